What follows belongs to an exercise in optimizing a design on an open flow for small area, a short achievable clock period and few clock cycles per item; a production flow would make more cautious choices.
RTL that was checked went through simulation tests only; none was proved equivalent to the original.
The runs stand in the order in which they began. Some may have run side by side, so a run need not build on the results above it, and the first need not be the original design.
Not every run is shown, and edits may drop behaviour that the tests do not exercise.
The RTL of runs 2 to 6 and 8 was laid out without a check of its function.
No activity file was given, so power comes from the tool's default toggle rates.

`design/flow/run.sh`:
```
#!/bin/bash
# synth_recipe.tcl (not shown) runs the flow's synth.tcl, then flattens the netlist and writes it again
# the make line also repeats each setting of config.mk as NAME=value (left out here)
make -C /OpenROAD-flow-scripts/flow DESIGN_CONFIG=/design/flow/config.mk WORK_HOME=/design/flow/orfs CLKGATE_MAP_FILE= SYNTH_SCRIPT=/design/flow/synth_recipe.tcl finish
```
`design/flow/config.mk`:
```
export PLATFORM = sky130hd
export DESIGN_NAME = sha256_hex
export DESIGN_NICKNAME = sha256_hex
export VERILOG_FILES = /design/flow/design.v
export SDC_FILE = /design/flow/constraint.sdc
export NUM_CORES = 4
export LEC_CHECK = 0
export CAP_MARGIN = 20
export CORE_MARGIN = 2
export CORE_UTILIZATION = 40
export PLACE_DENSITY = 0.6
export SLEW_MARGIN = 20
```
`design/flow/constraint.sdc`:
```
create_clock -name core_clock -period 10.0 [get_ports {clk}]
set_input_delay 2.0000 -clock core_clock [delete_from_list [all_inputs] [get_ports {clk}]]
set_output_delay 2.0000 -clock core_clock [all_outputs]
set_load 0.01 [all_outputs]
```
`design/flow/design.v`:
```
module sha256_hex (
  input  wire         clk,
  input  wire         rst,         
  input  wire         in_valid,
  output wire         in_ready,
  input  wire [7:0]   in_data,
  input  wire         in_keep,     
  input  wire         in_last,     
  output wire         out_valid,
  input  wire         out_ready,
  output wire [511:0] out_hex      
);
  localparam [2:0] S_LOAD   = 3'd0,    
                   S_PAD    = 3'd1,    
                   S_ROUND  = 3'd2,    
                   S_UPDATE = 3'd3,    
                   S_DONE   = 3'd4;    
  localparam [255:0] H_INIT = {
    32'h6a09e667, 32'hbb67ae85, 32'h3c6ef372, 32'ha54ff53a,
    32'h510e527f, 32'h9b05688c, 32'h1f83d9ab, 32'h5be0cd19};
  reg  [2:0]   state;
  reg  [511:0] blk;         
  reg  [5:0]   bcnt;        
  reg  [15:0]  mlen;        
  reg          msg_end;     
  reg          pad80;       
  reg          len_here;    
  reg          final_blk;   
  reg  [5:0]   rnd;
  reg  [31:0]  a, b, c, d, e, f, g, h;
  reg  [255:0] hs;          
  reg [31:0] k_t;           
  always @(*) begin
    case (rnd)
      6'd0:  k_t = 32'h428a2f98; 6'd1:  k_t = 32'h71374491;
      6'd2:  k_t = 32'hb5c0fbcf; 6'd3:  k_t = 32'he9b5dba5;
      6'd4:  k_t = 32'h3956c25b; 6'd5:  k_t = 32'h59f111f1;
      6'd6:  k_t = 32'h923f82a4; 6'd7:  k_t = 32'hab1c5ed5;
      6'd8:  k_t = 32'hd807aa98; 6'd9:  k_t = 32'h12835b01;
      6'd10: k_t = 32'h243185be; 6'd11: k_t = 32'h550c7dc3;
      6'd12: k_t = 32'h72be5d74; 6'd13: k_t = 32'h80deb1fe;
      6'd14: k_t = 32'h9bdc06a7; 6'd15: k_t = 32'hc19bf174;
      6'd16: k_t = 32'he49b69c1; 6'd17: k_t = 32'hefbe4786;
      6'd18: k_t = 32'h0fc19dc6; 6'd19: k_t = 32'h240ca1cc;
      6'd20: k_t = 32'h2de92c6f; 6'd21: k_t = 32'h4a7484aa;
      6'd22: k_t = 32'h5cb0a9dc; 6'd23: k_t = 32'h76f988da;
      6'd24: k_t = 32'h983e5152; 6'd25: k_t = 32'ha831c66d;
      6'd26: k_t = 32'hb00327c8; 6'd27: k_t = 32'hbf597fc7;
      6'd28: k_t = 32'hc6e00bf3; 6'd29: k_t = 32'hd5a79147;
      6'd30: k_t = 32'h06ca6351; 6'd31: k_t = 32'h14292967;
      6'd32: k_t = 32'h27b70a85; 6'd33: k_t = 32'h2e1b2138;
      6'd34: k_t = 32'h4d2c6dfc; 6'd35: k_t = 32'h53380d13;
      6'd36: k_t = 32'h650a7354; 6'd37: k_t = 32'h766a0abb;
      6'd38: k_t = 32'h81c2c92e; 6'd39: k_t = 32'h92722c85;
      6'd40: k_t = 32'ha2bfe8a1; 6'd41: k_t = 32'ha81a664b;
      6'd42: k_t = 32'hc24b8b70; 6'd43: k_t = 32'hc76c51a3;
      6'd44: k_t = 32'hd192e819; 6'd45: k_t = 32'hd6990624;
      6'd46: k_t = 32'hf40e3585; 6'd47: k_t = 32'h106aa070;
      6'd48: k_t = 32'h19a4c116; 6'd49: k_t = 32'h1e376c08;
      6'd50: k_t = 32'h2748774c; 6'd51: k_t = 32'h34b0bcb5;
      6'd52: k_t = 32'h391c0cb3; 6'd53: k_t = 32'h4ed8aa4a;
      6'd54: k_t = 32'h5b9cca4f; 6'd55: k_t = 32'h682e6ff3;
      6'd56: k_t = 32'h748f82ee; 6'd57: k_t = 32'h78a5636f;
      6'd58: k_t = 32'h84c87814; 6'd59: k_t = 32'h8cc70208;
      6'd60: k_t = 32'h90befffa; 6'd61: k_t = 32'ha4506ceb;
      6'd62: k_t = 32'hbef9a3f7; default: k_t = 32'hc67178f2;
    endcase
  end
  wire        take     = (state == S_LOAD) && in_valid;
  wire [63:0] bitlen   = {45'd0, mlen, 3'd0};
  wire [2:0]  lidx     = bcnt[2:0];                  
  wire [7:0]  len_byte = bitlen[63 - 8*lidx -: 8];
  reg        push;
  reg  [7:0] push_byte;
  always @(*) begin
    push      = 1'b0;
    push_byte = 8'h00;
    if (state == S_LOAD) begin
      push      = in_valid && in_keep;
      push_byte = in_data;
    end else if (state == S_PAD) begin
      push = 1'b1;
      if (!pad80)
        push_byte = 8'h80;
      else if (len_here && bcnt >= 6'd56)
        push_byte = len_byte;
      else
        push_byte = 8'h00;
    end
  end
  wire last_pad = (state == S_PAD) && pad80 && len_here && (bcnt == 6'd63);
  wire [31:0] w0  = blk[511:480];
  wire [31:0] w1  = blk[479:448];
  wire [31:0] w9  = blk[223:192];
  wire [31:0] w14 = blk[63:32];
  wire [31:0] ss0   = {w1[6:0], w1[31:7]} ^ {w1[17:0], w1[31:18]} ^ (w1 >> 3);
  wire [31:0] ss1   = {w14[16:0], w14[31:17]} ^ {w14[18:0], w14[31:19]} ^ (w14 >> 10);
  wire [31:0] w_new = w0 + ss0 + w9 + ss1;
  wire [31:0] bs1 = {e[5:0], e[31:6]} ^ {e[10:0], e[31:11]} ^ {e[24:0], e[31:25]};
  wire [31:0] bs0 = {a[1:0], a[31:2]} ^ {a[12:0], a[31:13]} ^ {a[21:0], a[31:22]};
  wire [31:0] ch  = (e & f) ^ (~e & g);
  wire [31:0] maj = (a & b) ^ (a & c) ^ (b & c);
  wire [31:0] t1  = h + bs1 + ch + k_t + w0;
  wire [31:0] t2  = bs0 + maj;
  always @(posedge clk) begin
    if (rst) begin
      state     <= S_LOAD;
      bcnt      <= 6'd0;
      mlen      <= 16'd0;
      msg_end   <= 1'b0;
      pad80     <= 1'b0;
      len_here  <= 1'b0;
      final_blk <= 1'b0;
      rnd       <= 6'd0;
      hs        <= H_INIT;
    end else begin
      if (push) begin
        blk  <= {blk[503:0], push_byte};
        bcnt <= bcnt + 6'd1;
        if (bcnt == 6'd63) begin
          state <= S_ROUND;
          rnd   <= 6'd0;
          {a, b, c, d, e, f, g, h} <= hs;
        end
      end
      case (state)
        S_LOAD: begin
          if (take) begin
            if (in_keep)
              mlen <= mlen + 16'd1;
            if (in_last) begin
              msg_end <= 1'b1;
              if (!(in_keep && bcnt == 6'd63))
                state <= S_PAD;
            end
          end
        end
        S_PAD: begin
          if (!pad80) begin
            pad80    <= 1'b1;
            len_here <= (bcnt <= 6'd55);
          end
          if (last_pad)
            final_blk <= 1'b1;
        end
        S_ROUND: begin
          blk <= {blk[479:0], w_new};
          {a, b, c, d, e, f, g, h} <= {t1 + t2, a, b, c, d + t1, e, f, g};
          rnd <= rnd + 6'd1;
          if (rnd == 6'd63)
            state <= S_UPDATE;
        end
        S_UPDATE: begin
          hs <= {hs[255:224] + a, hs[223:192] + b, hs[191:160] + c, hs[159:128] + d,
                 hs[127:96]  + e, hs[95:64]    + f, hs[63:32]    + g, hs[31:0]     + h};
          if (final_blk)
            state <= S_DONE;
          else if (msg_end) begin
            state    <= S_PAD;
            len_here <= 1'b1;       
          end else
            state <= S_LOAD;
        end
        S_DONE: begin
          if (out_ready) begin
            state     <= S_LOAD;
            bcnt      <= 6'd0;
            mlen      <= 16'd0;
            msg_end   <= 1'b0;
            pad80     <= 1'b0;
            len_here  <= 1'b0;
            final_blk <= 1'b0;
            hs        <= H_INIT;
          end
        end
        default: state <= S_LOAD;
      endcase
    end
  end
  assign in_ready  = (state == S_LOAD);
  assign out_valid = (state == S_DONE);
  genvar k;
  generate
    for (k = 0; k < 64; k = k + 1) begin : g_hex
      wire [3:0] nib = hs[255 - 4*k -: 4];
      assign out_hex[511 - 8*k -: 8] = (nib <= 4'd9) ? {4'h3, nib} : (8'h57 + {4'h0, nib});
    end
  endgenerate
endmodule
```
==> impl_metrics.env, run 1 <==
export IMPL_status="timing/DRC/antenna clean"
export IMPL_row_count=160
export IMPL_synth_cells=8894
export IMPL_fin_setup_tns_ps=0
export IMPL_hpwl_mm=217
export IMPL_crit_type="reg -> reg"
export IMPL_yosysWarnings=1
export IMPL_overflow=0
export IMPL_grt_max_degree=189
export IMPL_worst_slew_pin_slew_ps=1290
export IMPL_stdcell_count=11700
export IMPL_hold_path_class="reg -> reg"
export IMPL_arrival_ps=8340
export IMPL_drive_above_1_share_pct=3.79
export IMPL_pin_count=528
export IMPL_dieWidth_um=443
export IMPL_nets=9849
export IMPL_root_buffer="clkbuf_16"
export IMPL_dr_pass1_iters=6
export IMPL_layout_common_cells="nand2_1 (2109), edfxtp_1 (768), o21ai_0 (717)"
export IMPL_gr_usage_met1_pct=39.8
export IMPL_busiest_layer="met2"
export IMPL_period_needed_ps=7800
export IMPL_synth_seq_area_share_pct=38.4
export IMPL_power_density_mw_per_mm2=140
export IMPL_cp_common_cell="fa_1"
export IMPL_rsz0062_at_grt="no"
export IMPL_globalRouteTotalUtil_pct=28.8
export IMPL_antenna_found_initial=12
export IMPL_p_leak_nw=36.9
export IMPL_num_vias=66700
export IMPL_cts_htree_levels=4
export IMPL_clk_pin_slew_ps=60
export IMPL_drtIter0Drc=7249
export IMPL_wirelength_mm=290
export IMPL_slew_headroom_pct=13.9
export IMPL_critPathCaptureType="flop"
export IMPL_crit_path_max_incr_delay_ps=570
export IMPL_wire_per_inst_um=24.7
export IMPL_cts_resized=0
export IMPL_placed_cells=11500
export IMPL_die_h_um=443
export IMPL_p_total_mw=12.3
export IMPL_grt_use_met3_pct=4.27
export IMPL_final_common_cell="nand2_1"
export IMPL_critical_path_startpoint_type="flop"
export IMPL_fin_util_pct=46.2
export IMPL_synth_seq_cells=1091
export IMPL_area_delta_synth_final_pct=14.4
export IMPL_cpMaxStageDelayCell="fa_1"
export IMPL_gp_congestion=0.983
export IMPL_initial_core_util_pct=40.4
export IMPL_clock_skew_ps=35.9
export IMPL_vdd_drop_max_mv=0.184
export IMPL_drc=0
export IMPL_setup_viol=0
export IMPL_synthArstFlopShare_pct=0
export IMPL_dieArea_mm2=0.196
export IMPL_grtUsageMet2_pct=44.7
export IMPL_post_route_period_util_pct=78.0
export IMPL_synth_area_mm2=0.0769
export IMPL_io_buffers=463
export IMPL_synth_avg_cell_area_um2=8.65
export IMPL_cap_violations=0
export IMPL_max_freq_mhz=128
export IMPL_seq_area_mm2=0.0295
export IMPL_hold_viol=0
export IMPL_final_fill_count=18700
export IMPL_grt_pass1_wl_mm=424
export IMPL_viasPerCell=5.68
export IMPL_place_ws_ps=2270
export IMPL_synth_edf_count=768
export IMPL_worst_slack_ps=2200
export IMPL_cts_num_sinks=1091
export IMPL_postCtsHoldBufs=0
export IMPL_cp_required_ps=10540
export IMPL_ys_flop_type="edfxtp_1"
export IMPL_grt_pass1_vias=63400
export IMPL_finalMaxSlewViolations=0
export IMPL_postCtsSetupBuffers=0
export IMPL_clock_latency_ps=840
export IMPL_core_mm2=0.191
export IMPL_cts_tree="built"
export IMPL_ant_nets=0
export IMPL_numCtsBuffers=135
export IMPL_critPathMaxFanout=6
export IMPL_synth_cell_type_count=91
export IMPL_multi_input_area_mm2=0.0430
export IMPL_clock_path_buffers=3
[worst max-delay path, delay by kind of cell (launching register included)]
family | cells | cell delay, ps
AOI/OAI and AO/OA | 10 | 2060
xor gates and xnor gates | 4 | 1140
adders and majority gates | 6 | 2600
buffers and inverters | 1 | 60
DFF | 1 | 560
and+or+nand+nor | 5 | 1090
[path summary, 6_finish.rpt]
| kind | to | depth (start not counted) | slack, ps | start |
|---|---|---|---|---|
| hold reg to reg | msg_end | 2 | 470 | msg_end |
| hold / removal | msg_end | 2 | 470 | msg_end |
| setup / recovery | a[31] | 26 | 2200 | e[12] |
| setup reg to reg | a[31] | 26 | 2200 | e[12] |
[logic make-up after synthesis]
| family | share of synthesized area, % |
|---|---|
| xor gates and xnor gates | 7.24 |
| DFF | 38.4 |
| AOI/OAI and AO/OA | 17.1 |
| and+or+nand+nor | 16.6 |
| other | 0.00487 |
| muxes | 0.633 |
| adders and majority gates | 13.8 |
| buffers and inverters | 6.22 |
[flip-flops by register name, indices dropped and copies added, names as in the netlist, 3 cells and up]
register and flops:
blk 512, bcnt 6, c 32, h 32, b 32, state 3, rnd 6, e 32
d 32, mlen 16, g 32, hs 256, f 32, k_t 32, a 32
[through the flow]
stage	hold WS, ps	area [um2]
3_5_place_dp	466	83600
2_1_floorplan	437	77200
5_1_grt	509	88000
4_1_cts	468	88000
3_3_place_gp	452	83600
6_report	466	88000
[power by group]
part | internal [mW] | total, mW | switching (mW) | leakage [nW]
Combinational | 0.827 | 2.31 | 1.48 | 25.2
Sequential | 4.94 | 5.03 | 0.0863 | 9.64
Clock | 2.81 | 4.97 | 2.16 | 2.14
Total | 8.58 | 12.3 | 3.73 | 36.9
[layer usage]
metal	wire [um]	part of all wire (%)
met1	126000	44
met2	129000	44
met3	21300	7.3
met4	13500	4.7
met5	37	0.013
[synthesized netlist by cell type, types with 15 or more instances]
cell	instances	area, um2
a211o_1	20	175
a211oi_1	62	465
a21boi_0	75	563
a21o_1	174	1310
a21oi_1	427	2140
a221oi_1	18	158
a22oi_1	62	465
a31oi_1	56	350
and2_1	16	100
and3_1	32	200
buf_1	25	93.8
buf_2	18	90.1
buf_4	64	480
clkbuf_1	412	1550
dfxtp_1	323	6470
edfxtp_1	768	23100
fa_1	195	3900
ha_1	520	6510
inv_1	680	2550
maj3_1	23	230
mux2i_1	34	340
nand2_1	2115	7940
nand2b_1	59	369
nand3_1	123	616
nand4_1	28	175
nor2_1	382	1430
nor2b_1	40	250
nor3_1	105	526
o211ai_1	36	270
o21a_1	58	435
o21ai_0	718	3590
o21ai_1	24	120
o21bai_1	108	811
o22ai_1	90	563
o311ai_0	19	166
o31ai_1	30	225
or2_2	15	93.8
or3_1	29	181
or4_1	67	503
xnor2_1	429	3760
xor2_1	201	1760
[layout make-up]
cell class | instances | area share (%)
multi-input combinational | 6662 | 48.8
sequential | 1091 | 33.5
tap | 2511 | 3.57
timing repair buffer | 545 | 6.12
clock buffer | 180 | 4.18
inverter | 685 | 2.92
antenna | 5 | 0.0142
clock inverter | 64 | 0.843
Testbench counts, summed over its fixed seeds: cycles 31,933, items 192.
==> run 2, diff against run 1 <==
==> design/flow/design.v (replaced) <==
module sha256_hex (
  input  wire         clk,
  input  wire         rst,         
  input  wire         in_valid,
  output wire         in_ready,
  input  wire [7:0]   in_data,
  input  wire         in_keep,     
  input  wire         in_last,     
  output wire         out_valid,
  input  wire         out_ready,
  output wire [511:0] out_hex      
);
  localparam [255:0] H_INIT = {
    32'h6a09e667, 32'hbb67ae85, 32'h3c6ef372, 32'ha54ff53a,
    32'h510e527f, 32'h9b05688c, 32'h1f83d9ab, 32'h5be0cd19};
  localparam [1:0] P_LOAD  = 2'd0,    
                   P_SCHED = 2'd1,    
                   P_DRAIN = 2'd2,    
                   P_UPD   = 2'd3;    
  reg  [23:0] acc;         
  reg  [1:0]  na;          
  reg         adone;       
  reg  [31:0] wb;          
  reg         wb_v;
  reg  [2:0]  wb_nb;       
  reg         wb_last;     
  reg         wb_p80;      
  wire        wb_take;     
  wire        wb_free = !wb_v || wb_take;
  assign in_ready = !adone && (na != 2'd3 || wb_free);
  wire   beat     = in_valid && in_ready;
  wire [2:0]  n_cur  = adone ? {1'b0, na} : ({1'b0, na} + {2'b0, in_keep});
  wire        l_cur  = adone || in_last;
  wire [31:0] b_cur  = {acc, in_data};
  wire        ncase  = adone ? 1'b0 : 1'b1;    
  reg  [31:0] w_pack;
  integer j;
  always @(*) begin
    for (j = 0; j < 4; j = j + 1) begin
      if (j < na)
        w_pack[31-8*j -: 8] = acc[23-8*j -: 8];
      else if (j == na && ncase && in_keep)
        w_pack[31-8*j -: 8] = in_data;
      else if (j == n_cur && l_cur)
        w_pack[31-8*j -: 8] = 8'h80;
      else
        w_pack[31-8*j -: 8] = 8'h00;
    end
  end
  wire emit_beat = beat && ((in_keep && na == 2'd3) || in_last);
  wire emit      = (adone || emit_beat) && wb_free;
  reg  [1:0]   ph;
  reg  [5:0]   k;           
  reg  [5:0]   kidx;        
  reg  [1:0]   ucnt;
  reg          v1, v2;      
  reg  [511:0] win;         
  reg  [31:0]  kw;
  reg  [31:0]  a, b, c, d, e, f, g, h;
  reg  [127:0] hsa;        
  reg  [127:0] hse;        
  reg  [15:0]  mlen;
  reg          pend;        
  reg          p80;         
  reg          fin;         
  reg          first;       
  reg          ufin, ufirst, uquiet;
  reg          ov;
  reg [31:0] k_t;
  always @(*) begin
    case (kidx)
      6'd0:  k_t = 32'h428a2f98; 6'd1:  k_t = 32'h71374491;
      6'd2:  k_t = 32'hb5c0fbcf; 6'd3:  k_t = 32'he9b5dba5;
      6'd4:  k_t = 32'h3956c25b; 6'd5:  k_t = 32'h59f111f1;
      6'd6:  k_t = 32'h923f82a4; 6'd7:  k_t = 32'hab1c5ed5;
      6'd8:  k_t = 32'hd807aa98; 6'd9:  k_t = 32'h12835b01;
      6'd10: k_t = 32'h243185be; 6'd11: k_t = 32'h550c7dc3;
      6'd12: k_t = 32'h72be5d74; 6'd13: k_t = 32'h80deb1fe;
      6'd14: k_t = 32'h9bdc06a7; 6'd15: k_t = 32'hc19bf174;
      6'd16: k_t = 32'he49b69c1; 6'd17: k_t = 32'hefbe4786;
      6'd18: k_t = 32'h0fc19dc6; 6'd19: k_t = 32'h240ca1cc;
      6'd20: k_t = 32'h2de92c6f; 6'd21: k_t = 32'h4a7484aa;
      6'd22: k_t = 32'h5cb0a9dc; 6'd23: k_t = 32'h76f988da;
      6'd24: k_t = 32'h983e5152; 6'd25: k_t = 32'ha831c66d;
      6'd26: k_t = 32'hb00327c8; 6'd27: k_t = 32'hbf597fc7;
      6'd28: k_t = 32'hc6e00bf3; 6'd29: k_t = 32'hd5a79147;
      6'd30: k_t = 32'h06ca6351; 6'd31: k_t = 32'h14292967;
      6'd32: k_t = 32'h27b70a85; 6'd33: k_t = 32'h2e1b2138;
      6'd34: k_t = 32'h4d2c6dfc; 6'd35: k_t = 32'h53380d13;
      6'd36: k_t = 32'h650a7354; 6'd37: k_t = 32'h766a0abb;
      6'd38: k_t = 32'h81c2c92e; 6'd39: k_t = 32'h92722c85;
      6'd40: k_t = 32'ha2bfe8a1; 6'd41: k_t = 32'ha81a664b;
      6'd42: k_t = 32'hc24b8b70; 6'd43: k_t = 32'hc76c51a3;
      6'd44: k_t = 32'hd192e819; 6'd45: k_t = 32'hd6990624;
      6'd46: k_t = 32'hf40e3585; 6'd47: k_t = 32'h106aa070;
      6'd48: k_t = 32'h19a4c116; 6'd49: k_t = 32'h1e376c08;
      6'd50: k_t = 32'h2748774c; 6'd51: k_t = 32'h34b0bcb5;
      6'd52: k_t = 32'h391c0cb3; 6'd53: k_t = 32'h4ed8aa4a;
      6'd54: k_t = 32'h5b9cca4f; 6'd55: k_t = 32'h682e6ff3;
      6'd56: k_t = 32'h748f82ee; 6'd57: k_t = 32'h78a5636f;
      6'd58: k_t = 32'h84c87814; 6'd59: k_t = 32'h8cc70208;
      6'd60: k_t = 32'h90befffa; 6'd61: k_t = 32'ha4506ceb;
      6'd62: k_t = 32'hbef9a3f7; default: k_t = 32'hc67178f2;
    endcase
  end
  wire in_load = (ph == P_LOAD) || (ph == P_UPD && ucnt[1]);
  wire load_ok = in_load && (pend || wb_v);
  assign wb_take = in_load && !pend && wb_v;
  wire [31:0] w0  = win[511:480];
  wire [31:0] w1  = win[479:448];
  wire [31:0] w9  = win[223:192];
  wire [31:0] w14 = win[63:32];
  wire [31:0] ss0   = {w1[6:0], w1[31:7]} ^ {w1[17:0], w1[31:18]} ^ (w1 >> 3);
  wire [31:0] ss1   = {w14[16:0], w14[31:17]} ^ {w14[18:0], w14[31:19]} ^ (w14 >> 10);
  wire [31:0] w_new = w0 + ss0 + w9 + ss1;
  wire        len_slot = fin && (k[3:0] == 4'd15);
  wire [31:0] w_pad = !p80 ? 32'h80000000 : (len_slot ? {13'd0, mlen, 3'd0} : 32'd0);
  wire [31:0] w_load = pend ? w_pad : wb;
  wire        ins = load_ok || (ph == P_SCHED);
  wire [31:0] w_ins = (ph == P_SCHED) ? w_new : w_load;
  wire put80 = load_ok && (pend ? !p80 : wb_p80);
  wire [31:0] bs1 = {e[5:0], e[31:6]} ^ {e[10:0], e[31:11]} ^ {e[24:0], e[31:25]};
  wire [31:0] bs0 = {a[1:0], a[31:2]} ^ {a[12:0], a[31:13]} ^ {a[21:0], a[31:22]};
  wire [31:0] ch  = (e & f) ^ (~e & g);
  wire [31:0] maj = (a & b) ^ (a & c) ^ (b & c);
  wire [31:0] as1 = h ^ kw ^ maj;
  wire [31:0] ac1 = {(h[30:0] & kw[30:0]) | (h[30:0] & maj[30:0]) | (kw[30:0] & maj[30:0]), 1'b0};
  wire [31:0] as2 = bs1 ^ ch ^ bs0;
  wire [31:0] ac2 = {(bs1[30:0] & ch[30:0]) | (bs1[30:0] & bs0[30:0]) | (ch[30:0] & bs0[30:0]), 1'b0};
  wire [31:0] as3 = as1 ^ ac1 ^ as2;
  wire [31:0] ac3 = {(as1[30:0] & ac1[30:0]) | (as1[30:0] & as2[30:0]) | (ac1[30:0] & as2[30:0]), 1'b0};
  wire [31:0] as4 = as3 ^ ac3 ^ ac2;
  wire [31:0] ac4 = {(as3[30:0] & ac3[30:0]) | (as3[30:0] & ac2[30:0]) | (ac3[30:0] & ac2[30:0]), 1'b0};
  wire [31:0] a_new = as4 + ac4;
  wire [31:0] es1 = d ^ h ^ kw;
  wire [31:0] ec1 = {(d[30:0] & h[30:0]) | (d[30:0] & kw[30:0]) | (h[30:0] & kw[30:0]), 1'b0};
  wire [31:0] es2 = bs1 ^ ch ^ es1;
  wire [31:0] ec2 = {(bs1[30:0] & ch[30:0]) | (bs1[30:0] & es1[30:0]) | (ch[30:0] & es1[30:0]), 1'b0};
  wire [31:0] es3 = es2 ^ ec2 ^ ec1;
  wire [31:0] ec3 = {(es2[30:0] & ec2[30:0]) | (es2[30:0] & ec1[30:0]) | (ec2[30:0] & ec1[30:0]), 1'b0};
  wire [31:0] e_new = es3 + ec3;
  reg [31:0] iva_u, ive_u;                 
  always @(*) begin
    case (ucnt[1:0])
      2'd0: begin iva_u = 32'ha54ff53a; ive_u = 32'h5be0cd19; end
      2'd1: begin iva_u = 32'h3c6ef372; ive_u = 32'h1f83d9ab; end
      2'd2: begin iva_u = 32'hbb67ae85; ive_u = 32'h9b05688c; end
      default: begin iva_u = 32'h6a09e667; ive_u = 32'h510e527f; end
    endcase
  end
  wire [31:0] ua_sum = (ufirst ? iva_u : hsa[31:0]) + d;
  wire [31:0] ue_sum = (ufirst ? ive_u : hse[31:0]) + h;
  wire [31:0] ua_in  = ufin ? iva_u : ua_sum;
  wire [31:0] ue_in  = ufin ? ive_u : ue_sum;
  wire upd_go = (ph == P_DRAIN) && !v1 && !ov;
  always @(posedge clk) begin
    if (rst) begin
      na     <= 2'd0;
      adone  <= 1'b0;
      wb_v   <= 1'b0;
      ph     <= P_UPD;             
      ucnt   <= 2'd0;
      ufin   <= 1'b1;
      ufirst <= 1'b1;
      uquiet <= 1'b1;
      k      <= 6'd0;
      v1     <= 1'b0;
      v2     <= 1'b0;
      mlen   <= 16'd0;
      pend   <= 1'b0;
      p80    <= 1'b0;
      fin    <= 1'b0;
      first  <= 1'b1;
      ov     <= 1'b0;
    end else begin
      if (emit) begin
        wb      <= w_pack;
        wb_nb   <= n_cur;
        wb_last <= l_cur;
        wb_p80  <= l_cur && !n_cur[2];
        wb_v    <= 1'b1;
        na      <= 2'd0;
        adone   <= 1'b0;
      end else begin
        if (wb_take)
          wb_v <= 1'b0;
        if (beat) begin
          if (in_keep)
            acc[23-8*na -: 8] <= in_data;
          na    <= na + {1'b0, in_keep};
          adone <= in_last;
        end
      end
      v1 <= ins;
      v2 <= v1;
      if (ins) begin
        win  <= {win[479:0], w_ins};
        kidx <= k;
        k    <= k + 6'd1;
      end
      kw <= k_t + win[31:0];
      if (load_ok) begin
        if (!pend) begin
          mlen <= mlen + {13'd0, wb_nb};
          if (wb_last) pend <= 1'b1;
        end
        if (put80) begin
          p80 <= 1'b1;
          if (k[3:0] <= 4'd13) fin <= 1'b1;
        end else if (k[3:0] == 4'd0 && pend && p80)
          fin <= 1'b1;
      end
      case (ph)
        P_LOAD:  if (load_ok && k[3:0] == 4'd15) ph <= P_SCHED;
        P_SCHED: if (k == 6'd63) ph <= P_DRAIN;
        P_DRAIN: if (upd_go) begin
          ph     <= P_UPD;
          ucnt   <= 2'd0;
          ufin   <= fin;
          ufirst <= first;
          uquiet <= 1'b0;
          first  <= fin;
          fin    <= 1'b0;
          if (fin) begin
            pend <= 1'b0;
            p80  <= 1'b0;
            mlen <= 16'd0;
          end
        end
        default: begin
          ucnt <= ucnt + 2'd1;
          if (ucnt == 2'd3) begin
            ph <= P_LOAD;
            if (ufin && !uquiet) ov <= 1'b1;
          end
        end
      endcase
      if (ov && out_ready) ov <= 1'b0;
    end
    if (v2)
      {a, b, c, d, e, f, g, h} <= {a_new, a, b, c, e_new, e, f, g};
    else if (ph == P_UPD)
      {a, b, c, d, e, f, g, h} <= {ua_in, a, b, c, ue_in, e, f, g};
    if (ph == P_UPD) begin
      hsa <= {ua_sum, hsa[127:32]};
      hse <= {ue_sum, hse[127:32]};
    end
  end
  assign out_valid = ov;
  wire [255:0] hsx = {hsa, hse};
  genvar q;
  generate
    for (q = 0; q < 64; q = q + 1) begin : g_hex
      wire [3:0] nib = hsx[255 - 4*q -: 4];
      assign out_hex[511 - 8*q -: 8] = (nib <= 4'd9) ? {4'h3, nib} : (8'h57 + {4'h0, nib});
    end
  endgenerate
endmodule
--- a/design/flow/config.mk
+++ b/design/flow/config.mk
@@ -9,4 +9,5 @@
 export CORE_MARGIN = 2
 export CORE_UTILIZATION = 40
 export PLACE_DENSITY = 0.6
+export SETUP_SLACK_MARGIN = 5.0
 export SLEW_MARGIN = 20
==> impl_metrics.env, run 2 <==
export IMPL_grtUsageMet2_pct=34.8
export IMPL_nets=6937
export IMPL_ys_flop_type="edfxtp_1"
export IMPL_hold_path_class="reg -> reg"
export IMPL_synth_cell_type_count=100
export IMPL_cts_htree_levels=4
export IMPL_setup_viol=0
export IMPL_ys_top_cells_by_area="edfxtp_1 (51%), fa_1 (8.5%), ha_1 (6.7%)"
export IMPL_num_vias=46100
export IMPL_arrival_ps=5950
export IMPL_final_fill_count=14600
export IMPL_cts_num_sinks=1194
export IMPL_crit_type="reg -> reg"
export IMPL_timing_rr_start="e[14]"
export IMPL_min_to="win[183]"
export IMPL_antenna_cells=0
export IMPL_seq_area_mm2=0.0352
export IMPL_antenna_found_initial=9
export IMPL_hold_viol=0
export IMPL_postCtsHoldBufs=0
export IMPL_yosysTopAreaCell="edfxtp_1"
export IMPL_synth_seq_area_share_pct=52.7
export IMPL_clock_path_buffers=3
export IMPL_synthArstFlopShare_pct=0
export IMPL_final_common_cell="edfxtp_1"
export IMPL_synth_area_mm2=0.0667
export IMPL_globalRouteTotalUtil_pct=23.1
export IMPL_top_register="win"
export IMPL_overflow=0
export IMPL_busiest_layer="met2"
export IMPL_cp_common_cell="fa_1"
export IMPL_rsz0062_at_grt="yes"
export IMPL_synth_edf_count=1123
export IMPL_hold_start="win[151]"
export IMPL_whs_path_depth=0
export IMPL_numCtsBuffers=136
export IMPL_clock_skew_ps=32.1
export IMPL_ant_nets=0
export IMPL_die_h_um=412
export IMPL_synth_avg_cell_area_um2=12.0
export IMPL_critical_path_startpoint_type="flop"
export IMPL_io_buffers=463
export IMPL_r2r_slack_ps=4580
export IMPL_fin_setup_tns_ps=0
export IMPL_gp_congestion=0.978
export IMPL_hpwl_mm=148
export IMPL_cts_tree="built"
export IMPL_dieWidth_um=412
export IMPL_grt_pass1_wl_mm=290
export IMPL_wire_per_inst_um=23.4
export IMPL_viasPerCell=5.37
export IMPL_multi_input_area_mm2=0.0296
export IMPL_wirelength_mm=200
export IMPL_yosys_top_cells_count="edfxtp_1 (1123), inv_1 (713), nand2_1 (418)"
export IMPL_synth_most_common_cell="edfxtp_1"
export IMPL_pin_count=528
export IMPL_netlist_area_leader_share_pct=50.6
export IMPL_synth_cells=5555
export IMPL_regToRegEndpoint="a[31]"
export IMPL_row_count=149
export IMPL_finalMaxSlewViolations=0
export IMPL_crit_chain="xnor2_2 > xnor2_2 > inv_1 > fa_1 > fa_1 > fa_1 > inv_2 > ha_4 > a211o_1 > a211oi_4 > nor4_4 > o31a_1 > a221oi_2 > nand2b_4 > a21oi_4 > and3_4 > o32a_1"
export IMPL_critPathCaptureType="flop"
export IMPL_largest_register_ffs=512
export IMPL_status="timing/DRC/antenna clean"
export IMPL_clk_pin_slew_ps=60
export IMPL_yosysWarnings=2
export IMPL_critPathMaxFanout=3
export IMPL_grt_max_degree=91
export IMPL_layout_common_cells="edfxtp_1 (1123), inv_1 (702), clkdlybuf4s50_1 (406)"
export IMPL_drtIter0Drc=4826
export IMPL_drc=0
export IMPL_rr_worst_depth=17
export IMPL_grt_pass1_vias=44100
export IMPL_area_delta_synth_final_pct=21.9
export IMPL_grt_use_met3_pct=4.72
export IMPL_worst_slew_pin_slew_ps=1160
export IMPL_slew_headroom_pct=22.5
export IMPL_gr_usage_met1_pct=32.7
export IMPL_synth_seq_cells=1194
export IMPL_root_buffer="clkbuf_16"
export IMPL_cap_violations=0
export IMPL_dr_pass1_iters=6
export IMPL_cp_required_ps=10530
export IMPL_crit_path_max_incr_delay_ps=560
export IMPL_cpMaxStageDelayCell="edfxtp_1"
export IMPL_dieArea_mm2=0.170
export IMPL_drive_above_1_share_pct=12.3
export IMPL_core_mm2=0.165
export IMPL_clock_latency_ps=800
export IMPL_post_route_period_util_pct=54.2
export IMPL_initial_core_util_pct=40.3
export IMPL_top_regs="win (512), hsa (128), hse (128)"
export IMPL_max_freq_mhz=185
export IMPL_period_needed_ps=5420
run 2: worst max path at each step:
stage	cells after the start	startpoint	slack (ps)	to
floorplan	13	ph[1]	230	k_t[15]
global placement	12	rst	3720	k_t[0]
detailed placement	12	rst	3700	k_t[0]
CTS	18	e[21]	4680	a[27]
global route	18	e[14]	4450	a[27]
finish	17	e[14]	4580	a[31]
run 2: layout make-up:
| cell class | count | area share [%] |
|---|---|---|
| clock buffer | 166 | 4.36 |
| clock inverter | 80 | 1.01 |
| inverter | 717 | 3.32 |
| multi-input combinational | 3511 | 36.4 |
| sequential | 1194 | 43.2 |
| tap | 2189 | 3.37 |
| timing repair buffer | 724 | 8.26 |
| timing repair inverter | 1 | 0.00616 |
run 2: per-layer routing:
metal | up-vias | share of wire, % | routed length, um
li1 | 20900 | - | -
met1 | 22900 | 44 | 87600
met2 | 1863 | 44 | 89100
met3 | 340 | 8.1 | 16300
met4 | 6 | 3.7 | 7480
met5 | - | 0.021 | 43
run 2: logic make-up after synthesis:
group | share of synthesized area [%]
XOR/XNOR | 6.59
multiplexers | 0.882
flip-flops | 52.7
other | 0.00562
buffers and inverters | 5.58
AO/OA/AOI/OAI | 11.8
adder cells (fa/ha/maj) | 15.6
AND/OR/NAND/NOR | 6.82
run 2: what timing repair did:
| action | CTS | global route |
|---|---|---|
| gates resized for setup | 175 | 158 |
| pin swaps | 69 | 85 |
| cloned | 1 | 2 |
| endpoints found under the setup margin | 140 | 115 |
| setup buffers | 144 | 70 |
run 2: critical path: cells and delay by family (launching register included):
family / cells / cell delay, ps
AO/OA/AOI/OAI: 6 / 1760
adder cells (fa/ha/maj): 4 / 1720
flip-flops: 1 / 560
AND/OR/NAND/NOR: 3 / 470
XOR/XNOR: 2 / 470
buffers and inverters: 2 / 170
run 2: metrics by stage:
stage	hold WS (ps)	setup slack, ps	util [%]	std cells	instance area (um2)
5_1_grt	408	4450	49.2	8582	81300
3_3_place_gp	400	3720	44.6	8119	73800
3_5_place_dp	405	3700	44.6	8119	73800
6_report	405	4580	49.2	8582	81300
2_1_floorplan	400	231	-	5618	67200
4_1_cts	401	4680	48.4	8510	80000
Power of run 2 is left out: the tool's default activity adds up to more than one toggle a clock period on the data nets, which glitch-free logic cannot reach.
==> run 3, diff against run 2 <==
--- a/design/flow/design.v
+++ b/design/flow/design.v
@@ -20,13 +20,19 @@
   reg  [23:0] acc;         
   reg  [1:0]  na;          
   reg         adone;       
-  reg  [31:0] wb;          
-  reg         wb_v;
-  reg  [2:0]  wb_nb;       
-  reg         wb_last;     
-  reg         wb_p80;      
+  localparam FD = 8;
+  localparam FW = 3;                       
+  reg  [36:0]   fq [0:FD-1];
+  reg  [FW:0]   fcnt;
+  reg  [FW-1:0] frd, fwr;
+  wire [36:0]   fhead   = fq[frd];
+  wire [31:0]   wb      = fhead[36:5];   
+  wire [2:0]    wb_nb   = fhead[4:2];    
+  wire          wb_last = fhead[1];      
+  wire          wb_p80  = fhead[0];      
+  wire          wb_v    = (fcnt != 0);
   wire        wb_take;     
-  wire        wb_free = !wb_v || wb_take;
+  wire        wb_free = (fcnt != FD) || wb_take;
   assign in_ready = !adone && (na != 2'd3 || wb_free);
   wire   beat     = in_valid && in_ready;
   wire [2:0]  n_cur  = adone ? {1'b0, na} : ({1'b0, na} + {2'b0, in_keep});
@@ -55,7 +61,7 @@
   reg  [1:0]   ucnt;
   reg          v1, v2;      
   reg  [511:0] win;         
-  reg  [31:0]  kw;
+  reg  [31:0]  hk;          
   reg  [31:0]  a, b, c, d, e, f, g, h;
   reg  [127:0] hsa;        
   reg  [127:0] hse;        
@@ -106,13 +112,14 @@
   wire in_load = (ph == P_LOAD) || (ph == P_UPD && ucnt[1]);
   wire load_ok = in_load && (pend || wb_v);
   assign wb_take = in_load && !pend && wb_v;
-  wire [31:0] w0  = win[511:480];
   wire [31:0] w1  = win[479:448];
-  wire [31:0] w9  = win[223:192];
+  wire [31:0] w2  = win[447:416];
+  wire [31:0] w10 = win[191:160];
   wire [31:0] w14 = win[63:32];
-  wire [31:0] ss0   = {w1[6:0], w1[31:7]} ^ {w1[17:0], w1[31:18]} ^ (w1 >> 3);
+  wire [31:0] ss0   = {w2[6:0], w2[31:7]} ^ {w2[17:0], w2[31:18]} ^ (w2 >> 3);
   wire [31:0] ss1   = {w14[16:0], w14[31:17]} ^ {w14[18:0], w14[31:19]} ^ (w14 >> 10);
-  wire [31:0] w_new = w0 + ss0 + w9 + ss1;
+  reg  [31:0] sp;
+  wire [31:0] w_new = ss1 + sp;
   wire        len_slot = fin && (k[3:0] == 4'd15);
   wire [31:0] w_pad = !p80 ? 32'h80000000 : (len_slot ? {13'd0, mlen, 3'd0} : 32'd0);
   wire [31:0] w_load = pend ? w_pad : wb;
@@ -123,22 +130,18 @@
   wire [31:0] bs0 = {a[1:0], a[31:2]} ^ {a[12:0], a[31:13]} ^ {a[21:0], a[31:22]};
   wire [31:0] ch  = (e & f) ^ (~e & g);
   wire [31:0] maj = (a & b) ^ (a & c) ^ (b & c);
-  wire [31:0] as1 = h ^ kw ^ maj;
-  wire [31:0] ac1 = {(h[30:0] & kw[30:0]) | (h[30:0] & maj[30:0]) | (kw[30:0] & maj[30:0]), 1'b0};
-  wire [31:0] as2 = bs1 ^ ch ^ bs0;
-  wire [31:0] ac2 = {(bs1[30:0] & ch[30:0]) | (bs1[30:0] & bs0[30:0]) | (ch[30:0] & bs0[30:0]), 1'b0};
-  wire [31:0] as3 = as1 ^ ac1 ^ as2;
-  wire [31:0] ac3 = {(as1[30:0] & ac1[30:0]) | (as1[30:0] & as2[30:0]) | (ac1[30:0] & as2[30:0]), 1'b0};
-  wire [31:0] as4 = as3 ^ ac3 ^ ac2;
-  wire [31:0] ac4 = {(as3[30:0] & ac3[30:0]) | (as3[30:0] & ac2[30:0]) | (ac3[30:0] & ac2[30:0]), 1'b0};
-  wire [31:0] a_new = as4 + ac4;
-  wire [31:0] es1 = d ^ h ^ kw;
-  wire [31:0] ec1 = {(d[30:0] & h[30:0]) | (d[30:0] & kw[30:0]) | (h[30:0] & kw[30:0]), 1'b0};
-  wire [31:0] es2 = bs1 ^ ch ^ es1;
-  wire [31:0] ec2 = {(bs1[30:0] & ch[30:0]) | (bs1[30:0] & es1[30:0]) | (ch[30:0] & es1[30:0]), 1'b0};
-  wire [31:0] es3 = es2 ^ ec2 ^ ec1;
-  wire [31:0] ec3 = {(es2[30:0] & ec2[30:0]) | (es2[30:0] & ec1[30:0]) | (ec2[30:0] & ec1[30:0]), 1'b0};
-  wire [31:0] e_new = es3 + ec3;
+  wire [31:0] as1 = hk ^ maj ^ ch;
+  wire [31:0] ac1 = {(hk[30:0] & maj[30:0]) | (hk[30:0] & ch[30:0]) | (maj[30:0] & ch[30:0]), 1'b0};
+  wire [31:0] as2 = bs1 ^ bs0 ^ as1;
+  wire [31:0] ac2 = {(bs1[30:0] & bs0[30:0]) | (bs1[30:0] & as1[30:0]) | (bs0[30:0] & as1[30:0]), 1'b0};
+  wire [31:0] as3 = as2 ^ ac2 ^ ac1;
+  wire [31:0] ac3 = {(as2[30:0] & ac2[30:0]) | (as2[30:0] & ac1[30:0]) | (ac2[30:0] & ac1[30:0]), 1'b0};
+  wire [31:0] a_new = as3 + ac3;
+  wire [31:0] es1 = d ^ hk ^ ch;
+  wire [31:0] ec1 = {(d[30:0] & hk[30:0]) | (d[30:0] & ch[30:0]) | (hk[30:0] & ch[30:0]), 1'b0};
+  wire [31:0] es2 = bs1 ^ es1 ^ ec1;
+  wire [31:0] ec2 = {(bs1[30:0] & es1[30:0]) | (bs1[30:0] & ec1[30:0]) | (es1[30:0] & ec1[30:0]), 1'b0};
+  wire [31:0] e_new = es2 + ec2;
   reg [31:0] iva_u, ive_u;                 
   always @(*) begin
     case (ucnt[1:0])
@@ -157,7 +160,9 @@
     if (rst) begin
       na     <= 2'd0;
       adone  <= 1'b0;
-      wb_v   <= 1'b0;
+      fcnt   <= 0;
+      frd    <= 0;
+      fwr    <= 0;
       ph     <= P_UPD;             
       ucnt   <= 2'd0;
       ufin   <= 1'b1;
@@ -174,16 +179,11 @@
       ov     <= 1'b0;
     end else begin
       if (emit) begin
-        wb      <= w_pack;
-        wb_nb   <= n_cur;
-        wb_last <= l_cur;
-        wb_p80  <= l_cur && !n_cur[2];
-        wb_v    <= 1'b1;
+        fq[fwr] <= {w_pack, n_cur, l_cur, l_cur && !n_cur[2]};
+        fwr     <= (fwr == FD - 1) ? 0 : fwr + 1'b1;
         na      <= 2'd0;
         adone   <= 1'b0;
       end else begin
-        if (wb_take)
-          wb_v <= 1'b0;
         if (beat) begin
           if (in_keep)
             acc[23-8*na -: 8] <= in_data;
@@ -191,6 +191,12 @@
           adone <= in_last;
         end
       end
+      if (wb_take)
+        frd <= (frd == FD - 1) ? 0 : frd + 1'b1;
+      if (emit && !wb_take)
+        fcnt <= fcnt + 1'b1;
+      else if (!emit && wb_take)
+        fcnt <= fcnt - 1'b1;
       v1 <= ins;
       v2 <= v1;
       if (ins) begin
@@ -198,7 +204,8 @@
         kidx <= k;
         k    <= k + 6'd1;
       end
-      kw <= k_t + win[31:0];
+      hk <= k_t + win[31:0] + ((v2 || ph == P_UPD) ? g : h);
+      sp <= w1 + ss0 + w10;
       if (load_ok) begin
         if (!pend) begin
           mlen <= mlen + {13'd0, wb_nb};
==> impl_metrics.env, run 3 <==
export IMPL_antenna_found_initial=13
export IMPL_busiest_layer="met2"
export IMPL_globalRouteTotalUtil_pct=22.5
export IMPL_drive_above_1_share_pct=11.7
export IMPL_io_buffers=463
export IMPL_r2r_slack_ps=4530
export IMPL_ant_nets=0
export IMPL_hold_viol=0
export IMPL_final_fill_count=17100
export IMPL_core_mm2=0.193
export IMPL_viasPerCell=5.42
export IMPL_multi_input_area_mm2=0.0321
export IMPL_hpwl_mm=166
export IMPL_pin_count=528
export IMPL_numCtsBuffers=161
export IMPL_synth_cells=6261
export IMPL_synth_avg_cell_area_um2=12.4
export IMPL_yosysWarnings=2
export IMPL_whs_path_depth=0
export IMPL_timing_rr_start="a[28]"
export IMPL_wire_per_inst_um=23.9
export IMPL_hold_path_class="reg -> reg"
export IMPL_regToRegEndpoint="a[28]"
export IMPL_wirelength_mm=228
export IMPL_initial_core_util_pct=40.4
export IMPL_synthArstFlopShare_pct=0
export IMPL_drc=0
export IMPL_crit_type="reg -> reg"
export IMPL_top_regs="win (480), fq (296)"
export IMPL_synth_area_mm2=0.0779
export IMPL_rr_worst_depth=16
export IMPL_setup_viol=0
export IMPL_grt_pass1_vias=50000
export IMPL_num_vias=51800
export IMPL_ys_flop_type="edfxtp_1"
export IMPL_grt_use_met3_pct=4.78
export IMPL_dieArea_mm2=0.198
export IMPL_netlist_area_leader_share_pct=53.3
export IMPL_grt_max_degree=89
export IMPL_cts_htree_levels=4
export IMPL_synth_seq_area_share_pct=55.4
export IMPL_overflow=0
export IMPL_top_register="win"
export IMPL_cap_violations=0
export IMPL_synth_compound_area_share_pct=11.0
export IMPL_largest_register_ffs=480
export IMPL_critPathMaxFanout=5
export IMPL_synth_most_common_cell="edfxtp_1"
export IMPL_clock_path_buffers=3
export IMPL_cts_num_sinks=1465
export IMPL_die_h_um=445
export IMPL_arrival_ps=5960
export IMPL_yosysTopAreaCell="edfxtp_1"
export IMPL_gr_usage_met1_pct=32.2
export IMPL_gp_congestion=0.954
export IMPL_postPlaceCellArea_mm2=0.0855
export IMPL_holdWs_ps=388
export IMPL_synthAdderAreaFrac_pct=12.1
export IMPL_clk_pin_slew_ps=60
export IMPL_critPathCaptureType="flop"
export IMPL_grtUsageMet2_pct=34.8
export IMPL_synthMuxAreaShare_pct=3.89
export IMPL_seq_area_mm2=0.0432
export IMPL_slew_headroom_pct=21.2
export IMPL_synth_comb_area_leader="adder cells"
export IMPL_yosys_top_cells_count="edfxtp_1 (1382), inv_1 (772), o21ai_0 (425)"
export IMPL_cts_tree="built"
export IMPL_clock_skew_ps=49.3
export IMPL_worst_slack_ps=4530
export IMPL_final_common_cell="edfxtp_1"
export IMPL_synth_edf_count=1382
export IMPL_finalMaxSlewViolations=0
export IMPL_cp_required_ps=10490
export IMPL_fin_setup_tns_ps=0
export IMPL_place_ws_ps=3580
export IMPL_hold_start="win[329]"
export IMPL_dieWidth_um=445
export IMPL_nets=7537
export IMPL_worst_slew_pin_slew_ps=1170
export IMPL_max_freq_mhz=183
export IMPL_min_to="win[361]"
export IMPL_stdcell_area_mm2=0.0929
export IMPL_synthSimpleGateAreaFrac_pct=6.29
export IMPL_post_route_period_util_pct=54.7
export IMPL_critical_path_startpoint_type="flop"
export IMPL_drtIter0Drc=5210
export IMPL_row_count=161
export IMPL_period_needed_ps=5470
export IMPL_status="timing/DRC/antenna clean"
export IMPL_ys_top_cells_by_area="edfxtp_1 (53%), ha_1 (6.3%), fa_1 (5.8%)"
export IMPL_layout_common_cells="edfxtp_1 (1382), inv_1 (765), clkdlybuf4s50_1 (404)"
export IMPL_clock_latency_ps=820
export IMPL_synth_xor_area_share_pct=5.99
export IMPL_area_delta_synth_final_pct=19.2
export IMPL_synth_cell_type_count=96
export IMPL_grt_pass1_wl_mm=331
export IMPL_synth_seq_cells=1465
export IMPL_rsz0062_at_grt="yes"
export IMPL_dr_pass1_iters=6
export IMPL_root_buffer="clkbuf_16"
-- run 3: cell types whose count changed in the layout (fill, tap and decap cells not counted), sizes merged, moves of 52 or more --
cell	previous run	this run
inv	730	782
nor2	222	279
edfxtp	1123	1382
fa	282	224
mux4	1	76
buf	261	207
mux2i	22	88
xnor2	367	419
-- run 3: cell families after synthesis --
| logic type | after synthesis |
|---|---|
| AO/OA/AOI/OAI | 1352 |
| flip-flops | 1465 |
| adder cells (fa/ha/maj) | 617 |
| XOR/XNOR | 533 |
| other | 1 |
| multiplexers | 201 |
| buffers and inverters | 1027 |
| AND/OR/NAND/NOR | 1065 |
-- run 3: how the worst max path moves through the flow --
stage	startpoint	cells past startpoint	to
2_1_floorplan	ph[0]	4	a[0]
3_3_place_gp	rst	7	win[266]
3_5_place_dp	rst	7	win[298]
4_1_cts	e[2]	18	a[28]
5_1_grt	e[2]	18	a[28]
6_report	a[28]	16	a[28]
-- run 3: routing by layer --
layer | part of all wire [%] | wire, um | up-vias
li1 | - | - | 23500
met1 | 44 | 101000 | 26200
met2 | 45 | 104000 | 1843
met3 | 7.8 | 17900 | 300
met4 | 2.4 | 5470 | 12
met5 | 0.034 | 78 | -
-- run 3: worst max-delay path, cell delays in order, from the launching register on --
cell and delay, ps:
edfxtp_1 620, xnor2_1 250, xnor2_1 500, fa_1 550, fa_1 500, ha_1 360
a21oi_2 150, nor2b_1 70, o311a_4 380, o221a_4 250, a221o_2 400, a31o_4 250
a41oi_4 260, nand3_2 140, a31oi_1 230, xor2_1 180, a22oi_1 100
-- run 3: timing repair --
item,CTS,global route
setup buffers,96,51
pin swaps,41,20
endpoints found under the setup margin,203,119
hold buffers,0,0
cloned,0,1
gates resized for setup,158,145
-- run 3: final cells by class --
class	count	area share (%)
antenna	4	0.0108
clock buffer	197	4.53
clock inverter	96	1.06
inverter	776	3.15
multi-input combinational	3833	34.6
sequential	1465	46.5
tap	2526	3.40
timing repair buffer	670	6.77
-- run 3: metrics by stage --
| step | utilization (%) | std cells |
|---|---|---|
| after global placement | 44.3 | 9122 |
| after floorplan | - | 6324 |
| after detailed placement | 44.3 | 9122 |
| after CTS | 47.6 | 9511 |
| after global routing | 48.1 | 9563 |
| final | 48.1 | 9567 |
Power of run 3 is left out for the same reason.
==> run 4, diff against run 3 <==
--- a/design/flow/config.mk
+++ b/design/flow/config.mk
@@ -8,6 +8,7 @@
 export CAP_MARGIN = 20
 export CORE_MARGIN = 2
 export CORE_UTILIZATION = 40
+export CTS_BUF_LIST = sky130_fd_sc_hd__clkbuf_4 sky130_fd_sc_hd__clkbuf_8
 export PLACE_DENSITY = 0.6
 export SETUP_SLACK_MARGIN = 5.0
-export SLEW_MARGIN = 20
+export SLEW_MARGIN = 35
==> impl_metrics.env, run 4 <==
export IMPL_status="timing/DRC/antenna clean"
export IMPL_synth_area_mm2=0.0779
export IMPL_dieArea_mm2=0.198
export IMPL_yosys_top_cells_count="edfxtp_1 (1382), inv_1 (772), o21ai_0 (425)"
export IMPL_wire_per_inst_um=23.5
export IMPL_row_count=161
export IMPL_rsz0062_at_grt="yes"
export IMPL_ant_nets=0
export IMPL_yosysTopAreaCell="edfxtp_1"
export IMPL_synth_seq_area_share_pct=55.4
export IMPL_layout_common_cells="edfxtp_1 (1382), inv_1 (761), xnor2_1 (397)"
export IMPL_critical_path_startpoint_type="flop"
export IMPL_gp_congestion=0.954
export IMPL_r2r_slack_ps=4470
export IMPL_critPathCaptureType="flop"
export IMPL_cts_tree="built"
export IMPL_hpwl_mm=167
export IMPL_overflow=0
export IMPL_critPathMaxFanout=5
export IMPL_arrival_ps=6210
export IMPL_final_fill_count=17300
export IMPL_ys_flop_type="edfxtp_1"
export IMPL_cap_violations=0
export IMPL_synth_compound_area_share_pct=11.0
export IMPL_drtIter0Drc=5031
export IMPL_finalMaxSlewViolations=0
export IMPL_top_regs="win (480), fq (296)"
export IMPL_globalRouteTotalUtil_pct=22.7
export IMPL_multi_input_area_mm2=0.0322
export IMPL_yosysWarnings=2
export IMPL_clock_path_buffers=4
export IMPL_largest_register_ffs=480
export IMPL_clock_skew_ps=90.1
export IMPL_place_ws_ps=3870
export IMPL_grt_max_degree=89
export IMPL_setup_viol=0
export IMPL_synthMuxAreaShare_pct=3.89
export IMPL_synth_cells=6261
export IMPL_post_route_period_util_pct=55.3
export IMPL_synth_most_common_cell="edfxtp_1"
export IMPL_max_freq_mhz=181
export IMPL_hold_viol=0
export IMPL_num_vias=52700
export IMPL_grt_pass1_wl_mm=335
export IMPL_synth_xor_area_share_pct=5.99
export IMPL_crit_type="reg -> reg"
export IMPL_cts_htree_levels=5
export IMPL_numCtsBuffers=277
export IMPL_core_mm2=0.193
export IMPL_synthSimpleGateAreaFrac_pct=6.29
export IMPL_io_buffers=463
export IMPL_worst_slew_pin_slew_ps=1050
export IMPL_antenna_found_initial=13
export IMPL_die_h_um=445
export IMPL_clock_latency_ps=1040
export IMPL_worst_slack_ps=4470
export IMPL_synthAdderAreaFrac_pct=12.1
export IMPL_viasPerCell=5.39
export IMPL_initial_core_util_pct=40.4
export IMPL_cts_num_sinks=1465
export IMPL_area_delta_synth_final_pct=19.6
export IMPL_cp_required_ps=10680
export IMPL_synth_comb_area_leader="adder cells"
export IMPL_synth_avg_cell_area_um2=12.4
export IMPL_hold_path_class="reg -> reg"
export IMPL_synth_seq_cells=1465
export IMPL_pin_count=528
export IMPL_dr_pass1_iters=6
export IMPL_grt_pass1_vias=51300
export IMPL_synthArstFlopShare_pct=0
export IMPL_netlist_area_leader_share_pct=53.3
export IMPL_final_common_cell="edfxtp_1"
export IMPL_synth_cell_type_count=96
export IMPL_seq_area_mm2=0.0432
export IMPL_fin_setup_tns_ps=0
export IMPL_drc=0
export IMPL_root_buffer="clkbuf_8"
export IMPL_period_needed_ps=5530
export IMPL_synth_edf_count=1382
export IMPL_postCtsHoldBufs=0
export IMPL_dieWidth_um=445
export IMPL_clk_pin_slew_ps=60
export IMPL_nets=7699
export IMPL_wirelength_mm=230
export IMPL_drive_above_1_share_pct=15.3
export IMPL_top_register="win"
export IMPL_slew_headroom_pct=29.3
export IMPL_ys_top_cells_by_area="edfxtp_1 (53%), ha_1 (6.3%), fa_1 (5.8%)"
## run 4: cell type report
| type | instances | area share [%] |
|---|---|---|
| inverters | 776 | 3.14 |
| diodes | 9 | 0.0242 |
| well taps | 2526 | 3.39 |
| multi-input cells | 3833 | 34.6 |
| clock inverters | 94 | 0.596 |
| clock buffers | 370 | 4.90 |
| flip-flops and latches | 1465 | 46.3 |
| repair buffers | 716 | 7.02 |
## run 4: cells by family after synthesis
logic type	after synthesis
compound gates	1352
mux	201
simple gates	1065
xor+xnor	533
buf+inv	1027
fa+ha+maj	617
other cells	1
flops	1465
## run 4: worst paths after layout
| kind | endpoint | cells past startpoint | from |
|---|---|---|---|
| max | a[31] | 16 | e[20] |
| min | win[160] | 0 | win[128] |
| max reg2reg | a[31] | 16 | e[20] |
| min reg2reg | win[160] | 0 | win[128] |
## run 4: what timing repair did
action / 4_1_cts / 5_1_grt
resized for setup: 318 / 177
setup buffers: 149 / 42
endpoints found under the setup margin: 294 / 151
pin swaps: 59 / 36
gates cloned: 0 / 1
## run 4: stage by stage
step | cell area, um2 | hold WS [ps] | cells | util, %
final | 93200 | 376 | 9789 | 48.3
after global routing | 93100 | 376 | 9781 | 48.3
after CTS | 92300 | 368 | 9736 | 47.8
after detailed placement | 85600 | 405 | 9123 | 44.3
after global placement | 85500 | 400 | 9122 | 44.3
after floorplan | 78600 | 400 | 6324 | -
## run 4: critical path: stages (launching register included)
cell and delay, ps:
edfxtp_1 560, mux2i_4 410, fa_1 470, inv_1 80
fa_1 430, fa_1 490, ha_1 420, a21oi_1 410
nand2b_1 160, a2111oi_4 390, a211oi_2 130, a311oi_2 440
a21oi_2 140, a211o_1 330, a21oi_2 130, xnor2_1 130
mux2i_1 90
## run 4: layer usage
layer | up-vias | wire length (um) | track usage [%] | part of all wire (%)
li1 | 23900 | - | - | -
met3 | 391 | 20400 | 5.30 | 8.8
met2 | 2056 | 103000 | 34.9 | 45
met5 | - | 49 | 0 | 0.021
met4 | 8 | 6880 | 6.88 | 3.0
met1 | 26400 | 100000 | 32.0 | 43
Power of run 4 is left out for the same reason.
==> run 5, diff against run 4 <==
--- a/design/flow/design.v
+++ b/design/flow/design.v
@@ -136,12 +136,65 @@
   wire [31:0] ac2 = {(bs1[30:0] & bs0[30:0]) | (bs1[30:0] & as1[30:0]) | (bs0[30:0] & as1[30:0]), 1'b0};
   wire [31:0] as3 = as2 ^ ac2 ^ ac1;
   wire [31:0] ac3 = {(as2[30:0] & ac2[30:0]) | (as2[30:0] & ac1[30:0]) | (ac2[30:0] & ac1[30:0]), 1'b0};
-  wire [31:0] a_new = as3 + ac3;
   wire [31:0] es1 = d ^ hk ^ ch;
   wire [31:0] ec1 = {(d[30:0] & hk[30:0]) | (d[30:0] & ch[30:0]) | (hk[30:0] & ch[30:0]), 1'b0};
   wire [31:0] es2 = bs1 ^ es1 ^ ec1;
   wire [31:0] ec2 = {(bs1[30:0] & es1[30:0]) | (bs1[30:0] & ec1[30:0]) | (es1[30:0] & ec1[30:0]), 1'b0};
-  wire [31:0] e_new = es2 + ec2;
+  wire [31:0] a_new, e_new;
+  wire [31:0] ka_p0 = as3 ^ ac3, ka_g0 = as3 & ac3;
+  wire [31:0] ke_p0 = es2 ^ ec2, ke_g0 = es2 & ec2;
+  wire [31:0] ka_g1, ka_p1, ka_g2, ka_p2, ka_g3, ka_p3, ka_g4, ka_p4, ka_g5;
+  wire [31:0] ke_g1, ke_p1, ke_g2, ke_p2, ke_g3, ke_p3, ke_g4, ke_p4, ke_g5;
+  genvar i;
+  generate
+    for (i = 0; i < 32; i = i + 1) begin : g_ks
+      if (i >= 1) begin : l1
+        assign ka_g1[i] = ka_g0[i] | (ka_p0[i] & ka_g0[i-1]);
+        assign ka_p1[i] = ka_p0[i] & ka_p0[i-1];
+        assign ke_g1[i] = ke_g0[i] | (ke_p0[i] & ke_g0[i-1]);
+        assign ke_p1[i] = ke_p0[i] & ke_p0[i-1];
+      end else begin : l1
+        assign ka_g1[i] = ka_g0[i];  assign ka_p1[i] = ka_p0[i];
+        assign ke_g1[i] = ke_g0[i];  assign ke_p1[i] = ke_p0[i];
+      end
+      if (i >= 2) begin : l2
+        assign ka_g2[i] = ka_g1[i] | (ka_p1[i] & ka_g1[i-2]);
+        assign ka_p2[i] = ka_p1[i] & ka_p1[i-2];
+        assign ke_g2[i] = ke_g1[i] | (ke_p1[i] & ke_g1[i-2]);
+        assign ke_p2[i] = ke_p1[i] & ke_p1[i-2];
+      end else begin : l2
+        assign ka_g2[i] = ka_g1[i];  assign ka_p2[i] = ka_p1[i];
+        assign ke_g2[i] = ke_g1[i];  assign ke_p2[i] = ke_p1[i];
+      end
+      if (i >= 4) begin : l3
+        assign ka_g3[i] = ka_g2[i] | (ka_p2[i] & ka_g2[i-4]);
+        assign ka_p3[i] = ka_p2[i] & ka_p2[i-4];
+        assign ke_g3[i] = ke_g2[i] | (ke_p2[i] & ke_g2[i-4]);
+        assign ke_p3[i] = ke_p2[i] & ke_p2[i-4];
+      end else begin : l3
+        assign ka_g3[i] = ka_g2[i];  assign ka_p3[i] = ka_p2[i];
+        assign ke_g3[i] = ke_g2[i];  assign ke_p3[i] = ke_p2[i];
+      end
+      if (i >= 8) begin : l4
+        assign ka_g4[i] = ka_g3[i] | (ka_p3[i] & ka_g3[i-8]);
+        assign ka_p4[i] = ka_p3[i] & ka_p3[i-8];
+        assign ke_g4[i] = ke_g3[i] | (ke_p3[i] & ke_g3[i-8]);
+        assign ke_p4[i] = ke_p3[i] & ke_p3[i-8];
+      end else begin : l4
+        assign ka_g4[i] = ka_g3[i];  assign ka_p4[i] = ka_p3[i];
+        assign ke_g4[i] = ke_g3[i];  assign ke_p4[i] = ke_p3[i];
+      end
+      if (i >= 16) begin : l5
+        assign ka_g5[i] = ka_g4[i] | (ka_p4[i] & ka_g4[i-16]);
+        assign ke_g5[i] = ke_g4[i] | (ke_p4[i] & ke_g4[i-16]);
+      end else begin : l5
+        assign ka_g5[i] = ka_g4[i];
+        assign ke_g5[i] = ke_g4[i];
+      end
+    end
+  endgenerate
+  assign a_new = ka_p0 ^ {ka_g5[30:0], 1'b0};
+  assign e_new = ke_p0 ^ {ke_g5[30:0], 1'b0};
   reg [31:0] iva_u, ive_u;                 
   always @(*) begin
     case (ucnt[1:0])
--- a/design/flow/config.mk
+++ b/design/flow/config.mk
@@ -8,7 +8,6 @@
 export CAP_MARGIN = 20
 export CORE_MARGIN = 2
 export CORE_UTILIZATION = 40
-export CTS_BUF_LIST = sky130_fd_sc_hd__clkbuf_4 sky130_fd_sc_hd__clkbuf_8
 export PLACE_DENSITY = 0.6
 export SETUP_SLACK_MARGIN = 5.0
-export SLEW_MARGIN = 35
+export SLEW_MARGIN = 30
==> impl_metrics.env, run 5 <==
export IMPL_area_delta_synth_final_pct=19.7
export IMPL_yosysTopAreaCell="edfxtp_1"
export IMPL_crit_path_max_incr_delay_ps=610
export IMPL_clock_latency_ps=830
export IMPL_cts_htree_levels=4
export IMPL_cap_violations=0
export IMPL_synth_most_common_cell="edfxtp_1"
export IMPL_setup_viol=0
export IMPL_die_h_um=447
export IMPL_wire_per_inst_um=24.0
export IMPL_grt_pass1_vias=50300
export IMPL_status="timing/DRC/antenna clean"
export IMPL_path_delay_family="compound AO/OA/AOI/OAI gates"
export IMPL_netlist_area_leader_share_pct=52.9
export IMPL_seq_area_mm2=0.0432
export IMPL_timing_rr_start="a[29]"
export IMPL_root_buffer="clkbuf_16"
export IMPL_largest_register_ffs=480
export IMPL_ant_nets=0
export IMPL_numCtsBuffers=161
export IMPL_crit_start="a[29]"
export IMPL_ys_top_cells_by_area="edfxtp_1 (53%), ha_1 (6.3%), fa_1 (5.7%)"
export IMPL_critPathMaxFanout=5
export IMPL_antenna_found_initial=10
export IMPL_drc=0
export IMPL_grt_max_degree=88
export IMPL_globalRouteTotalUtil_pct=23.1
export IMPL_hold_start="win[251]"
export IMPL_hpwl_mm=174
export IMPL_multi_input_area_mm2=0.0322
export IMPL_synth_seq_cells=1465
export IMPL_arrival_ps=5520
export IMPL_crit_buf_inv=0
export IMPL_synth_area_mm2=0.0785
export IMPL_critPathCaptureType="flop"
export IMPL_finalMaxSlewViolations=0
export IMPL_row_count=162
export IMPL_synth_seq_area_share_pct=55.0
export IMPL_drive_above_1_share_pct=11.2
export IMPL_clock_skew_ps=58.9
export IMPL_pin_count=528
export IMPL_clk_pin_slew_ps=60
export IMPL_synth_edf_count=1382
export IMPL_grt_pass1_wl_mm=340
export IMPL_hold_viol=0
export IMPL_cts_tree="built"
export IMPL_slew_headroom_pct=25.8
export IMPL_clock_path_buffers=3
export IMPL_nets=7716
export IMPL_dieArea_mm2=0.200
export IMPL_crit_chain="xnor2_1 > xnor2_1 > fa_1 > fa_1 > ha_1 > o21a_1 > o21ai_2 > a21oi_2 > o2111a_2 > o211a_4 > o311ai_4 > nand2_1 > a31oi_2 > xor2_1 > a21oi_1"
export IMPL_layout_common_cells="edfxtp_1 (1382), inv_1 (870), clkdlybuf4s50_1 (402)"
export IMPL_cts_num_sinks=1465
export IMPL_final_common_cell="edfxtp_1"
export IMPL_synth_cells=6415
export IMPL_post_route_period_util_pct=49.9
export IMPL_critical_path_startpoint_type="flop"
export IMPL_r2r_slack_ps=5010
export IMPL_synth_cell_type_count=86
export IMPL_drtIter0Drc=5636
export IMPL_core_mm2=0.195
export IMPL_synthArstFlopShare_pct=0
export IMPL_wirelength_mm=236
export IMPL_gp_congestion=1.01
export IMPL_yosys_top_cells_count="edfxtp_1 (1382), inv_1 (876), o21ai_0 (434)"
export IMPL_dieWidth_um=447
export IMPL_overflow=0
export IMPL_yosysWarnings=2
export IMPL_viasPerCell=5.36
export IMPL_ys_flop_type="edfxtp_1"
export IMPL_initial_core_util_pct=40.2
export IMPL_postCtsHoldBufs=0
export IMPL_worst_slew_pin_slew_ps=1100
export IMPL_final_fill_count=17400
export IMPL_fin_setup_tns_ps=0
export IMPL_top_register="win"
export IMPL_max_freq_mhz=201
export IMPL_hold_path_class="reg -> reg"
export IMPL_cp_required_ps=10540
export IMPL_rsz0062_at_grt="yes"
export IMPL_synth_avg_cell_area_um2=12.2
export IMPL_crit_type="reg -> reg"
export IMPL_io_buffers=463
export IMPL_cpMaxStageDelayCell="edfxtp_1"
export IMPL_period_needed_ps=4990
export IMPL_top_regs="win (480), fq (296)"
export IMPL_num_vias=52800
export IMPL_dr_pass1_iters=5
==> run 5: timing repair <==
item,4_1_cts,5_1_grt
gates cloned,1,1
setup buffers,90,82
gates resized for setup,114,153
pin swaps,6,37
endpoints found under the setup margin,135,100
==> run 5: worst paths after layout <==
check	to	cells past startpoint
setup / recovery	a[29]	15
hold / removal	win[283]	0
setup reg to reg	a[29]	15
hold reg to reg	win[283]	0
==> run 5: area by class of cell <==
cell class / instances / area share (%)
Antenna cell: 1 / 0.00266
Clock buffer: 196 / 4.54
Clock inverter: 100 / 1.23
Inverter: 880 / 3.53
Multi-Input combinational cell: 3885 / 34.3
Sequential cell: 1465 / 46.0
Tap cell: 2624 / 3.50
Timing Repair Buffer: 693 / 6.96
==> run 5: per-stage QoR <==
step           util (%)  cell area, um2  setup slack [ps]  hold slack (ps)  std cells
5_1_grt            48.2           93900              4910              397       9843
3_5_place_dp       44.3           86300              3900              405       9373
6_report           48.2           93900              5010              397       9844
3_3_place_gp       44.2           86300              3910              401       9372
2_1_floorplan         -           79300              3650              400       6478
4_1_cts            47.6           92800              4920              391       9760
==> run 5: worst reg2reg max path, stage by stage (launching register included) <==
cell and delay (ps):
edfxtp_1 610, xnor2_1 250, xnor2_1 490, fa_1 550, fa_1 550, ha_1 390, o21a_1 150, o21ai_2 140
a21oi_2 60, o2111a_2 320, o211a_4 300, o311ai_4 290, nand2_1 130, a31oi_2 240, xor2_1 160, a21oi_1 80
==> run 5: kinds of logic after synthesis <==
kind of cell | Yosys count | synth area share, %
compound gates | 1400 | 11.2
xor+xnor | 524 | 5.85
fa+ha+maj | 617 | 12.0
buf+inv | 1128 | 5.78
flops | 1465 | 55.0
mux | 198 | 3.78
other cells | 1 | 0.00478
simple gates | 1082 | 6.39
==> run 5: per-layer routing <==
metal	part of all wire [%]	vias up	wire length (um)	GRT usage [%]
li1	-	24000	-	-
met1	44	26500	103000	32.8
met2	45	1972	106000	35.3
met3	8.7	310	20600	5.36
met4	2.8	4	6540	6.39
met5	0.011	-	26	0
Power of run 5 is left out for the same reason.
==> run 6, diff against run 5 <==
--- a/design/flow/config.mk
+++ b/design/flow/config.mk
@@ -7,7 +7,7 @@
 export LEC_CHECK = 0
 export CAP_MARGIN = 20
 export CORE_MARGIN = 2
-export CORE_UTILIZATION = 40
-export PLACE_DENSITY = 0.6
+export CORE_UTILIZATION = 55
+export PLACE_DENSITY = 0.75
 export SETUP_SLACK_MARGIN = 5.0
 export SLEW_MARGIN = 30
==> impl_metrics.env, run 6 <==
export IMPL_timing_rr_start="e[21]"
export IMPL_worst_slew_pin_slew_ps=1050
export IMPL_overflow=0
export IMPL_cp_required_ps=10550
export IMPL_io_buffers=463
export IMPL_rsz0062_at_grt="yes"
export IMPL_pin_count=528
export IMPL_synth_seq_cells=1465
export IMPL_synth_seq_area_share_pct=55.0
export IMPL_grt_pass1_wl_mm=326
export IMPL_gp_congestion=1.01
export IMPL_antenna_found_initial=7
export IMPL_netlist_area_leader_share_pct=52.9
export IMPL_initial_core_util_pct=55.4
export IMPL_cap_violations=0
export IMPL_grt_max_degree=95
export IMPL_core_mm2=0.142
export IMPL_final_common_cell="edfxtp_1"
export IMPL_clock_skew_ps=27.1
export IMPL_synth_area_mm2=0.0785
export IMPL_synth_avg_cell_area_um2=12.2
export IMPL_grt_use_met3_pct=7.05
export IMPL_arrival_ps=5620
export IMPL_endpoint="e[29]"
export IMPL_clk_pin_slew_ps=70
export IMPL_clock_latency_ps=800
export IMPL_clock_path_buffers=3
export IMPL_post_route_period_util_pct=50.7
export IMPL_synth_cell_type_count=86
export IMPL_dieWidth_um=382
export IMPL_synth_most_common_cell="edfxtp_1"
export IMPL_dr_pass1_iters=6
export IMPL_fin_setup_tns_ps=0
export IMPL_grtUsageMet2_pct=45.9
export IMPL_ant_nets=0
export IMPL_die_h_um=382
export IMPL_synth_edf_count=1382
export IMPL_drive_above_1_share_pct=10.8
export IMPL_yosysWarnings=2
export IMPL_setup_viol=0
export IMPL_numCtsBuffers=155
export IMPL_critPathMaxFanout=6
export IMPL_root_buffer="clkbuf_16"
export IMPL_layout_common_cells="edfxtp_1 (1382), inv_1 (871), clkdlybuf4s50_1 (404)"
export IMPL_status="timing/DRC/antenna clean"
export IMPL_regToRegEndpoint="e[29]"
export IMPL_row_count=138
export IMPL_ys_top_cells_by_area="edfxtp_1 (53%), ha_1 (6.3%), fa_1 (5.7%)"
export IMPL_yosysTopAreaCell="edfxtp_1"
export IMPL_num_vias=53500
export IMPL_rr_worst_depth=16
export IMPL_nets=7684
export IMPL_drtIter0Drc=6239
export IMPL_globalRouteTotalUtil_pct=30.1
export IMPL_wirelength_mm=223
export IMPL_final_fill_count=10400
export IMPL_max_freq_mhz=197
export IMPL_r2r_slack_ps=4930
export IMPL_critPathCaptureType="flop"
export IMPL_area_delta_synth_final_pct=18.1
export IMPL_critical_path_startpoint_type="flop"
export IMPL_drc=0
export IMPL_ys_flop_type="edfxtp_1"
export IMPL_synth_cells=6415
export IMPL_yosys_top_cells_count="edfxtp_1 (1382), inv_1 (876), o21ai_0 (434)"
export IMPL_cts_num_sinks=1465
export IMPL_postCtsHoldBufs=0
export IMPL_largest_register_ffs=480
export IMPL_period_needed_ps=5070
export IMPL_grt_pass1_vias=50600
export IMPL_cts_htree_levels=4
export IMPL_hpwl_mm=161
export IMPL_busiest_layer="met2"
export IMPL_crit_start="e[21]"
export IMPL_crit_type="reg -> reg"
export IMPL_finalMaxSlewViolations=0
export IMPL_slew_headroom_pct=29.5
export IMPL_hold_path_class="reg -> reg"
export IMPL_top_register="win"
export IMPL_hold_viol=0
export IMPL_viasPerCell=5.90
export IMPL_top_regs="win (480), fq (296)"
export IMPL_synthArstFlopShare_pct=0
export IMPL_dieArea_mm2=0.146
export IMPL_wire_per_inst_um=24.5
export IMPL_cts_tree="built"
export IMPL_gr_usage_met1_pct=42.9
-- run 6: cell types whose count changed in the layout (fill, tap and decap cells not counted), moves of 5 or more --
| cell | before | now |
|---|---|---|
| dlygate4sd2_1 | 33 | 27 |
| dlymetal6s2s_1 | 25 | 31 |
| mux2i_2 | 10 | 15 |
| nand2_2 | 46 | 51 |
| buf_4 | 211 | 188 |
| clkinv_16 | 8 | 2 |
| clkbuf_8 | 6 | 0 |
| xnor2_1 | 399 | 394 |
| nand2_1 | 376 | 371 |
-- run 6: cell families (layout without fill, tap and decap cells) --
kind of cell / count (synthesis) / after routing / synth area share (%)
flip-flops: 1465 / 1465 / 55.0
AO/OA/AOI/OAI: 1400 / 1400 / 11.2
multiplexers: 198 / 198 / 3.78
XOR/XNOR: 524 / 524 / 5.85
adder cells (fa/ha/maj): 617 / 617 / 12.0
buffers and inverters: 1128 / 1827 / 5.78
other: 1 / 65 / 0.00478
AND/OR/NAND/NOR: 1082 / 1082 / 6.39
-- run 6: metrics by stage --
step / std cells / hold slack (ps) / utilization [%] / area (um2) / setup slack [ps]
finish: 9068 / 404 / 65.5 / 92700 / 4930
global route: 9067 / 415 / 65.5 / 92700 / 4910
CTS: 9004 / 405 / 64.7 / 91600 / 4800
detailed placement: 8636 / 405 / 60.3 / 85400 / 3470
global placement: 8636 / 400 / 60.3 / 85300 / 3600
floorplan: 6478 / 400 / - / 79300 / 3650
-- run 6: worst max-delay path: stages, from the launching register on --
cell and delay (ps):
edfxtp_1 610, mux2i_1 490, inv_1 110, fa_1 490, inv_1 60, fa_1 500
inv_1 50, ha_1 430, nand4_1 190, nor4_1 600, o21ai_0 230, or2_4 320
a31oi_4 200, a21o_1 140, a21oi_1 70, xnor2_1 130, a22o_1 180
-- run 6: timing repair --
action                                  CTS  global route
pin swaps                                13            27
endpoints found under the setup margin  394           116
setup buffers                            86            62
cloned                                    2             1
resized for setup                       114           170
-- run 6: worst min path at each step --
| stage | endpoint | cells past startpoint | slack (ps) | from |
|---|---|---|---|---|
| after CTS | win[148] | 0 | 410 | win[116] |
| final | win[148] | 0 | 400 | win[116] |
| after global routing | win[445] | 0 | 420 | win[413] |
| after global placement | win[274] | 0 | 400 | win[242] |
| after detailed placement | win[125] | 0 | 400 | win[93] |
| after floorplan | win[100] | 0 | 400 | win[68] |
-- run 6: metal layers --
metal / vias up / part of all wire (%)
met5: - / 0.018
met4: 6 / 3.3
met3: 375 / 10
met2: 2618 / 46
met1: 26500 / 41
li1: 23900 / -
-- run 6: layout make-up --
class / count / area, um2 / area share, %
sequential: 1465 / 43200 / 46.6
clock inverter: 91 / 1060 / 1.14
timing repair buffer: 667 / 6390 / 6.89
antenna: 1 / 2.50 / 0.00270
multi-input combinational: 3885 / 32300 / 34.8
inverter: 880 / 3310 / 3.58
clock buffer: 189 / 4110 / 4.44
tap: 1890 / 2360 / 2.55
Power of run 6 is left out for the same reason.
==> run 7, diff against run 6 <==
--- a/design/flow/design.v
+++ b/design/flow/design.v
@@ -15,8 +15,8 @@
     32'h510e527f, 32'h9b05688c, 32'h1f83d9ab, 32'h5be0cd19};
   localparam [1:0] P_LOAD  = 2'd0,    
                    P_SCHED = 2'd1,    
-                   P_DRAIN = 2'd2,    
-                   P_UPD   = 2'd3;    
+                   P_END   = 2'd2,    
+                   P_SHIFT = 2'd3;    
   reg  [23:0] acc;         
   reg  [1:0]  na;          
   reg         adone;       
@@ -33,8 +33,9 @@
   wire          wb_v    = (fcnt != 0);
   wire        wb_take;     
   wire        wb_free = (fcnt != FD) || wb_take;
-  assign in_ready = !adone && (na != 2'd3 || wb_free);
-  wire   beat     = in_valid && in_ready;
+  reg    rdy;
+  assign in_ready = rdy;
+  wire   beat     = in_valid && rdy;
   wire [2:0]  n_cur  = adone ? {1'b0, na} : ({1'b0, na} + {2'b0, in_keep});
   wire        l_cur  = adone || in_last;
   wire [31:0] b_cur  = {acc, in_data};
@@ -55,10 +56,13 @@
   end
   wire emit_beat = beat && ((in_keep && na == 2'd3) || in_last);
   wire emit      = (adone || emit_beat) && wb_free;
+  wire [1:0]    na_n    = emit ? 2'd0 : (beat ? na + {1'b0, in_keep} : na);
+  wire          adone_n = emit ? 1'b0 : (beat ? in_last : adone);
+  wire [FW:0]   fcnt_n  = fcnt + (emit ? 1'b1 : 1'b0) - (wb_take ? 1'b1 : 1'b0);
   reg  [1:0]   ph;
   reg  [5:0]   k;           
   reg  [5:0]   kidx;        
-  reg  [1:0]   ucnt;
+  reg  [1:0]   ucnt;        
   reg          v1, v2;      
   reg  [511:0] win;         
   reg  [31:0]  hk;          
@@ -70,7 +74,9 @@
   reg          p80;         
   reg          fin;         
   reg          first;       
-  reg          ufin, ufirst, uquiet;
+  reg          ufin, ufirst;   
+  reg          ivl;         
+  reg          hsg;         
   reg          ov;
   reg [31:0] k_t;
   always @(*) begin
@@ -109,9 +115,11 @@
       6'd62: k_t = 32'hbef9a3f7; default: k_t = 32'hc67178f2;
     endcase
   end
-  wire in_load = (ph == P_LOAD) || (ph == P_UPD && ucnt[1]);
-  wire load_ok = in_load && (pend || wb_v);
-  assign wb_take = in_load && !pend && wb_v;
+  wire in_load = (ph == P_LOAD) || (ph == P_END && ucnt[1] && ufin) ||
+                 (ph == P_SHIFT && ucnt[1]);
+  wire slot_ok = (k[3:0] != 4'd15) || !ov;
+  wire load_ok = in_load && slot_ok && (pend || wb_v);
+  assign wb_take = in_load && slot_ok && !pend && wb_v;
   wire [31:0] w1  = win[479:448];
   wire [31:0] w2  = win[447:416];
   wire [31:0] w10 = win[191:160];
@@ -195,35 +203,35 @@
   endgenerate
   assign a_new = ka_p0 ^ {ka_g5[30:0], 1'b0};
   assign e_new = ke_p0 ^ {ke_g5[30:0], 1'b0};
+  wire step0 = (ph == P_SCHED) && (k == 6'd63);
+  wire sh_n  = (ph == P_END && ucnt == 2'd3 && !ufin) || (ph == P_SHIFT && ucnt != 2'd3);
+  wire hstep = step0 || (ph == P_END);
   reg [31:0] iva_u, ive_u;                 
   always @(*) begin
-    case (ucnt[1:0])
+    case (step0 ? 2'd0 : ucnt)
       2'd0: begin iva_u = 32'ha54ff53a; ive_u = 32'h5be0cd19; end
       2'd1: begin iva_u = 32'h3c6ef372; ive_u = 32'h1f83d9ab; end
       2'd2: begin iva_u = 32'hbb67ae85; ive_u = 32'h9b05688c; end
       default: begin iva_u = 32'h6a09e667; ive_u = 32'h510e527f; end
     endcase
   end
-  wire [31:0] ua_sum = (ufirst ? iva_u : hsa[31:0]) + d;
-  wire [31:0] ue_sum = (ufirst ? ive_u : hse[31:0]) + h;
-  wire [31:0] ua_in  = ufin ? iva_u : ua_sum;
-  wire [31:0] ue_in  = ufin ? ive_u : ue_sum;
-  wire upd_go = (ph == P_DRAIN) && !v1 && !ov;
+  wire [31:0] ua_sum = (ufirst ? iva_u : hsa[31:0]) + a;
+  wire [31:0] ue_sum = (ufirst ? ive_u : hse[31:0]) + e;
   always @(posedge clk) begin
     if (rst) begin
       na     <= 2'd0;
       adone  <= 1'b0;
       fcnt   <= 0;
+      rdy    <= 1'b1;
       frd    <= 0;
       fwr    <= 0;
-      ph     <= P_UPD;             
+      ph     <= P_LOAD;
       ucnt   <= 2'd0;
-      ufin   <= 1'b1;
-      ufirst <= 1'b1;
-      uquiet <= 1'b1;
+      ivl    <= 1'b1;              
       k      <= 6'd0;
       v1     <= 1'b0;
       v2     <= 1'b0;
+      hsg    <= 1'b0;
       mlen   <= 16'd0;
       pend   <= 1'b0;
       p80    <= 1'b0;
@@ -246,10 +254,8 @@
       end
       if (wb_take)
         frd <= (frd == FD - 1) ? 0 : frd + 1'b1;
-      if (emit && !wb_take)
-        fcnt <= fcnt + 1'b1;
-      else if (!emit && wb_take)
-        fcnt <= fcnt - 1'b1;
+      fcnt <= fcnt_n;
+      rdy  <= !adone_n && (na_n != 2'd3 || fcnt_n != FD);
       v1 <= ins;
       v2 <= v1;
       if (ins) begin
@@ -257,7 +263,8 @@
         kidx <= k;
         k    <= k + 6'd1;
       end
-      hk <= k_t + win[31:0] + ((v2 || ph == P_UPD) ? g : h);
+      hk <= k_t + win[31:0] + (ivl ? 32'h5be0cd19 : (hsg ? g : h));
+      hsg <= v1 || sh_n;
       sp <= w1 + ss0 + w10;
       if (load_ok) begin
         if (!pend) begin
@@ -270,40 +277,54 @@
         end else if (k[3:0] == 4'd0 && pend && p80)
           fin <= 1'b1;
       end
+      ivl <= 1'b0;
+      if (ph == P_SCHED && k == 6'd62) begin
+        ufin   <= fin;
+        ufirst <= first;
+        first  <= fin;
+        fin    <= 1'b0;
+        if (fin) begin
+          pend <= 1'b0;
+          p80  <= 1'b0;
+          mlen <= 16'd0;
+        end
+      end
       case (ph)
         P_LOAD:  if (load_ok && k[3:0] == 4'd15) ph <= P_SCHED;
-        P_SCHED: if (k == 6'd63) ph <= P_DRAIN;
-        P_DRAIN: if (upd_go) begin
-          ph     <= P_UPD;
-          ucnt   <= 2'd0;
-          ufin   <= fin;
-          ufirst <= first;
-          uquiet <= 1'b0;
-          first  <= fin;
-          fin    <= 1'b0;
-          if (fin) begin
-            pend <= 1'b0;
-            p80  <= 1'b0;
-            mlen <= 16'd0;
+        P_SCHED: if (k == 6'd63) begin
+          ph   <= P_END;
+          ucnt <= 2'd1;
+        end
+        P_END: begin
+          ucnt <= ucnt + 2'd1;
+          if (ucnt == 2'd2 && ufin)
+            ivl <= 1'b1;
+          if (ucnt == 2'd3) begin
+            ph   <= ufin ? P_LOAD : P_SHIFT;
+            ucnt <= 2'd0;
+            if (ufin) ov <= 1'b1;
           end
         end
         default: begin
           ucnt <= ucnt + 2'd1;
-          if (ucnt == 2'd3) begin
+          if (ucnt == 2'd3)
             ph <= P_LOAD;
-            if (ufin && !uquiet) ov <= 1'b1;
-          end
         end
       endcase
       if (ov && out_ready) ov <= 1'b0;
     end
     if (v2)
       {a, b, c, d, e, f, g, h} <= {a_new, a, b, c, e_new, e, f, g};
-    else if (ph == P_UPD)
-      {a, b, c, d, e, f, g, h} <= {ua_in, a, b, c, ue_in, e, f, g};
-    if (ph == P_UPD) begin
+    else if (ivl)
+      {a, b, c, d, e, f, g, h} <= H_INIT;
+    else if (ph == P_SHIFT)
+      {a, b, c, d, e, f, g, h} <= {hsa[31:0], a, b, c, hse[31:0], e, f, g};
+    if (hstep) begin
       hsa <= {ua_sum, hsa[127:32]};
       hse <= {ue_sum, hse[127:32]};
+    end else if (ph == P_SHIFT) begin
+      hsa <= {hsa[31:0], hsa[127:32]};
+      hse <= {hse[31:0], hse[127:32]};
     end
   end
   assign out_valid = ov;
@@ -312,7 +333,12 @@
   generate
     for (q = 0; q < 64; q = q + 1) begin : g_hex
       wire [3:0] nib = hsx[255 - 4*q -: 4];
-      assign out_hex[511 - 8*q -: 8] = (nib <= 4'd9) ? {4'h3, nib} : (8'h57 + {4'h0, nib});
+      wire       ltr = nib[3] & (nib[2] | nib[1]);
+      assign out_hex[511 - 8*q -: 8] = {1'b0, ltr, 1'b1, ~ltr,
+                                        nib[3] & ~ltr,
+                                        ltr ? (nib[2] & (nib[1] | nib[0])) : nib[2],
+                                        ltr ? ~(nib[1] ^ nib[0]) : nib[1],
+                                        nib[0] ^ ltr};
     end
   endgenerate
 endmodule
--- a/design/flow/config.mk
+++ b/design/flow/config.mk
@@ -7,7 +7,7 @@
 export LEC_CHECK = 0
 export CAP_MARGIN = 20
 export CORE_MARGIN = 2
-export CORE_UTILIZATION = 55
-export PLACE_DENSITY = 0.75
+export CORE_UTILIZATION = 40
+export PLACE_DENSITY = 0.6
 export SETUP_SLACK_MARGIN = 5.0
 export SLEW_MARGIN = 30
==> impl_metrics.env, run 7 <==
export IMPL_synthSimpleGateAreaFrac_pct=7.63
export IMPL_yosysTopAreaCell="edfxtp_1"
export IMPL_globalRouteTotalUtil_pct=21.8
export IMPL_slew_headroom_pct=28.7
export IMPL_clock_path_buffers=3
export IMPL_drc=0
export IMPL_yosys_top_cells_count="edfxtp_1 (1384), inv_1 (729), xnor2_1 (389)"
export IMPL_synth_cell_type_count=89
export IMPL_viasPerCell=5.32
export IMPL_synth_comb_area_leader="adder cells"
export IMPL_io_buffers=399
export IMPL_wire_per_inst_um=23.1
export IMPL_dr_pass1_iters=8
export IMPL_post_route_period_util_pct=49.7
export IMPL_ys_top_cells_by_area="edfxtp_1 (53%), fa_1 (5.7%), ha_1 (5.3%)"
export IMPL_max_freq_mhz=201
export IMPL_wirelength_mm=223
export IMPL_crit_buf_inv=2
export IMPL_layout_common_cells="edfxtp_1 (1384), inv_1 (720), clkdlybuf4s50_1 (399)"
export IMPL_dieWidth_um=448
export IMPL_ant_nets=0
export IMPL_status="timing/DRC/antenna clean"
export IMPL_num_vias=51300
export IMPL_critical_path_startpoint_type="flop"
export IMPL_final_fill_count=17600
export IMPL_ys_flop_type="edfxtp_1"
export IMPL_crit_path_max_incr_delay_ps=650
export IMPL_critPathCaptureType="flop"
export IMPL_grt_pass1_wl_mm=325
export IMPL_hold_path_class="reg -> reg"
export IMPL_gp_congestion=0.970
export IMPL_fin_setup_tns_ps=0
export IMPL_arrival_ps=5510
export IMPL_synth_edf_count=1384
export IMPL_dieArea_mm2=0.201
export IMPL_synth_cells=6457
export IMPL_synth_seq_area_share_pct=54.8
export IMPL_synth_avg_cell_area_um2=12.2
export IMPL_initial_core_util_pct=40.4
export IMPL_clock_latency_ps=820
export IMPL_overflow=0
export IMPL_synthArstFlopShare_pct=0
export IMPL_cap_violations=0
export IMPL_hold_viol=0
export IMPL_cpMaxStageDelayCell="edfxtp_1"
export IMPL_drtIter0Drc=5319
export IMPL_core_mm2=0.195
export IMPL_antenna_found_initial=5
export IMPL_postPlaceCellArea_mm2=0.0851
export IMPL_numCtsBuffers=161
export IMPL_yosysWarnings=2
export IMPL_netlist_area_leader_share_pct=52.7
export IMPL_nets=7451
export IMPL_pin_count=528
export IMPL_root_buffer="clkbuf_16"
export IMPL_period_needed_ps=4970
export IMPL_rsz0062_at_grt="yes"
export IMPL_top_regs="win (480), fq (296)"
export IMPL_synth_most_common_cell="edfxtp_1"
export IMPL_stdcell_area_mm2=0.0920
export IMPL_grt_pass1_vias=49500
export IMPL_cp_common_cell="a21oi_2"
export IMPL_synthAdderAreaFrac_pct=11.0
export IMPL_setup_viol=0
export IMPL_cp_required_ps=10530
export IMPL_synth_area_mm2=0.0788
export IMPL_row_count=162
export IMPL_cts_tree="built"
export IMPL_clk_pin_slew_ps=60
export IMPL_synth_compound_area_share_pct=10.6
export IMPL_grt_max_degree=180
export IMPL_largest_register_ffs=480
export IMPL_synth_seq_cells=1468
export IMPL_postCtsHoldBufs=0
export IMPL_finalMaxSlewViolations=0
export IMPL_area_delta_synth_final_pct=16.7
export IMPL_clock_skew_ps=33.3
export IMPL_crit_type="reg -> reg"
export IMPL_top_register="win"
export IMPL_crit_chain="xnor2_1 > xnor2_1 > fa_1 > inv_1 > fa_1 > inv_2 > ha_4 > a21oi_2 > o211ai_1 > a21oi_2 > nor2b_2 > a211o_1 > a211o_1 > a31o_2 > a21oi_2 > xor2_1 > a22oi_1"
export IMPL_cts_num_sinks=1468
export IMPL_final_common_cell="edfxtp_1"
export IMPL_path_delay_family="compound AO/OA/AOI/OAI gates"
export IMPL_drive_above_1_share_pct=9.82
export IMPL_worst_slew_pin_slew_ps=1060
export IMPL_synthMuxAreaShare_pct=3.51
export IMPL_synth_xor_area_share_pct=5.83
export IMPL_critPathMaxFanout=7
export IMPL_die_h_um=448
export IMPL_cts_htree_levels=4
export IMPL_hpwl_mm=161
run 7: changes by cell type in the layout (fill, tap and decap cells not counted), moves of 58 or more:
cell and delta:
conb_1 +64, inv_1 -151, ha_1 -65, o21bai_1 -58, and2_1 +78, nand2b_1 +105
run 7: kinds of logic after synthesis:
| family | Yosys count |
|---|---|
| AO/OA/AOI/OAI | 1329 |
| XOR/XNOR | 525 |
| adder cells (fa/ha/maj) | 562 |
| buffers and inverters | 1164 |
| flip-flops | 1468 |
| multiplexers | 180 |
| other | 2 |
| AND/OR/NAND/NOR | 1227 |
run 7: area by class of cell:
| type | instances | area, um2 | area share, % |
|---|---|---|---|
| clock inverter | 108 | 1170 | 1.27 |
| multi-input combinational | 3951 | 31900 | 34.7 |
| inverter | 730 | 2750 | 2.99 |
| sequential | 1468 | 43300 | 47.0 |
| timing repair buffer | 564 | 5450 | 5.93 |
| tap | 2624 | 3280 | 3.57 |
| clock buffer | 194 | 4160 | 4.52 |
| antenna | 3 | 7.51 | 0.00816 |
run 7: worst paths after layout:
path              startpoint  endpoint  slack [ps]  cells past startpoint
setup / recovery       a[17]     a[25]        5030                     17
setup reg to reg       a[17]     a[25]        5030                     17
hold reg to reg     win[252]  win[284]         410                      0
hold / removal      win[252]  win[284]         410                      0
run 7: metrics by stage:
stage                     setup WS, ps  util, %  instances  hold WS, ps
final                             5030     47.1       9642          407
after global routing              4870     47.1       9641          412
after CTS                         5000     46.6       9592          406
after detailed placement          4000     43.6       9246          405
after global placement            3960     43.5       9246          400
after floorplan                   1510        -       6583          400
run 7: what timing repair did:
item | CTS | global route
setup endpoints to repair | 78 | 64
pin swaps | 19 | 59
gates resized for setup | 82 | 101
setup buffers | 44 | 45
cloned | 0 | 0
run 7: layer usage:
metal / up-vias / GRT usage (%) / part of all wire [%]
met5: - / 0 / 0.016
met4: 2 / 5.57 / 2.4
met3: 337 / 3.91 / 7.1
met2: 1736 / 33.5 / 46
met1: 25900 / 31.8 / 45
li1: 23300 / - / -
run 7: worst register-to-register path: stages, from the launching register on:
cell and delay, ps:
edfxtp_1 650, xnor2_1 250, xnor2_1 490, fa_1 510
inv_1 80, fa_1 420, inv_2 80, ha_4 200
a21oi_2 210, o211ai_1 160, a21oi_2 240, nor2b_2 110
a211o_1 330, a211o_1 350, a31o_2 220, a21oi_2 130
xor2_1 170, a22oi_1 80
Testbench counts for the RTL of run 7, summed over its fixed seeds: cycles 17,308, items 192.
Power of run 7 is left out for the same reason.
==> run 8, diff against run 7 <==
--- a/design/flow/design.v
+++ b/design/flow/design.v
@@ -263,9 +263,7 @@
         kidx <= k;
         k    <= k + 6'd1;
       end
-      hk <= k_t + win[31:0] + (ivl ? 32'h5be0cd19 : (hsg ? g : h));
       hsg <= v1 || sh_n;
-      sp <= w1 + ss0 + w10;
       if (load_ok) begin
         if (!pend) begin
           mlen <= mlen + {13'd0, wb_nb};
@@ -313,6 +311,8 @@
       endcase
       if (ov && out_ready) ov <= 1'b0;
     end
+    hk <= k_t + win[31:0] + (ivl ? 32'h5be0cd19 : (hsg ? g : h));
+    sp <= w1 + ss0 + w10;
     if (v2)
       {a, b, c, d, e, f, g, h} <= {a_new, a, b, c, e_new, e, f, g};
     else if (ivl)
--- a/design/flow/config.mk
+++ b/design/flow/config.mk
@@ -8,6 +8,8 @@
 export CAP_MARGIN = 20
 export CORE_MARGIN = 2
 export CORE_UTILIZATION = 40
+export CTS_CLUSTER_DIAMETER = 100
+export CTS_CLUSTER_SIZE = 22
 export PLACE_DENSITY = 0.6
 export SETUP_SLACK_MARGIN = 5.0
 export SLEW_MARGIN = 30
==> impl_metrics.env, run 8 <==
export IMPL_r2r_slack_ps=4980
export IMPL_top_regs="win (480), fq (296)"
export IMPL_yosysWarnings=2
export IMPL_numCtsBuffers=83
export IMPL_grtUsageMet2_pct=33.9
export IMPL_cts_num_sinks=1468
export IMPL_clock_path_buffers=3
export IMPL_clock_latency_ps=770
export IMPL_gp_congestion=0.923
export IMPL_worst_slew_pin_slew_ps=1040
export IMPL_timing_rr_start="a[2]"
export IMPL_area_delta_synth_final_pct=13.0
export IMPL_overflow=0
export IMPL_arrival_ps=5530
export IMPL_antenna_found_initial=12
export IMPL_wirelength_mm=225
export IMPL_viasPerCell=5.37
export IMPL_crit_type="reg -> reg"
export IMPL_netlist_area_leader_share_pct=50.5
export IMPL_fin_util_pct=45.5
export IMPL_yosysTopAreaCell="edfxtp_1"
export IMPL_layout_common_cells="edfxtp_1 (1320), inv_1 (699), clkdlybuf4s50_1 (399)"
export IMPL_drc=0
export IMPL_clk_pin_slew_ps=100
export IMPL_post_route_period_util_pct=50.2
export IMPL_top_register="win"
export IMPL_final_fill_count=17800
export IMPL_max_freq_mhz=199
export IMPL_status="timing/DRC/antenna clean"
export IMPL_synth_seq_cells=1468
export IMPL_synth_cells=6529
export IMPL_pin_count=528
export IMPL_stdcell_area_mm2=0.0888
export IMPL_min_to="win[284]"
export IMPL_globalRouteTotalUtil_pct=21.9
export IMPL_num_vias=51200
export IMPL_cp_required_ps=10510
export IMPL_grt_max_degree=201
export IMPL_hold_path_class="reg -> reg"
export IMPL_initial_core_util_pct=40.3
export IMPL_dr_pass1_iters=6
export IMPL_setup_viol=0
export IMPL_largest_register_ffs=480
export IMPL_postPlaceCellArea_mm2=0.0846
export IMPL_core_mm2=0.195
export IMPL_die_h_um=447
export IMPL_critPathMaxFanout=3
export IMPL_slew_headroom_pct=30.9
export IMPL_synth_cell_type_count=90
export IMPL_hpwl_mm=161
export IMPL_period_needed_ps=5020
export IMPL_ys_flop_type="edfxtp_1"
export IMPL_postCtsHoldBufs=0
export IMPL_io_buffers=399
export IMPL_synth_edf_count=1320
export IMPL_row_count=162
export IMPL_drtIter0Drc=5127
export IMPL_cts_tree="built"
export IMPL_crit_start="a[2]"
export IMPL_hold_start="win[252]"
export IMPL_ant_nets=0
export IMPL_synth_most_common_cell="edfxtp_1"
export IMPL_regToRegEndpoint="a[30]"
export IMPL_yosys_top_cells_count="edfxtp_1 (1320), inv_1 (705), o21ai_0 (383)"
export IMPL_synth_avg_cell_area_um2=12.0
export IMPL_cap_violations=0
export IMPL_cts_htree_levels=3
export IMPL_dieWidth_um=447
export IMPL_drive_above_1_share_pct=7.81
export IMPL_rr_worst_depth=18
export IMPL_ys_top_cells_by_area="edfxtp_1 (50%), fa_1 (5.7%), ha_1 (5.4%)"
export IMPL_whs_path_depth=0
export IMPL_grt_pass1_vias=48600
export IMPL_critPathCaptureType="flop"
export IMPL_final_common_cell="edfxtp_1"
export IMPL_clock_skew_ps=52.3
export IMPL_grt_pass1_wl_mm=327
export IMPL_synth_area_mm2=0.0786
export IMPL_wire_per_inst_um=23.6
export IMPL_busiest_layer="met2"
export IMPL_root_buffer="clkbuf_16"
export IMPL_dieArea_mm2=0.200
export IMPL_gr_usage_met1_pct=32.4
export IMPL_rsz0062_at_grt="yes"
export IMPL_critical_path_startpoint_type="flop"
export IMPL_hold_viol=0
export IMPL_nets=7425
export IMPL_synth_seq_area_share_pct=54.2
export IMPL_placed_cells=9300
export IMPL_stdcell_count=9539
export IMPL_finalMaxSlewViolations=0
export IMPL_grt_use_met3_pct=3.50
export IMPL_synthArstFlopShare_pct=0
[run 8: cell families (layout without fill, tap and decap cells)]
family,count (synthesis),in the layout,share of synthesized area [%]
buf+inv,1150,1406,6.48
simple gates,1305,1305,8.19
fa+ha+maj,562,562,11.1
compound gates,1347,1347,10.7
flops,1468,1468,54.2
other cells,2,132,0.00956
mux,185,185,3.62
xor+xnor,510,510,5.69
[run 8: per-layer routing]
metal	up-vias	wire length (um)	share of wire, %
met5	-	48	0.021
met4	8	5080	2.3
met3	279	16000	7.1
met2	1735	102000	45
met1	25800	102000	45
li1	23300	-	-
[run 8: critical path, cell delays in order, from the launching register on]
cell and delay (ps):
edfxtp_1 450, a21o_1 170, o21ai_2 70, fa_1 530, inv_2 40, fa_1 550, fa_1 460, ha_4 190
fa_2 390, a21o_1 170, a21oi_2 160, o211ai_1 130, and2_4 170, a41o_1 280, a31oi_4 260, o211ai_1 220
a311oi_2 260, xor2_1 180, a22oi_1 80
[run 8: how the worst max path moves through the flow]
stage / slack (ps) / end
6_report: 4980 / a[30]
5_1_grt: 4830 / a[30]
4_1_cts: 4920 / hse[127]
3_5_place_dp: 3360 / k_t[0]
3_3_place_gp: 3400 / k_t[0]
2_1_floorplan: -1860 / k_t[21]
[run 8: stage by stage]
| stage | hold WS [ps] | setup slack [ps] | TNS, ps |
|---|---|---|---|
| CTS | 404 | 4920 | 0 |
| detailed placement | 405 | 3360 | 0 |
| floorplan | 400 | -1860 | -55970 |
| global placement | 400 | 3400 | 0 |
| global route | 403 | 4830 | 0 |
| finish | 404 | 4980 | 0 |
[run 8: area by class of cell]
cell class	instances	area, um2	area share (%)
Antenna cell	4	10.0	0.0113
Clock buffer	122	2250	2.54
Clock inverter	24	355	0.400
Inverter	709	2670	3.01
Multi-Input combinational cell	4037	32200	36.3
Sequential cell	1468	42600	48.0
Tap cell	2624	3280	3.70
Timing Repair Buffer	551	5340	6.02
[run 8: what timing repair did]
action                                  4_1_cts  5_1_grt
gates resized for setup                      62      104
pin swaps                                    17       44
setup buffers                                53       33
endpoints found under the setup margin      295       83
gates cloned                                  0        1
Power of run 8 is left out for the same reason.
==> run 9, diff against run 8 <==
--- a/design/flow/design.v
+++ b/design/flow/design.v
@@ -22,14 +22,14 @@
   reg         adone;       
   localparam FD = 8;
   localparam FW = 3;                       
-  reg  [36:0]   fq [0:FD-1];
+  reg  [35:0]   fq [0:FD-1];
   reg  [FW:0]   fcnt;
   reg  [FW-1:0] frd, fwr;
-  wire [36:0]   fhead   = fq[frd];
-  wire [31:0]   wb      = fhead[36:5];   
-  wire [2:0]    wb_nb   = fhead[4:2];    
-  wire          wb_last = fhead[1];      
-  wire          wb_p80  = fhead[0];      
+  wire [35:0]   fhead   = fq[frd];
+  wire [31:0]   wb      = fhead[35:4];   
+  wire          wb_last = fhead[3];      
+  wire          wb_p80  = fhead[2];      
+  wire [2:0]    wb_nb   = wb_p80 ? {1'b0, fhead[1:0]} : 3'd4;   
   wire          wb_v    = (fcnt != 0);
   wire        wb_take;     
   wire        wb_free = (fcnt != FD) || wb_take;
@@ -240,7 +240,7 @@
       ov     <= 1'b0;
     end else begin
       if (emit) begin
-        fq[fwr] <= {w_pack, n_cur, l_cur, l_cur && !n_cur[2]};
+        fq[fwr] <= {w_pack, l_cur, l_cur && !n_cur[2], n_cur[1:0]};
         fwr     <= (fwr == FD - 1) ? 0 : fwr + 1'b1;
         na      <= 2'd0;
         adone   <= 1'b0;
--- a/design/flow/config.mk
+++ b/design/flow/config.mk
@@ -13,3 +13,4 @@
 export PLACE_DENSITY = 0.6
 export SETUP_SLACK_MARGIN = 5.0
 export SLEW_MARGIN = 30
+export TNS_END_PERCENT = 5
==> impl_metrics.env, run 9 <==
export IMPL_synth_cells=6586
export IMPL_ant_nets=0
export IMPL_holdWs_ps=412
export IMPL_largest_register_ffs=480
export IMPL_wirelength_mm=221
export IMPL_synth_cell_type_count=94
export IMPL_period_needed_ps=5160
export IMPL_multi_input_area_mm2=0.0326
export IMPL_nets=7479
export IMPL_cp_required_ps=10520
export IMPL_synth_most_common_cell="edfxtp_1"
export IMPL_initial_core_util_pct=40.3
export IMPL_clock_skew_ps=62.8
export IMPL_yosys_top_cells_count="edfxtp_1 (1312), inv_1 (712), o21ai_0 (401)"
export IMPL_hold_viol=0
export IMPL_area_delta_synth_final_pct=12.8
export IMPL_setup_viol=0
export IMPL_synth_area_mm2=0.0787
export IMPL_status="timing/DRC/antenna clean"
export IMPL_cp_common_cell="fa_1"
export IMPL_seq_area_mm2=0.0424
export IMPL_path_delay_family="adder cells"
export IMPL_drtIter0Drc=5074
export IMPL_die_h_um=448
export IMPL_gp_congestion=0.923
export IMPL_overflow=0
export IMPL_cts_tree="built"
export IMPL_ys_top_cells_by_area="edfxtp_1 (50%), fa_1 (5.7%), ha_1 (5.4%)"
export IMPL_drive_above_1_share_pct=7.60
export IMPL_hpwl_mm=158
export IMPL_rsz0062_at_grt="yes"
export IMPL_synth_avg_cell_area_um2=12.0
export IMPL_clk_pin_slew_ps=110
export IMPL_synth_seq_area_share_pct=53.8
export IMPL_final_fill_count=17800
export IMPL_yosysWarnings=2
export IMPL_dieArea_mm2=0.200
export IMPL_cts_num_sinks=1460
export IMPL_critPathCaptureType="flop"
export IMPL_crit_buf_inv=1
export IMPL_core_mm2=0.195
export IMPL_synth_seq_cells=1460
export IMPL_synthArstFlopShare_pct=0
export IMPL_top_regs="win (480), fq (288)"
export IMPL_post_route_period_util_pct=51.6
export IMPL_max_freq_mhz=194
export IMPL_arrival_ps=5680
export IMPL_crit_chain="mux2i_4 > fa_1 > inv_1 > fa_1 > fa_1 > fa_2 > a211oi_4 > o2111ai_2 > a31o_4 > a211o_1 > a31oi_1 > o21ai_2 > a211o_1 > a21oi_1 > xor2_1 > o22ai_1"
export IMPL_cap_violations=0
export IMPL_pin_count=528
export IMPL_globalRouteTotalUtil_pct=21.5
export IMPL_viasPerCell=5.34
export IMPL_row_count=162
export IMPL_hold_path_class="reg -> reg"
export IMPL_drc=0
export IMPL_antenna_found_initial=6
export IMPL_yosysTopAreaCell="edfxtp_1"
export IMPL_cts_htree_levels=3
export IMPL_netlist_area_leader_share_pct=50.0
export IMPL_critical_path_startpoint_type="flop"
export IMPL_clock_path_buffers=3
export IMPL_slew_headroom_pct=28.9
export IMPL_grt_pass1_vias=49000
export IMPL_synth_edf_count=1312
export IMPL_postCtsHoldBufs=0
export IMPL_top_register="win"
export IMPL_final_common_cell="edfxtp_1"
export IMPL_layout_common_cells="edfxtp_1 (1312), inv_1 (709), clkdlybuf4s50_1 (399)"
export IMPL_worst_slew_pin_slew_ps=1050
export IMPL_fin_util_pct=45.5
export IMPL_critPathMaxFanout=4
export IMPL_cpMaxStageDelayCell="fa_1"
export IMPL_io_buffers=399
export IMPL_root_buffer="clkbuf_16"
export IMPL_dieWidth_um=448
export IMPL_dr_pass1_iters=7
export IMPL_wire_per_inst_um=23.0
export IMPL_crit_path_max_incr_delay_ps=550
export IMPL_ys_flop_type="edfxtp_1"
export IMPL_fin_setup_tns_ps=0
export IMPL_grt_max_degree=155
export IMPL_finalMaxSlewViolations=0
export IMPL_numCtsBuffers=82
export IMPL_clock_latency_ps=780
export IMPL_grt_pass1_wl_mm=323
export IMPL_num_vias=51200
export IMPL_crit_type="reg -> reg"
[run 9: per-stage QoR]
step | setup WS (ps) | instances | area [um2]
finish | 4840 | 9594 | 88900
global route | 4690 | 9589 | 88900
CTS | 4830 | 9545 | 88200
detailed placement | 3400 | 9349 | 84800
global placement | 3510 | 9348 | 84700
floorplan | 1520 | 6712 | 79400
[run 9: routing by layer]
layer	vias up	share of wire (%)	track usage [%]
met5	-	0.0050	0
met4	2	2.2	4.50
met3	244	7.1	3.31
met2	1734	45	33.2
met1	25700	46	31.9
li1	23500	-	-
[run 9: path summary, 6_finish.rpt]
kind	from	end	slack [ps]	cells after the start
min	win[130]	win[162]	410	0
max reg2reg	e[3]	a[28]	4840	16
max	e[3]	a[28]	4840	16
min reg2reg	win[130]	win[162]	410	0
[run 9: final cells by class]
cell class	instances	area share, %
Antenna cell	6	0.0169
Timing Repair Buffer	552	6.01
Tap cell	2624	3.69
Sequential cell	1460	47.7
Clock buffer	124	2.55
Multi-Input combinational cell	4092	36.6
Inverter	716	3.04
Clock inverter	20	0.380
[run 9: cells by family after synthesis]
family,share of synthesized area (%)
adders and majority gates,11.1
and+or+nand+nor,8.48
muxes,3.60
buffers and inverters,6.58
xor gates and xnor gates,5.53
other,0.00954
AOI/OAI and AO/OA,11.0
DFF,53.8
[run 9: what timing repair did]
action | in CTS | in global routing
cloned | 1 | 1
pin swaps | 9 | 27
resized for setup | 68 | 76
endpoints found under the hold margin | 0 | 0
setup buffers | 51 | 42
endpoints found under the setup margin | 261 | 252
[run 9: worst reg2reg max path: cells and delay by family, from the launching register on]
family / cells / cell delay [ps]
flip-flops: 1 / 530
multiplexers: 1 / 260
adder cells (fa/ha/maj): 4 / 1970
AO/OA/AOI/OAI: 9 / 1960
XOR/XNOR: 1 / 180
buffers and inverters: 1 / 60
Testbench counts for the RTL of run 9, summed over its fixed seeds: cycles 17,308, items 192.
Power of run 9 is left out for the same reason.
==> run 10, diff against run 9 <==
--- a/design/flow/config.mk
+++ b/design/flow/config.mk
@@ -13,4 +13,3 @@
 export PLACE_DENSITY = 0.6
 export SETUP_SLACK_MARGIN = 5.0
 export SLEW_MARGIN = 30
-export TNS_END_PERCENT = 5
==> impl_metrics.env, run 10 <==
export IMPL_clock_skew_ps=62.8
export IMPL_synth_avg_cell_area_um2=12.0
export IMPL_ys_flop_type="edfxtp_1"
export IMPL_cts_tree="built"
export IMPL_crit_start="a[19]"
export IMPL_row_count=162
export IMPL_numCtsBuffers=82
export IMPL_io_buffers=399
export IMPL_critPathCaptureType="flop"
export IMPL_cp_common_cell="fa_1"
export IMPL_rsz0062_at_grt="yes"
export IMPL_synth_area_mm2=0.0787
export IMPL_ant_nets=0
export IMPL_cpMaxStageDelayCell="edfxtp_1"
export IMPL_cts_num_sinks=1460
export IMPL_period_needed_ps=5060
export IMPL_holdWs_ps=404
export IMPL_overflow=0
export IMPL_ys_top_cells_by_area="edfxtp_1 (50%), fa_1 (5.7%), ha_1 (5.4%)"
export IMPL_placed_cells=9357
export IMPL_drc=0
export IMPL_largest_register_ffs=480
export IMPL_final_common_cell="edfxtp_1"
export IMPL_critical_path_startpoint_type="flop"
export IMPL_yosysTopAreaCell="edfxtp_1"
export IMPL_cp_required_ps=10510
export IMPL_status="timing/DRC/antenna clean"
export IMPL_viasPerCell=5.34
export IMPL_globalRouteTotalUtil_pct=21.9
export IMPL_worst_slew_pin_slew_ps=1040
export IMPL_finalMaxSlewViolations=0
export IMPL_clock_path_buffers=3
export IMPL_synth_cell_type_count=94
export IMPL_wirelength_mm=225
export IMPL_synth_most_common_cell="edfxtp_1"
export IMPL_path_delay_family="adder cells"
export IMPL_crit_chain="a21o_1 > o21ai_0 > fa_1 > inv_1 > fa_1 > fa_1 > ha_1 > o21ai_0 > nand2b_1 > a22o_4 > a31o_4 > a311oi_2 > nor3_1 > or3b_2"
export IMPL_yosys_top_cells_count="edfxtp_1 (1312), inv_1 (712), o21ai_0 (401)"
export IMPL_cap_violations=0
export IMPL_area_delta_synth_final_pct=13.0
export IMPL_hold_path_class="reg -> reg"
export IMPL_hold_start="win[289]"
export IMPL_fin_util_pct=45.6
export IMPL_final_fill_count=17800
export IMPL_postCtsHoldBufs=0
export IMPL_synth_cells=6586
export IMPL_timing_rr_start="a[19]"
export IMPL_top_register="win"
export IMPL_max_freq_mhz=198
export IMPL_num_vias=51200
export IMPL_post_route_period_util_pct=50.6
export IMPL_dieWidth_um=448
export IMPL_crit_path_max_incr_delay_ps=650
export IMPL_synthArstFlopShare_pct=0
export IMPL_crit_type="reg -> reg"
export IMPL_netlist_area_leader_share_pct=50.0
export IMPL_synth_seq_area_share_pct=53.8
export IMPL_core_mm2=0.195
export IMPL_synth_edf_count=1312
export IMPL_drive_above_1_share_pct=7.84
export IMPL_grt_pass1_wl_mm=328
export IMPL_gp_congestion=0.938
export IMPL_clk_pin_slew_ps=90
export IMPL_critPathMaxFanout=7
export IMPL_hpwl_mm=161
export IMPL_clock_latency_ps=770
export IMPL_dr_pass1_iters=6
export IMPL_stdcell_count=9585
export IMPL_grt_max_degree=153
export IMPL_fin_setup_tns_ps=0
export IMPL_slew_headroom_pct=30.4
export IMPL_wire_per_inst_um=23.4
export IMPL_layout_common_cells="edfxtp_1 (1312), inv_1 (705), clkdlybuf4s50_1 (399)"
export IMPL_pin_count=528
export IMPL_top_regs="win (480), fq (288)"
export IMPL_root_buffer="clkbuf_16"
export IMPL_nets=7474
export IMPL_dieArea_mm2=0.200
export IMPL_antenna_found_initial=7
export IMPL_initial_core_util_pct=40.3
export IMPL_hold_viol=0
export IMPL_synth_seq_cells=1460
export IMPL_cts_htree_levels=3
export IMPL_grt_pass1_vias=49300
export IMPL_die_h_um=448
export IMPL_drtIter0Drc=5083
export IMPL_yosysWarnings=2
export IMPL_setup_viol=0
export IMPL_arrival_ps=5570
export IMPL_crit_buf_inv=1
-- run 10: layer usage --
layer / routed length (um) / vias to the layer above / track usage (%)
li1: - / 23500 / -
met1: 105000 / 25800 / 33.1
met2: 101000 / 1635 / 33.6
met3: 14100 / 265 / 2.82
met4: 5030 / 2 / 4.97
met5: 34 / - / 0
-- run 10: path summary, 6_finish.rpt --
check,end,slack [ps],depth (start not counted)
hold reg to reg,win[321],400,0
hold / removal,win[321],400,0
setup / recovery,a[31],4940,14
setup reg to reg,a[31],4940,14
-- run 10: cell type report --
cell class / count / area (um2) / area share [%]
multi-input combinational: 4093 / 32800 / 36.8
tap: 2624 / 3280 / 3.69
clock inverter: 19 / 287 / 0.322
clock buffer: 126 / 2260 / 2.54
antenna: 1 / 2.50 / 0.00281
timing repair buffer: 546 / 5280 / 5.93
inverter: 716 / 2700 / 3.03
sequential: 1460 / 42400 / 47.6
-- run 10: kinds of logic after synthesis --
| group | Yosys count | share of synthesized area (%) |
|---|---|---|
| other cells | 2 | 0.00954 |
| flops | 1460 | 53.8 |
| xor+xnor | 497 | 5.53 |
| fa+ha+maj | 562 | 11.1 |
| simple gates | 1332 | 8.48 |
| buf+inv | 1161 | 6.58 |
| mux | 186 | 3.60 |
| compound gates | 1386 | 11.0 |
-- run 10: through the flow --
step | setup WS [ps] | cell area [um2]
2_1_floorplan | 1520 | 79500
3_3_place_gp | 3640 | 84800
3_5_place_dp | 3640 | 84800
4_1_cts | 4860 | 88200
5_1_grt | 4680 | 89000
6_report | 4940 | 89000
-- run 10: timing repair --
| action | CTS | global route |
|---|---|---|
| pin swaps | 19 | 33 |
| setup buffers | 48 | 31 |
| endpoints found under the setup margin | 108 | 74 |
| resized for setup | 95 | 91 |
| gates cloned | 3 | 0 |
| endpoints found under the hold margin | 0 | 0 |
Power of run 10 is left out for the same reason.
==> run 11, diff against run 10 <==
--- a/design/flow/design.v
+++ b/design/flow/design.v
@@ -149,7 +149,9 @@
   wire [31:0] es2 = bs1 ^ es1 ^ ec1;
   wire [31:0] ec2 = {(bs1[30:0] & es1[30:0]) | (bs1[30:0] & ec1[30:0]) | (es1[30:0] & ec1[30:0]), 1'b0};
   wire [31:0] a_new, e_new;
-  wire [31:0] ka_p0 = as3 ^ ac3, ka_g0 = as3 & ac3;
+  wire [31:0] ka_p0 = as3 ^ ac3;
+  wire [31:0] ka_t  = as3 | ac3;
+  wire [31:0] ka_g0 = as3 & ac3;
   wire [31:0] ke_p0 = es2 ^ ec2, ke_g0 = es2 & ec2;
   wire [31:0] ka_g1, ka_p1, ka_g2, ka_p2, ka_g3, ka_p3, ka_g4, ka_p4, ka_g5;
   wire [31:0] ke_g1, ke_p1, ke_g2, ke_p2, ke_g3, ke_p3, ke_g4, ke_p4, ke_g5;
@@ -157,12 +159,11 @@
   generate
     for (i = 0; i < 32; i = i + 1) begin : g_ks
       if (i >= 1) begin : l1
-        assign ka_g1[i] = ka_g0[i] | (ka_p0[i] & ka_g0[i-1]);
-        assign ka_p1[i] = ka_p0[i] & ka_p0[i-1];
+        assign ka_g1[i] = ka_g0[i] | ka_g0[i-1];
         assign ke_g1[i] = ke_g0[i] | (ke_p0[i] & ke_g0[i-1]);
         assign ke_p1[i] = ke_p0[i] & ke_p0[i-1];
       end else begin : l1
-        assign ka_g1[i] = ka_g0[i];  assign ka_p1[i] = ka_p0[i];
+        assign ka_g1[i] = ka_g0[i];
         assign ke_g1[i] = ke_g0[i];  assign ke_p1[i] = ke_p0[i];
       end
       if (i >= 2) begin : l2
@@ -201,7 +202,8 @@
       end
     end
   endgenerate
-  assign a_new = ka_p0 ^ {ka_g5[30:0], 1'b0};
+  assign ka_p1 = {ka_t[30:1] & ka_t[29:0], 2'b00};    
+  assign a_new = ka_p0 ^ {ka_t[30:0] & ka_g5[30:0], 1'b0};
   assign e_new = ke_p0 ^ {ke_g5[30:0], 1'b0};
   wire step0 = (ph == P_SCHED) && (k == 6'd63);
   wire sh_n  = (ph == P_END && ucnt == 2'd3 && !ufin) || (ph == P_SHIFT && ucnt != 2'd3);
==> impl_metrics.env, run 11 <==
export IMPL_finalMaxSlewViolations=0
export IMPL_largest_register_ffs=480
export IMPL_row_count=163
export IMPL_globalRouteTotalUtil_pct=21.9
export IMPL_regToRegEndpoint="a[26]"
export IMPL_drive_above_1_share_pct=8.02
export IMPL_wire_per_inst_um=23.2
export IMPL_synth_seq_cells=1460
export IMPL_cts_num_sinks=1460
export IMPL_path_delay_family="adder cells"
export IMPL_ant_nets=0
export IMPL_crit_buf_inv=5
export IMPL_antenna_found_initial=7
export IMPL_initial_core_util_pct=40.1
export IMPL_synth_edf_count=1312
export IMPL_hpwl_mm=163
export IMPL_gp_congestion=0.978
export IMPL_num_vias=51100
export IMPL_grt_max_degree=170
export IMPL_post_route_period_util_pct=50.3
export IMPL_clock_path_buffers=3
export IMPL_root_buffer="clkbuf_16"
export IMPL_rsz0062_at_grt="yes"
export IMPL_crit_chain="buf_6 > mux2i_4 > fa_1 > inv_2 > fa_2 > inv_2 > fa_2 > inv_2 > ha_4 > nor2_2 > o31a_1 > o21a_1 > o21a_1 > o32ai_4 > a2111o_1 > buf_12 > a211oi_4 > nor3_1 > xnor2_1 > o21ai_0"
export IMPL_synth_most_common_cell="edfxtp_1"
export IMPL_setup_viol=0
export IMPL_nets=7561
export IMPL_drc=0
export IMPL_dieArea_mm2=0.201
export IMPL_viasPerCell=5.29
export IMPL_core_mm2=0.197
export IMPL_status="timing/DRC/antenna clean"
export IMPL_yosys_top_cells_count="edfxtp_1 (1312), inv_1 (780), xnor2_1 (402)"
export IMPL_pin_count=528
export IMPL_top_register="win"
export IMPL_worst_slew_pin_slew_ps=1100
export IMPL_critPathMaxFanout=3
export IMPL_whs_path_depth=0
export IMPL_grt_pass1_wl_mm=328
export IMPL_dieWidth_um=448
export IMPL_top_regs="win (480), fq (288)"
export IMPL_place_ws_ps=3910
export IMPL_netlist_area_leader_share_pct=49.9
export IMPL_critPathCaptureType="flop"
export IMPL_slew_headroom_pct=25.9
export IMPL_cp_required_ps=10490
export IMPL_critical_path_startpoint_type="flop"
export IMPL_synth_area_mm2=0.0789
export IMPL_path_depth=20
export IMPL_endpoint="a[26]"
export IMPL_clock_latency_ps=760
export IMPL_crit_path_max_incr_delay_ps=600
export IMPL_synthArstFlopShare_pct=0
export IMPL_rr_worst_depth=20
export IMPL_die_h_um=448
export IMPL_synth_cell_type_count=95
export IMPL_io_buffers=399
export IMPL_crit_type="reg -> reg"
export IMPL_cp_common_cell="inv_2"
export IMPL_period_needed_ps=5030
export IMPL_yosysWarnings=2
export IMPL_cts_htree_levels=3
export IMPL_synth_avg_cell_area_um2=11.9
export IMPL_final_common_cell="edfxtp_1"
export IMPL_overflow=0
export IMPL_hold_viol=0
export IMPL_numCtsBuffers=83
export IMPL_fin_setup_tns_ps=0
export IMPL_ys_top_cells_by_area="edfxtp_1 (50%), ha_1 (5.8%), fa_1 (5.7%)"
export IMPL_hold_path_class="reg -> reg"
export IMPL_area_delta_synth_final_pct=13.1
export IMPL_timing_rr_start="e[2]"
export IMPL_ys_flop_type="edfxtp_1"
export IMPL_drtIter0Drc=4827
export IMPL_synth_seq_area_share_pct=53.7
export IMPL_wirelength_mm=224
export IMPL_r2r_slack_ps=4970
export IMPL_synth_cells=6618
export IMPL_cpMaxStageDelayCell="fa_1"
export IMPL_cap_violations=0
export IMPL_layout_common_cells="edfxtp_1 (1312), inv_1 (764), clkdlybuf4s50_1 (399)"
export IMPL_postCtsHoldBufs=0
export IMPL_cts_tree="built"
export IMPL_max_freq_mhz=199
export IMPL_arrival_ps=5530
export IMPL_dr_pass1_iters=6
export IMPL_clock_skew_ps=45.5
export IMPL_crit_start="e[2]"
export IMPL_clk_pin_slew_ps=90
export IMPL_worst_slack_ps=4970
export IMPL_grt_pass1_vias=49600
export IMPL_yosysTopAreaCell="edfxtp_1"
[run 11: layout make-up]
class                   instances  area [um2]
diodes                          3        7.51
clock buffers                 117        2210
clock inverters                29         354
fillers                     18100      107000
inverters                     783        2940
multi-input cells            4056       32500
flip-flops and latches       1460       42400
well taps                    2640        3300
repair buffers                573        5490
[run 11: metal layers]
| metal | GRT usage, % | part of all wire (%) | up-vias |
|---|---|---|---|
| met4 | 4.94 | 2.2 | 2 |
| met2 | 34.3 | 46 | 1625 |
| met1 | 32.1 | 46 | 25700 |
| met3 | 3.35 | 6.4 | 265 |
| li1 | - | - | 23500 |
| met5 | 0 | 0.0080 | - |
[run 11: worst min path at each step]
stage,from,to,slack (ps)
after floorplan,win[68],win[100],400
after global placement,win[135],win[167],400
after detailed placement,win[71],win[103],400
after CTS,win[289],win[321],410
after global routing,win[289],win[321],420
final,win[289],win[321],410
[run 11: cell families (layout without fill, tap and decap cells)]
kind of cell | count (synthesis) | in the layout | share of synthesized area, %
AOI/OAI and AO/OA | 1339 | 1339 | 10.7
xor gates and xnor gates | 516 | 516 | 5.73
adders and majority gates | 591 | 591 | 11.5
buffers and inverters | 1228 | 1502 | 6.81
DFF | 1460 | 1460 | 53.7
muxes | 180 | 180 | 3.45
other | 2 | 131 | 0.00952
and+or+nand+nor | 1302 | 1302 | 8.15
[run 11: what timing repair did]
action | in CTS | in global routing
setup buffers | 40 | 59
endpoints found under the setup margin | 165 | 50
gates resized for setup | 73 | 106
pin swaps | 27 | 66
[run 11: stage by stage]
| stage | std cells | hold slack [ps] | instance area (um2) | util [%] |
|---|---|---|---|---|
| finish | 9661 | 413 | 89200 | 45.4 |
| CTS | 9598 | 411 | 88300 | 44.9 |
| floorplan | 6744 | 400 | 79600 | - |
| detailed placement | 9412 | 405 | 85100 | 43.3 |
| global placement | 9411 | 401 | 85000 | 43.2 |
| global route | 9659 | 423 | 89200 | 45.4 |
Testbench counts for the RTL of run 11, summed over its fixed seeds: cycles 17,308, items 192.
Power of run 11 is left out for the same reason.
==> run 12, diff against run 11 <==
--- a/design/flow/config.mk
+++ b/design/flow/config.mk
@@ -9,7 +9,7 @@
 export CORE_MARGIN = 2
 export CORE_UTILIZATION = 40
 export CTS_CLUSTER_DIAMETER = 100
-export CTS_CLUSTER_SIZE = 22
+export CTS_CLUSTER_SIZE = 25
 export PLACE_DENSITY = 0.6
 export SETUP_SLACK_MARGIN = 5.0
 export SLEW_MARGIN = 30
==> impl_metrics.env, run 12 <==
export IMPL_critPathMaxFanout=3
export IMPL_rr_worst_depth=19
export IMPL_synth_seq_area_share_pct=53.7
export IMPL_hpwl_mm=163
export IMPL_fin_setup_tns_ps=0
export IMPL_grt_pass1_wl_mm=328
export IMPL_r2r_slack_ps=4940
export IMPL_status="timing/DRC/antenna clean"
export IMPL_yosys_top_cells_count="edfxtp_1 (1312), inv_1 (780), xnor2_1 (402)"
export IMPL_synthAdderAreaFrac_pct=11.5
export IMPL_yosysWarnings=2
export IMPL_area_delta_synth_final_pct=13.2
export IMPL_ant_nets=0
export IMPL_wirelength_mm=225
export IMPL_clock_latency_ps=770
export IMPL_fin_util_pct=45.4
export IMPL_critPathCaptureType="flop"
export IMPL_yosysTopAreaCell="edfxtp_1"
export IMPL_clock_path_buffers=3
export IMPL_cts_num_sinks=1460
export IMPL_drc=0
export IMPL_synth_avg_cell_area_um2=11.9
export IMPL_synthSimpleGateAreaFrac_pct=8.15
export IMPL_timing_rr_start="e[3]"
export IMPL_postCtsHoldBufs=0
export IMPL_cpMaxStageDelayCell="fa_2"
export IMPL_ys_top_cells_by_area="edfxtp_1 (50%), ha_1 (5.8%), fa_1 (5.7%)"
export IMPL_final_common_cell="edfxtp_1"
export IMPL_synth_edf_count=1312
export IMPL_rsz0062_at_grt="yes"
export IMPL_period_needed_ps=5060
export IMPL_crit_chain="mux2i_4 > fa_1 > inv_2 > fa_1 > fa_2 > buf_6 > ha_4 > nor2_1 > o31a_1 > o21a_1 > o21a_1 > o32ai_4 > a2111o_1 > buf_4 > buf_6 > nand2_2 > a21oi_2 > xnor2_1 > o22ai_1"
export IMPL_finalMaxSlewViolations=0
export IMPL_gp_congestion=0.978
export IMPL_grt_max_degree=170
export IMPL_synth_xor_area_share_pct=5.73
export IMPL_synth_comb_area_leader="adder cells"
export IMPL_clk_pin_slew_ps=100
export IMPL_top_regs="win (480), fq (288)"
export IMPL_drive_above_1_share_pct=8.25
export IMPL_row_count=163
export IMPL_synthArstFlopShare_pct=0
export IMPL_cts_tree="built"
export IMPL_min_to="win[337]"
export IMPL_viasPerCell=5.31
export IMPL_drtIter0Drc=4872
export IMPL_hold_start="win[305]"
export IMPL_setup_viol=0
export IMPL_cp_required_ps=10470
export IMPL_numCtsBuffers=78
export IMPL_synth_cells=6618
export IMPL_nets=7567
export IMPL_crit_start="e[3]"
export IMPL_largest_register_ffs=480
export IMPL_num_vias=51300
export IMPL_ys_flop_type="edfxtp_1"
export IMPL_regToRegEndpoint="a[20]"
export IMPL_globalRouteTotalUtil_pct=21.9
export IMPL_top_register="win"
export IMPL_crit_type="reg -> reg"
export IMPL_pin_count=528
export IMPL_cts_htree_levels=3
export IMPL_layout_common_cells="edfxtp_1 (1312), inv_1 (770), clkdlybuf4s50_1 (399)"
export IMPL_clock_skew_ps=48.7
export IMPL_netlist_area_leader_share_pct=49.9
export IMPL_hold_viol=0
export IMPL_max_freq_mhz=197
export IMPL_core_mm2=0.197
export IMPL_slew_headroom_pct=20.5
export IMPL_crit_path_max_incr_delay_ps=590
export IMPL_synth_most_common_cell="edfxtp_1"
export IMPL_synthMuxAreaShare_pct=3.45
export IMPL_dieArea_mm2=0.201
export IMPL_grt_pass1_vias=49600
export IMPL_io_buffers=399
export IMPL_root_buffer="clkbuf_16"
export IMPL_synth_area_mm2=0.0789
export IMPL_synth_seq_cells=1460
export IMPL_synth_cell_type_count=95
export IMPL_dieWidth_um=448
export IMPL_cap_violations=0
export IMPL_synth_compound_area_share_pct=10.7
export IMPL_hold_path_class="reg -> reg"
export IMPL_overflow=0
export IMPL_whs_path_depth=0
export IMPL_antenna_found_initial=4
export IMPL_critical_path_startpoint_type="flop"
export IMPL_arrival_ps=5530
export IMPL_post_route_period_util_pct=50.6
export IMPL_die_h_um=448
export IMPL_wire_per_inst_um=23.3
export IMPL_dr_pass1_iters=7
export IMPL_worst_slew_pin_slew_ps=1180
export IMPL_initial_core_util_pct=40.1
-- run 12: cell counts after synthesis --
Identical to the previous run, type by type.
-- run 12: cell type report --
cell class	instances	area, um2
repair buffers	584	5600
multi-input cells	4056	32600
clock inverters	33	465
inverters	783	2940
clock buffers	105	2050
well taps	2640	3300
flip-flops and latches	1460	42400
fillers	18100	107000
diodes	2	5.00
-- run 12: cell families (layout without fill, tap and decap cells) --
logic type | after synthesis | after routing
xor+xnor | 516 | 516
simple gates | 1302 | 1302
flops | 1460 | 1460
buf+inv | 1228 | 1505
compound gates | 1339 | 1339
mux | 180 | 180
other cells | 2 | 130
fa+ha+maj | 591 | 591
-- run 12: worst max-delay path: cells and delay by family (launching register included) --
kind,cells,cell delay (ps)
buffers and inverters,4,420
DFF,1,470
adders and majority gates,4,1740
xor gates and xnor gates,1,170
AOI/OAI and AO/OA,7,1660
and+or+nand+nor,2,80
muxes,1,230
-- run 12: stage by stage --
stage / setup slack, ps / cells / instance area [um2] / hold slack, ps
floorplan: 1500 / 6744 / 79600 / 400
global placement: 3710 / 9411 / 85000 / 401
detailed placement: 3910 / 9412 / 85100 / 405
CTS: 4960 / 9593 / 88300 / 421
global route: 4820 / 9662 / 89300 / 423
finish: 4940 / 9663 / 89300 / 415
-- run 12: layer usage --
layer	part of all wire [%]	GRT usage (%)
met5	0.0080	0
met4	2.3	5.01
met3	6.2	3.29
met2	46	34.3
met1	46	32.1
-- run 12: worst max path at each step --
| stage | to | slack (ps) |
|---|---|---|
| 6_report | a[20] | 4940 |
| 5_1_grt | a[24] | 4820 |
| 4_1_cts | hse[126] | 4960 |
| 3_5_place_dp | win[422] | 3910 |
| 3_3_place_gp | win[439] | 3710 |
| 2_1_floorplan | k_t[5] | 1500 |
-- run 12: what timing repair did --
| action | 4_1_cts | 5_1_grt |
|---|---|---|
| pin swaps | 24 | 69 |
| resized for setup | 79 | 110 |
| setup buffers | 43 | 67 |
| endpoints found under the hold margin | 0 | 0 |
| setup endpoints to repair | 161 | 55 |
Power of run 12 is left out for the same reason.
==> run 13, diff against run 12 <==
--- a/design/flow/design.v
+++ b/design/flow/design.v
@@ -20,8 +20,8 @@
   reg  [23:0] acc;         
   reg  [1:0]  na;          
   reg         adone;       
-  localparam FD = 8;
-  localparam FW = 3;                       
+  localparam FD = 10;
+  localparam FW = 4;                       
   reg  [35:0]   fq [0:FD-1];
   reg  [FW:0]   fcnt;
   reg  [FW-1:0] frd, fwr;
--- a/design/flow/config.mk
+++ b/design/flow/config.mk
@@ -9,7 +9,7 @@
 export CORE_MARGIN = 2
 export CORE_UTILIZATION = 40
 export CTS_CLUSTER_DIAMETER = 100
-export CTS_CLUSTER_SIZE = 25
+export CTS_CLUSTER_SIZE = 22
 export PLACE_DENSITY = 0.6
 export SETUP_SLACK_MARGIN = 5.0
 export SLEW_MARGIN = 30
==> impl_metrics.env, run 13 <==
export IMPL_status="timing/DRC/antenna clean"
export IMPL_dieArea_mm2=0.210
export IMPL_numCtsBuffers=84
export IMPL_postCtsHoldBufs=0
export IMPL_drive_above_1_share_pct=8.42
export IMPL_row_count=166
export IMPL_clock_skew_ps=34.2
export IMPL_slew_headroom_pct=22.8
export IMPL_stdcell_area_mm2=0.0931
export IMPL_overflow=0
export IMPL_largest_register_ffs=480
export IMPL_num_vias=54100
export IMPL_grt_pass1_vias=52900
export IMPL_clock_latency_ps=750
export IMPL_synth_seq_cells=1536
export IMPL_worst_slew_pin_slew_ps=1150
export IMPL_yosys_top_cells_count="edfxtp_1 (1384), inv_1 (785), xnor2_1 (391)"
export IMPL_core_mm2=0.205
export IMPL_r2r_slack_ps=4960
export IMPL_nets=7792
export IMPL_cap_violations=0
export IMPL_synth_most_common_cell="edfxtp_1"
export IMPL_initial_core_util_pct=40.3
export IMPL_dr_pass1_iters=5
export IMPL_hold_start="win[195]"
export IMPL_synth_avg_cell_area_um2=12.0
export IMPL_synthArstFlopShare_pct=0
export IMPL_hpwl_mm=176
export IMPL_clock_path_buffers=3
export IMPL_pin_count=528
export IMPL_period_needed_ps=5040
export IMPL_crit_type="reg -> reg"
export IMPL_crit_start="e[2]"
export IMPL_cp_required_ps=10490
export IMPL_critPathMaxFanout=3
export IMPL_final_fill_count=18700
export IMPL_globalRouteTotalUtil_pct=22.7
export IMPL_drtIter0Drc=5128
export IMPL_finalMaxSlewViolations=0
export IMPL_postPlaceCellArea_mm2=0.0887
export IMPL_antenna_found_initial=15
export IMPL_synth_edf_count=1384
export IMPL_final_common_cell="edfxtp_1"
export IMPL_layout_common_cells="edfxtp_1 (1384), inv_1 (775), clkdlybuf4s50_1 (398)"
export IMPL_hold_viol=0
export IMPL_grt_max_degree=172
export IMPL_ys_top_cells_by_area="edfxtp_1 (50%), ha_1 (5.5%), fa_1 (5.4%)"
export IMPL_clk_pin_slew_ps=90
export IMPL_die_h_um=458
export IMPL_wire_per_inst_um=24.6
export IMPL_root_buffer="clkbuf_16"
export IMPL_drc=0
export IMPL_synth_cells=6852
export IMPL_cts_num_sinks=1536
export IMPL_synth_cell_type_count=97
export IMPL_cts_tree="built"
export IMPL_arrival_ps=5530
export IMPL_synth_seq_area_share_pct=54.1
export IMPL_ys_flop_type="edfxtp_1"
export IMPL_top_regs="win (480), fq (360)"
export IMPL_timing_rr_start="e[2]"
export IMPL_setup_viol=0
export IMPL_grt_pass1_wl_mm=356
export IMPL_yosysWarnings=2
export IMPL_yosysTopAreaCell="edfxtp_1"
export IMPL_rsz0062_at_grt="yes"
export IMPL_area_delta_synth_final_pct=12.9
export IMPL_netlist_area_leader_share_pct=50.4
export IMPL_critPathCaptureType="flop"
export IMPL_critical_path_startpoint_type="flop"
export IMPL_synth_area_mm2=0.0825
export IMPL_fin_setup_tns_ps=0
export IMPL_top_register="win"
export IMPL_fin_util_pct=45.5
export IMPL_ant_nets=0
export IMPL_dieWidth_um=458
export IMPL_cts_htree_levels=3
export IMPL_max_freq_mhz=198
export IMPL_viasPerCell=5.44
export IMPL_gp_congestion=0.981
export IMPL_hold_path_class="reg -> reg"
export IMPL_post_route_period_util_pct=50.4
export IMPL_wirelength_mm=245
export IMPL_io_buffers=399
## run 13: logic make-up after synthesis
| kind of cell | Yosys count | synth area share (%) |
|---|---|---|
| buffers and inverters | 1257 | 6.75 |
| flip-flops | 1536 | 54.1 |
| AO/OA/AOI/OAI | 1437 | 11.1 |
| other | 2 | 0.00910 |
| multiplexers | 195 | 3.62 |
| XOR/XNOR | 497 | 5.28 |
| AND/OR/NAND/NOR | 1339 | 8.18 |
| adder cells (fa/ha/maj) | 589 | 11.0 |
## run 13: final cells by class
| type | instances | area, um2 | area share (%) |
|---|---|---|---|
| flip-flops and latches | 1536 | 44600 | 47.9 |
| multi-input cells | 4188 | 33900 | 36.4 |
| repair buffers | 590 | 5700 | 6.12 |
| well taps | 2688 | 3360 | 3.61 |
| inverters | 790 | 2980 | 3.20 |
| clock buffers | 141 | 2380 | 2.55 |
| clock inverters | 15 | 213 | 0.228 |
| diodes | 2 | 5.00 | 0.00537 |
## run 13: path summary, 6_finish.rpt
kind | to | cells past startpoint
worst min register to register | win[227] | 0
worst max register to register | a[29] | 18
worst max-delay path | a[29] | 18
worst min-delay path | win[227] | 0
## run 13: per-layer routing
layer / wire length (um) / share of wire, % / vias to the layer above / track usage (%)
met4: 6580 / 2.7 / 10 / 5.64
li1: - / - / 24600 / -
met1: 109000 / 44 / 27400 / 32.3
met2: 111000 / 45 / 1861 / 35.5
met5: 69 / 0.028 / - / 0
met3: 18600 / 7.6 / 315 / 4.66
## run 13: critical path, stage by stage, from the launching register on
cell and delay, ps:
edfxtp_1 460, mux2i_2 200, fa_1 510, inv_2 40
fa_1 530, inv_1 50, fa_1 560, inv_2 70
ha_4 160, nor3b_4 150, o311a_1 370, o41ai_4 440
o41a_1 300, o221a_4 260, o311ai_4 130, buf_4 210
nand3b_1 120, and4_1 190, nor3_1 50
## run 13: stage by stage
stage / hold slack [ps] / cells / setup WS (ps)
2_1_floorplan: 400 / 6978 / 1420
3_3_place_gp: 400 / 9690 / 4060
3_5_place_dp: 405 / 9690 / 4020
4_1_cts: 414 / 9918 / 5000
5_1_grt: 429 / 9949 / 4870
6_report: 410 / 9950 / 4960
## run 13: repair_timing
| item | 4_1_cts | 5_1_grt |
|---|---|---|
| setup buffers | 68 | 28 |
| setup endpoints to repair | 276 | 68 |
| cloned | 4 | 1 |
| pin swaps | 25 | 39 |
| gates resized for setup | 90 | 92 |
Testbench counts for the RTL of run 13, summed over its fixed seeds: cycles 16,799, items 192.
Power of run 13 is left out for the same reason.

## port drivers added, routing unchanged
The flow's constraints put no driver on any port. The routed layouts listed below were extracted and timed again, unchanged, in two steps.
Step 1, drivers: a clkbuf_16 drives clk and a buf_2 each remaining input, both assumed.
Step 2 also shifts input and output timing later by t, the mid clock arrival at the registers, as if the neighbouring blocks saw the same clock.
a / b / c = no drivers / after step 1 / after step 2; a / b = the first two.
run	t, ns	slack for setup (ns)	worst setup path after step 2	slew at the worst register clock pin (ns)
run 1	0.915	2.201 / 2.201 / 2.201	register to register	0.07 / 0.07
run 2	0.849	4.583 / 4.583 / 4.363	input to register	0.07 / 0.07
run 3	0.880	4.533 / 4.533 / 4.257	input to register	0.07 / 0.07
run 4	1.067	4.475 / 4.475 / 4.122	input to register	0.07 / 0.07
run 5	0.886	5.014 / 5.014 / 4.321	input to register	0.07 / 0.07
run 6	0.875	4.933 / 4.933 / 4.330	input to register	0.07 / 0.07
run 7	0.895	5.026 / 5.026 / 4.359	input to register	0.07 / 0.07
run 8	0.828	4.977 / 4.977 / 4.228	input to register	0.11 / 0.11
run 9	0.828	4.843 / 4.843 / 4.146	input to register	0.11 / 0.11
run 10	0.822	4.944 / 4.944 / 4.261	input to register	0.11 / 0.11
run 11	0.828	4.967 / 4.967 / 4.408	input to register	0.10 / 0.10
run 12	0.829	4.935 / 4.935 / 4.393	input to register	0.11 / 0.11
run 13	0.805	4.961 / 4.961 / 4.229	input to register	0.11 / 0.11
After both steps setup and hold are still met in every run listed. The setup slack of run 8, which loses most, moves by 0.000 ns with the drivers and by -0.749 ns with both steps.
